This design comes from an exercise in tuning for small area on the open sky130 flow, not from production work.
Where RTL was checked, it was by simulation tests only, not by an equivalence proof against the original.
The runs stand in the order in which they began. Some may have run side by side, so a run need not build on the results above it, and the first need not be the original design.
Some runs may be left out. An edit can pass the tests and still lose a function that they never use.
The RTL of run 5 was laid out without a check of its function.

[design/flow/config.mk]
export PLATFORM = sky130hd
export DESIGN_NAME = horn_core
export DESIGN_NICKNAME = horn_core
export VERILOG_FILES = /design/flow/design.v
export SDC_FILE = /design/flow/constraint.sdc
export NUM_CORES = 4
export LEC_CHECK = 0
export CAP_MARGIN = 30
export CORE_MARGIN = 2
export CORE_UTILIZATION = 40
export SLEW_MARGIN = 30
[design/flow/constraint.sdc]
create_clock -name core_clock -period 200.0 [get_ports {clk}]
set_input_delay 40.0000 -clock core_clock [delete_from_list [all_inputs] [get_ports {clk}]]
set_output_delay 40.0000 -clock core_clock [all_outputs]
set_load 0.01 [all_outputs]
[design/flow/design.v]
module pwm_calc #(
    parameter integer CLOCK_HZ   = 16000000,
    parameter integer PRESCALER  = 8,
    parameter integer MIN_FREQ   = 20,
    parameter integer MAX_FREQ   = 20000,
    parameter integer PERIOD_MAX = 65535,
    parameter integer PERIOD_W   = 16
) (
    input  wire [15:0]         freq,
    input  wire [7:0]          duty,
    output reg  [PERIOD_W-1:0] period,
    output reg  [PERIOD_W-1:0] compare
);
    localparam [31:0] TIMER_HZ = CLOCK_HZ / PRESCALER;
    reg [15:0] f;
    reg [7:0]  d;
    reg [31:0] q;
    reg [31:0] raw;
    reg [31:0] prod;
    always @* begin
        if (freq < MIN_FREQ)      f = MIN_FREQ;
        else if (freq > MAX_FREQ) f = MAX_FREQ;
        else                      f = freq;
        d = (duty > 8'd100) ? 8'd100 : duty;
        q   = TIMER_HZ / {16'd0, f};
        raw = (q >= 32'd1) ? q - 32'd1 : 32'd0;
        if (raw > PERIOD_MAX) period = PERIOD_MAX;
        else                  period = raw[PERIOD_W-1:0];
        prod = {{(32-PERIOD_W){1'b0}}, period} * {24'd0, d};
        if (d == 8'd100) compare = period;
        else             compare = prod / 32'd100;
    end
endmodule
module pattern_rom (
    input  wire [2:0]  pat,       
    output reg  [7:0]  base,      
    input  wire [7:0]  addr,
    output reg  [39:0] word
);
    always @* begin
        case (pat)
            3'd0:    base = 8'd0;    
            3'd1:    base = 8'd2;    
            3'd2:    base = 8'd5;    
            3'd3:    base = 8'd8;    
            3'd4:    base = 8'd12;   
            default: base = 8'd0;    
        endcase
    end
    always @* begin
        case (addr)
            8'd0:    word = {16'd5, 16'd440,  8'd100};
            8'd1:    word = 40'd0;
            8'd2:    word = {16'd3, 16'd2000, 8'd50};
            8'd3:    word = {16'd2, 16'd2000, 8'd25};
            8'd4:    word = 40'd0;
            8'd5:    word = {16'd2, 16'd1000, 8'd50};
            8'd6:    word = {16'd2, 16'd1500, 8'd50};
            8'd7:    word = 40'd0;
            8'd8:    word = {16'd2, 16'd800,  8'd100};
            8'd9:    word = {16'd1, 16'd10,   8'd0};
            8'd10:   word = {16'd2, 16'd800,  8'd30};
            8'd11:   word = 40'd0;
            8'd12:   word = {16'd4, 16'd440,  8'd50};
            8'd13:   word = 40'd0;
            default: word = 40'd0;
        endcase
    end
endmodule
module horn_core #(
    parameter integer TICK_W          = 16,
    parameter         SW_ACTIVE_LEVEL = 1'b0,
    parameter integer DEB_MAX         = 10,
    parameter integer DEB_PRESS       = 3,
    parameter integer DEB_RELEASE     = 4,
    parameter integer DEB_SEED        = 0,
    parameter integer T_KILL          = 3,
    parameter integer T_MAX_HONK      = 20,
    parameter integer T_COMMIT_INIT   = 2,
    parameter integer T_COMMIT        = 4,
    parameter integer T_REBEEP_WAIT   = 5,
    parameter integer LV_COUNT_MAX    = 6,
    parameter integer LV_CONFIRM      = 4,
    parameter         ENDBEEP_FALLS_INTO_DEAD = 1'b1
) (
    input  wire              clk,
    input  wire              rst,           
    input  wire [31:0]       cmd,
    input  wire [TICK_W-1:0] tick,
    input  wire              raw_level,
    input  wire              cmp_tripped,
    input  wire              config_mode,
    input  wire              charging,
    output reg  [15:0]       tone_period,
    output reg  [15:0]       tone_compare,
    output reg               horn_out,
    output reg               ind_red,
    output reg               cmp_sel,
    output reg               sw_status,
    output reg               seq_active,
    output reg  [2:0]        lvg_state,
    output reg               res_bool,
    output reg  [15:0]       res_period,
    output reg  [15:0]       res_compare,
    output reg               cmd_err
);
    localparam [3:0] OP_NOP        = 4'd0,
                     OP_POLL       = 4'd1,
                     OP_SW_UPDATE  = 4'd2,
                     OP_SW_GET     = 4'd3,
                     OP_SW_CLEAR   = 4'd4,
                     OP_SEQ_START  = 4'd5,
                     OP_SEQ_UPDATE = 4'd6,
                     OP_SEQ_ABORT  = 4'd7,
                     OP_PWM_CALC   = 4'd8,
                     OP_LVG_UPDATE = 4'd9;
    localparam [2:0] S_INIT = 3'd0,
                     S_KILL = 3'd1,
                     S_CB   = 3'd2,
                     S_CHI  = 3'd3,
                     S_CHA  = 3'd4,
                     S_EB   = 3'd5,
                     S_DEAD = 3'd6;
    localparam [2:0] PAT_BELL_DECAY    = 3'd1,
                     PAT_CHARGE_CHIME  = 3'd2,
                     PAT_LOWBATT_CHIME = 3'd3,
                     PAT_MINI_HONK     = 3'd4;
    localparam [1:0] TONE_KEEP  = 2'd0,
                     TONE_START = 2'd1,    
                     TONE_STEP  = 2'd2,    
                     TONE_OFF   = 2'd3;    
    reg [3:0]        sw_count;
    reg [TICK_W-1:0] sw_last_tick;
    reg [2:0]        seq_pattern;
    reg [7:0]        seq_index;
    reg [15:0]       seq_remaining;
    reg [TICK_W-1:0] seq_last_tick;
    reg [15:0]       guard_timer;
    reg [15:0]       commit_timer;
    reg [2:0]        lv_count;
    reg              lv_sticky;
    reg [2:0]        sel_pattern;
    reg [TICK_W-1:0] lvg_last_tick;
    wire [3:0] op  = cmd[31:28];
    wire [2:0] pat = cmd[2:0];
    function [15:0] sat_dec16(input [15:0] v);
        sat_dec16 = (v != 16'd0) ? v - 16'd1 : 16'd0;
    endfunction
    function [2:0] release_pattern(input mode);
        release_pattern = mode ? PAT_MINI_HONK : PAT_BELL_DECAY;
    endfunction
    reg [2:0] start_pat;
    always @* begin
        if (op == OP_SEQ_START)    start_pat = pat;
        else if (lvg_state == S_CHA) start_pat = sel_pattern;
        else                       start_pat = PAT_LOWBATT_CHIME;
    end
    wire [7:0]  start_base, step_base;
    wire [39:0] start_word, step_word;
    pattern_rom u_rom_start (
        .pat  (start_pat),
        .base (start_base),
        .addr (start_base),
        .word (start_word)
    );
    pattern_rom u_rom_step (
        .pat  (seq_pattern),
        .base (step_base),
        .addr (step_base + seq_index + 8'd1),
        .word (step_word)
    );
    wire [15:0] start_dur = start_word[39:24];
    wire [15:0] step_dur  = step_word[39:24];
    reg              upd_playing;
    reg              upd_tone;
    reg [7:0]        upd_index;
    reg [15:0]       upd_remaining;
    reg              upd_active;
    always @* begin
        upd_playing   = seq_active;
        upd_tone      = 1'b0;
        upd_index     = seq_index;
        upd_remaining = seq_remaining;
        upd_active    = seq_active;
        if (tick != seq_last_tick) begin
            if (!seq_active) begin
                upd_playing = 1'b0;
            end else if (seq_remaining != 16'd0) begin
                upd_remaining = seq_remaining - 16'd1;
                upd_playing   = 1'b1;
            end else if (step_dur != 16'd0) begin
                upd_index     = seq_index + 8'd1;
                upd_remaining = step_dur;
                upd_tone      = 1'b1;
                upd_playing   = 1'b1;
            end else begin
                upd_active    = 1'b0;
                upd_playing   = 1'b0;
            end
        end
    end
    reg [3:0]        n_sw_count;
    reg              n_sw_status;
    reg [TICK_W-1:0] n_sw_last_tick;
    reg [2:0]        n_seq_pattern;
    reg [7:0]        n_seq_index;
    reg [15:0]       n_seq_remaining;
    reg [TICK_W-1:0] n_seq_last_tick;
    reg              n_seq_active;
    reg              n_horn_out;
    reg              n_ind_red;
    reg              n_cmp_sel;
    reg [2:0]        n_lvg_state;
    reg [15:0]       n_guard_timer;
    reg [15:0]       n_commit_timer;
    reg [2:0]        n_lv_count;
    reg              n_lv_sticky;
    reg [2:0]        n_sel_pattern;
    reg [TICK_W-1:0] n_lvg_last_tick;
    reg [1:0]        n_tone;
    reg              n_res_bool;
    reg              n_cmd_err;
    reg              sw;
    reg              do_sw;
    reg              do_lvg;
    task seq_start;
        begin
            n_seq_pattern   = start_pat;
            n_seq_index     = 8'd0;
            n_seq_remaining = start_dur;
            n_seq_last_tick = tick;
            if (start_dur == 16'd0) begin
                n_seq_active = 1'b0;
            end else begin
                n_seq_active = 1'b1;
                n_tone       = TONE_START;
            end
        end
    endtask
    task seq_update;
        begin
            n_seq_last_tick = tick;
            n_seq_index     = upd_index;
            n_seq_remaining = upd_remaining;
            n_seq_active    = upd_active;
            if (upd_tone) n_tone = TONE_STEP;
        end
    endtask
    task horn_off;
        begin
            n_horn_out = 1'b0;
            n_tone     = TONE_OFF;
        end
    endtask
    task enter_active;
        begin
            n_guard_timer  = T_MAX_HONK;
            n_commit_timer = T_COMMIT;
            n_sel_pattern  = release_pattern(config_mode);
            n_lvg_state    = S_CHA;
        end
    endtask
    always @* begin
        n_sw_count      = sw_count;
        n_sw_status     = sw_status;
        n_sw_last_tick  = sw_last_tick;
        n_seq_pattern   = seq_pattern;
        n_seq_index     = seq_index;
        n_seq_remaining = seq_remaining;
        n_seq_last_tick = seq_last_tick;
        n_seq_active    = seq_active;
        n_horn_out      = horn_out;
        n_ind_red       = ind_red;
        n_cmp_sel       = cmp_sel;
        n_lvg_state     = lvg_state;
        n_guard_timer   = guard_timer;
        n_commit_timer  = commit_timer;
        n_lv_count      = lv_count;
        n_lv_sticky     = lv_sticky;
        n_sel_pattern   = sel_pattern;
        n_lvg_last_tick = lvg_last_tick;
        n_tone          = TONE_KEEP;
        n_res_bool      = 1'b0;
        n_cmd_err       = 1'b0;
        sw              = 1'b0;
        do_sw  = (op == OP_POLL) || (op == OP_SW_UPDATE);
        do_lvg = ((op == OP_POLL) && !charging) || (op == OP_LVG_UPDATE);
        if (do_sw && tick != sw_last_tick) begin
            n_sw_last_tick = tick;
            if (raw_level == SW_ACTIVE_LEVEL) begin
                if (n_sw_count < DEB_MAX) begin
                    n_sw_count = n_sw_count + 4'd1;
                    if (n_sw_count == DEB_PRESS) begin
                        n_sw_status = 1'b1;
                        n_sw_count  = DEB_MAX;
                    end
                end
            end else begin
                if (n_sw_count > 4'd0) begin
                    n_sw_count = n_sw_count - 4'd1;
                    if (n_sw_count == DEB_MAX - DEB_RELEASE) begin
                        n_sw_status = 1'b0;
                        n_sw_count  = 4'd0;
                    end
                end
            end
        end
        case (op)
            OP_NOP, OP_POLL, OP_SW_UPDATE, OP_PWM_CALC, OP_LVG_UPDATE: ;
            OP_SW_GET:     n_res_bool  = sw_status;
            OP_SW_CLEAR:   n_sw_status = 1'b0;
            OP_SEQ_START:  if (pat <= 3'd4) seq_start;
                           else             n_cmd_err = 1'b1;
            OP_SEQ_UPDATE: if (tick != seq_last_tick) begin
                               seq_update;
                               n_res_bool = upd_playing;
                           end else begin
                               n_res_bool = seq_active;
                           end
            OP_SEQ_ABORT:  n_seq_active = 1'b0;
            default:       n_cmd_err = 1'b1;    
        endcase
        if (do_lvg && tick != lvg_last_tick) begin
            n_lvg_last_tick = tick;
            sw = n_sw_status;
            case (lvg_state)
                S_INIT: begin
                    n_cmp_sel      = 1'b0;
                    n_guard_timer  = T_KILL;
                    n_lv_count     = 3'd0;
                    n_lv_sticky    = 1'b0;
                    n_commit_timer = T_COMMIT_INIT;
                    n_sel_pattern  = sw ? release_pattern(config_mode)
                                        : PAT_CHARGE_CHIME;
                    n_lvg_state    = S_KILL;
                end
                S_KILL: begin
                    if (cmp_tripped) begin
                        n_lvg_state = S_DEAD;
                    end else begin
                        n_guard_timer = sat_dec16(guard_timer);
                        if (n_guard_timer == 16'd0) begin
                            n_cmp_sel     = 1'b1;
                            n_guard_timer = T_MAX_HONK;
                            n_lvg_state   = S_CHA;
                        end
                    end
                end
                S_CB: begin
                    if (tick != seq_last_tick) seq_update;
                    if (upd_playing) begin
                        if (sw) begin
                            n_seq_active = 1'b0;      
                            enter_active;
                        end
                    end else begin
                        if (lv_sticky) begin
                            seq_start;                
                            n_lvg_state = S_EB;
                        end else begin
                            n_guard_timer = T_REBEEP_WAIT;
                            n_lvg_state   = S_CHI;
                        end
                    end
                end
                S_CHI: begin
                    horn_off;
                    if (sw) begin
                        enter_active;
                    end else begin
                        n_guard_timer = sat_dec16(guard_timer);
                        if (n_guard_timer == 16'd0 && lv_sticky) begin
                            seq_start;                
                            n_lvg_state = S_EB;
                        end
                    end
                end
                S_CHA: begin
                    if (sw) begin
                        n_sel_pattern  = release_pattern(config_mode);
                        n_commit_timer = sat_dec16(commit_timer);
                        if (n_commit_timer == 16'd0) n_horn_out = 1'b1;
                        if (cmp_tripped) begin
                            if (lv_count < LV_COUNT_MAX) n_lv_count = lv_count + 3'd1;
                            if (n_lv_count >= LV_CONFIRM) n_lv_sticky = 1'b1;
                        end else begin
                            if (lv_count != 3'd0) n_lv_count = lv_count - 3'd1;
                        end
                        n_guard_timer = sat_dec16(guard_timer);
                        if (n_guard_timer == 16'd0) n_sw_status = 1'b0;    
                    end else begin
                        n_horn_out  = 1'b0;
                        seq_start;                    
                        n_lvg_state = S_CB;
                    end
                end
                S_EB: begin
                    if (sw) begin
                        n_seq_active = 1'b0;          
                        enter_active;
                    end else begin
                        if (tick != seq_last_tick) seq_update;
                        if (!upd_playing) begin
                            horn_off;
                            n_guard_timer = 16'd0;
                        end
                    end
                    if (ENDBEEP_FALLS_INTO_DEAD) n_ind_red = 1'b1;
                end
                default: begin                        
                    n_ind_red = 1'b1;
                end
            endcase
        end
    end
    wire [39:0] tone_word = (n_tone == TONE_START) ? start_word : step_word;
    wire [15:0] seq_period, seq_compare;
    wire [15:0] cmd_period, cmd_compare;
    pwm_calc u_calc_seq (
        .freq    (tone_word[23:8]),
        .duty    (tone_word[7:0]),
        .period  (seq_period),
        .compare (seq_compare)
    );
    pwm_calc u_calc_cmd (
        .freq    (cmd[23:8]),
        .duty    (cmd[7:0]),
        .period  (cmd_period),
        .compare (cmd_compare)
    );
    always @(posedge clk) begin
        if (rst) begin
            sw_count      <= DEB_SEED;
            sw_status     <= 1'b0;
            sw_last_tick  <= {TICK_W{1'b0}};
            seq_pattern   <= 3'd0;
            seq_index     <= 8'd0;
            seq_remaining <= 16'd0;
            seq_last_tick <= {TICK_W{1'b0}};
            seq_active    <= 1'b0;
            tone_period   <= 16'd0;
            tone_compare  <= 16'd0;
            horn_out      <= 1'b0;
            ind_red       <= 1'b0;
            cmp_sel       <= 1'b0;
            lvg_state     <= S_INIT;
            guard_timer   <= 16'd0;
            commit_timer  <= 16'd0;
            lv_count      <= 3'd0;
            lv_sticky     <= 1'b0;
            sel_pattern   <= PAT_CHARGE_CHIME;
            lvg_last_tick <= {TICK_W{1'b0}};
            res_bool      <= 1'b0;
            res_period    <= 16'd0;
            res_compare   <= 16'd0;
            cmd_err       <= 1'b0;
        end else begin
            sw_count      <= n_sw_count;
            sw_status     <= n_sw_status;
            sw_last_tick  <= n_sw_last_tick;
            seq_pattern   <= n_seq_pattern;
            seq_index     <= n_seq_index;
            seq_remaining <= n_seq_remaining;
            seq_last_tick <= n_seq_last_tick;
            seq_active    <= n_seq_active;
            horn_out      <= n_horn_out;
            ind_red       <= n_ind_red;
            cmp_sel       <= n_cmp_sel;
            lvg_state     <= n_lvg_state;
            guard_timer   <= n_guard_timer;
            commit_timer  <= n_commit_timer;
            lv_count      <= n_lv_count;
            lv_sticky     <= n_lv_sticky;
            sel_pattern   <= n_sel_pattern;
            lvg_last_tick <= n_lvg_last_tick;
            case (n_tone)
                TONE_START, TONE_STEP: begin
                    tone_period  <= seq_period;
                    tone_compare <= seq_compare;
                end
                TONE_OFF:  tone_compare <= 16'd0;
                default: ;
            endcase
            res_bool      <= n_res_bool;
            res_period    <= (op == OP_PWM_CALC) ? cmd_period  : 16'd0;
            res_compare   <= (op == OP_PWM_CALC) ? cmd_compare : 16'd0;
            cmd_err       <= n_cmd_err;
        end
    end
endmodule
[design/flow/run.sh]
#!/bin/bash
# synth_recipe.tcl (not shown) runs the flow's synth.tcl, then flattens the netlist and writes it again
# the make line also repeats each setting of config.mk as NAME=value (left out here)
make -C /OpenROAD-flow-scripts/flow DESIGN_CONFIG=/design/flow/config.mk WORK_HOME=/design/flow/orfs CLKGATE_MAP_FILE= SYNTH_SCRIPT=/design/flow/synth_recipe.tcl finish
==> impl_metrics.tcl, run 1 <==
set metrics [dict create \
    drv_cap 0 \
    regArea_um2 3840 \
    totalWireLength_um 212000 \
    cts_setup_buffers 0 \
    layout_commonest_cell "nor2_1" \
    fillers 17900 \
    clkSlewWorstSetupHoldPaths_ns 0.08 \
    post-route-util_pct 42.6 \
    synth-seq-cells 192 \
    dieArea_um2 179000 \
    rsz0062_at_grt "false" \
    viasPerCell 5.97 \
    clock-sinks 192 \
    hold_buffers 0 \
    grt_pass1_wl_um 347000 \
    die_w_um 423 \
    drt_pass1_iterations 6 \
    hold_depth 2 \
    crit_type "input pin to flip-flop" \
    holdPathEnd "seq_last_tick[9]" \
    hp-class "flip-flop to flip-flop" \
    final_nets 10700 \
    finalCritPeriodShare_pct 81.6 \
    synth_warnings 3 \
    placed_cells 12100 \
    synth_edf_count 0 \
    coreArea_um2 174000 \
    multiInputGateArea_um2 62600 \
    cp_top_family "compound AO/OA/AOI/OAI gates" \
    start_util_pct 40.3 \
    path_max_fanout 40 \
    rows 153 \
    grt_pass1_vias 68500 \
    cpPeakStageDelay_ns 0.71 \
    worstMarginPinSlew_ns 0.959 \
    finalHoldViolCount 0 \
    dp_hpwl_um 166000 \
    numCtsBuffers 17 \
    via_count 72400 \
    drt_iter0_drc 5145 \
    ctsResizeCount 0 \
    arrival_ns 163.48 \
    r2r_cells 496 \
    drive_above_1_share_pct 9.48 \
    drtAntennaViolNets 0 \
    final_cell_mix "1058 x nor2_1, 868 x a21oi_1, 818 x nand2_1" \
    cp_num_cells 593 \
    cp-start-kind "input pin" \
    slew_headroom_pct 35.6 \
    port_buffers 123 \
    async_reset_ff_share_pct 0 \
    cts_root_buf "clkbuf_16" \
    htree_levels 4 \
    clk_latency_ns 0.51 \
    fin_cells 12100 \
    report.final.slew_viol_count 0 \
    area_delta_synth_final_pct 5.69 \
    crit_required_ns 200.34 \
    wl_per_cell_um 17.5 \
    ios 128 \
    netlist-cell-type-count 205 \
    grt-ovfl-total 0 \
    antenna_found_initial 5 \
    use_met3_pct 1.34 \
    place.gp.congestion 0.910 \
    hp-start "seq_last_tick[9]" \
    endpoint_kind "flip-flop" \
    cts_tree "done" \
    syn_inst 9846 \
    r2r_start "seq_pattern[2]" \
    fin_tns_setup_ns 0 \
    route.detailed.drc 0 \
    synth-main-ff-cell "dfxtp_1" \
    grt_util_all_layers_pct 22.6 \
    met1_usage_pct 31.2 \
    grt_max_degree 87 \
    min_period_ns 163.14 \
    final-setup-viol-count 0 \
    status "finished clean" \
    clockBufferDepth 2 \
    fmax_ghz 0.00613 \
    slowest_stage "a21oi_1" \
    busiest_layer "met2" \
    die_y_um 423 \
    synth.avg_cell_area_um2 7.12 \
    crit_path_frequent_cell "a21oi_1" \
    grtUsageMet2_pct 37.9 \
    endpoint "res_compare[0]" \
    r2r_slack_ns 83.45 \
    synth-seq-area-share_pct 5.48 \
    finClkSkew_ns 0.0176 \
    crit_buf_inv 23 \
    synthesis.area_um2 70100 \
    cp-startpoint "cmd[8]" \
    timing.rr.end "tone_compare[1]" \
]
-- cell usage after synthesis, drive strengths merged (96+ instances only) --
master | instances | area (um2)
o21bai | 108 | 811
inv | 556 | 2090
a31oi | 97 | 658
a21o | 302 | 2310
xnor2 | 469 | 4120
or3 | 99 | 649
nor3 | 297 | 1590
xor2 | 213 | 1900
mux2 | 200 | 2270
nand2 | 835 | 3190
dfxtp | 192 | 3840
nand2b | 211 | 1330
a211oi | 106 | 878
mux2i | 121 | 1240
ha | 715 | 8950
o21ai | 693 | 3530
o31ai | 116 | 923
nor2b | 96 | 603
clkbuf | 260 | 1360
and2 | 144 | 936
a21oi | 890 | 4540
nor2 | 1098 | 4230
nand3 | 263 | 1430
fa | 155 | 3100
o21a | 126 | 950
and3 | 113 | 759
-- per-layer routing --
layer,up-vias,part of all wire [%],wire length [um]
li1,36000,-,-
met1,34300,47,100000
met2,1804,46,96800
met3,245,4.4,9290
met4,2,2.4,5040
met5,-,0.0061,13
-- layout make-up --
class,count,area share [%]
clock buffer,18,0.592
clock inverter,14,0.263
timing repair buffer,231,2.77
tap,2325,3.92
sequential,192,5.18
multi-input combinational,8785,84.4
inverter,561,2.84
antenna,1,0.00338
-- kinds of logic (layout without fill, tap and decap cells) --
logic type | count (synthesis) | count (layout) | synth area share, %
AOI/OAI and AO/OA | 3210 | 3210 | 31.0
other | 2 | 46 | 0.0107
muxes | 321 | 321 | 5.00
and+or+nand+nor | 3651 | 3651 | 26.7
buffers and inverters | 912 | 824 | 5.90
DFF | 192 | 192 | 5.48
adders and majority gates | 875 | 875 | 17.2
xor gates and xnor gates | 683 | 683 | 8.60
-- metrics by stage --
step / area (um2) / hold slack, ns / setup slack [ns]
finish: 74100 / 0.466 / 36.86
global route: 74100 / 0.485 / 24.10
CTS: 74100 / 0.467 / 38.01
detailed placement: 73400 / 0.456 / 37.92
global placement: 73400 / 0.448 / 39.30
floorplan: 70300 / 0.443 / 49.75
Power of run 1 is not shown: the default activity estimate is doubtful for this run.
==> inputs of run 2 (changes only) <==
==> design/flow/design.v (replaced) <==
module pwm_period (
    input  wire [15:0] freq,
    output reg  [15:0] period
);
    localparam [20:0] N = 21'd2000000;    
    wire sat = (freq < 16'd31);
    wire big = (freq > 16'd20000);
    wire [14:0] f = freq[14:0];
    reg [14:0] rem;
    reg [15:0] hi;
    reg [15:0] s;
    reg [15:0] q;
    reg [15:0] qm1;
    reg        c, a, nb, z;
    integer    i, j;
    always @* begin
        rem = N >> 16;
        for (i = 15; i >= 0; i = i - 1) begin
            hi = {rem, N[i]};
            c  = 1'b1;
            for (j = 0; j < 16; j = j + 1) begin
                a    = hi[j];
                nb   = (j < 15) ? ~f[j] : 1'b1;
                s[j] = a ^ nb ^ c;
                c    = (a & nb) | (a & c) | (nb & c);
            end
            q[i] = c;
            rem  = (c ? s[14:0] : hi[14:0]) & ((N >> i) >= 21'd32768 ? 15'h7fff
                                                : 15'h7fff >> (15 - blen(N >> i)));
        end
        z = 1'b1;                        
        for (j = 0; j < 16; j = j + 1) begin
            qm1[j] = q[j] ^ z;
            z      = z & ~q[j];
        end
        period = sat ? 16'hFFFF : big ? 16'd99 : qm1;
    end
    function integer blen(input [20:0] x);
        integer k;
        begin
            blen = 0;
            for (k = 0; k < 21; k = k + 1)
                if (x[k]) blen = k + 1;
        end
    endfunction
endmodule
module pwm_compare (
    input  wire [15:0] period,
    input  wire [6:0]  duty,
    output reg  [15:0] compare
);
    reg [22:0] x;
    reg [15:0] u;
    reg [15:0] pp;
    reg [20:0] y;
    reg [5:0]  t;
    reg [4:0]  r;
    reg        c, ge;
    integer    j, k;
    always @* begin
        u    = period & {16{duty[0]}};
        x    = 23'd0;
        x[0] = u[0];
        u    = {1'b0, u[15:1]};
        for (j = 1; j < 7; j = j + 1) begin
            pp = period & {16{duty[j]}};
            c  = 1'b0;
            for (k = 0; k < 16; k = k + 1) begin
                {c, u[k]} = {(u[k] & pp[k]) | (u[k] & c) | (pp[k] & c),
                             u[k] ^ pp[k] ^ c};
            end
            x[j] = u[0];
            u    = {c, u[15:1]};
        end
        x[22:7] = u;
        y = x[22:2];
        r = y[20:16];
        for (j = 15; j >= 0; j = j - 1) begin
            t  = {r, y[j]};
            ge = (t >= 6'd25);
            compare[j] = ge;
            r  = ge ? t[4:0] - 5'd25 : t[4:0];
        end
    end
endmodule
module pattern_rom (
    input  wire [3:0]  cur_addr,      
    input  wire [3:0]  start_addr,    
    output wire [15:0] period,        
    output wire [15:0] compare,
    output wire [2:0]  next_dur,      
    output wire [2:0]  start_dur      
);
    wire [15:0] cur = 16'd1 << cur_addr;
    wire [15:0] st  = 16'd1 << start_addr;
    assign period =
        ({16{cur[0]}} & 16'd4544) |
        ({16{cur[2]}} & 16'd999) |
        ({16{cur[3]}} & 16'd999) |
        ({16{cur[5]}} & 16'd1999) |
        ({16{cur[6]}} & 16'd1332) |
        ({16{cur[8]}} & 16'd2499) |
        ({16{cur[9]}} & 16'd65535) |
        ({16{cur[10]}} & 16'd2499) |
        ({16{cur[12]}} & 16'd4544);
    assign compare =
        ({16{cur[0]}} & 16'd4544) |
        ({16{cur[2]}} & 16'd499) |
        ({16{cur[3]}} & 16'd249) |
        ({16{cur[5]}} & 16'd999) |
        ({16{cur[6]}} & 16'd666) |
        ({16{cur[8]}} & 16'd2499) |
        ({16{cur[10]}} & 16'd749) |
        ({16{cur[12]}} & 16'd2272);
    assign next_dur =
        ({3{cur[1]}} & 3'd3) |
        ({3{cur[2]}} & 3'd2) |
        ({3{cur[4]}} & 3'd2) |
        ({3{cur[5]}} & 3'd2) |
        ({3{cur[7]}} & 3'd2) |
        ({3{cur[8]}} & 3'd1) |
        ({3{cur[9]}} & 3'd2) |
        ({3{cur[11]}} & 3'd4);
    assign start_dur =
        ({3{st[0]}} & 3'd5) |
        ({3{st[2]}} & 3'd3) |
        ({3{st[3]}} & 3'd2) |
        ({3{st[5]}} & 3'd2) |
        ({3{st[6]}} & 3'd2) |
        ({3{st[8]}} & 3'd2) |
        ({3{st[9]}} & 3'd1) |
        ({3{st[10]}} & 3'd2) |
        ({3{st[12]}} & 3'd4);
endmodule
module horn_core (
    input  wire        clk,
    input  wire        rst,           
    input  wire [31:0] cmd,
    input  wire [15:0] tick,
    input  wire        raw_level,
    input  wire        cmp_tripped,
    input  wire        config_mode,
    input  wire        charging,
    output wire [15:0] tone_period,
    output wire [15:0] tone_compare,
    output reg         horn_out,
    output reg         ind_red,
    output reg         cmp_sel,
    output reg         sw_status,
    output reg         seq_active,
    output reg  [2:0]  lvg_state,
    output reg         res_bool,
    output wire [15:0] res_period,
    output wire [15:0] res_compare,
    output reg         cmd_err
);
    localparam [3:0] OP_NOP        = 4'd0,
                     OP_POLL       = 4'd1,
                     OP_SW_UPDATE  = 4'd2,
                     OP_SW_GET     = 4'd3,
                     OP_SW_CLEAR   = 4'd4,
                     OP_SEQ_START  = 4'd5,
                     OP_SEQ_UPDATE = 4'd6,
                     OP_SEQ_ABORT  = 4'd7,
                     OP_PWM_CALC   = 4'd8,
                     OP_LVG_UPDATE = 4'd9;
    localparam [2:0] S_INIT = 3'd0,
                     S_KILL = 3'd1,
                     S_CB   = 3'd2,
                     S_CHI  = 3'd3,
                     S_CHA  = 3'd4,
                     S_EB   = 3'd5,
                     S_DEAD = 3'd6;
    localparam [1:0] SEL_BELL   = 2'd0,
                     SEL_CHARGE = 2'd1,
                     SEL_MINI   = 2'd2;
    localparam [3:0] ADDR_NONE = 4'd1;
    reg [2:0]  sw_cnt;           
    reg [15:0] sw_last_tick;
    reg [3:0]  seq_addr;         
    reg [2:0]  seq_remaining;
    reg [15:0] seq_last_tick;
    reg        tone_off;         
    reg [4:0]  guard_timer;
    reg [2:0]  commit_timer;
    reg [2:0]  lv_count;
    reg        lv_sticky;
    reg [1:0]  sel_pattern;
    reg [15:0] lvg_last_tick;
    reg        pwm_valid;
    reg [15:0] pwm_period_q;
    reg [6:0]  pwm_duty_q;
    wire [3:0] op  = cmd[31:28];
    wire [2:0] pat = cmd[2:0];
    reg [3:0] start_addr;
    always @* begin
        if (op == OP_SEQ_START)
            start_addr = rom_base(pat);
        else if (lvg_state == S_CHA)
            start_addr = (sel_pattern == SEL_BELL)   ? 4'd2 :
                         (sel_pattern == SEL_CHARGE) ? 4'd5 : 4'd12;
        else
            start_addr = 4'd8;
    end
    wire [2:0]  start_dur;
    wire [2:0]  next_dur;
    wire [15:0] step_period, step_compare;
    pattern_rom u_rom (
        .cur_addr     (seq_addr),
        .start_addr   (start_addr),
        .period       (step_period),
        .compare      (step_compare),
        .next_dur     (next_dur),
        .start_dur    (start_dur)
    );
    wire seq_tick = (tick != seq_last_tick);
    reg        upd_playing;
    reg        upd_step;
    reg [2:0]  upd_remaining;
    reg        upd_active;
    always @* begin
        upd_playing   = seq_active;
        upd_step      = 1'b0;
        upd_remaining = seq_remaining;
        upd_active    = seq_active;
        if (seq_tick) begin
            if (!seq_active) begin
                upd_playing = 1'b0;
            end else if (seq_remaining != 3'd0) begin
                upd_remaining = seq_remaining - 3'd1;
                upd_playing   = 1'b1;
            end else if (next_dur != 3'd0) begin
                upd_step      = 1'b1;
                upd_remaining = next_dur;
                upd_playing   = 1'b1;
            end else begin
                upd_active    = 1'b0;
                upd_playing   = 1'b0;
            end
        end
    end
    reg [2:0]  n_sw_cnt;
    reg        n_sw_status;
    reg        n_sw_last;
    reg [3:0]  n_seq_addr;
    reg [2:0]  n_seq_remaining;
    reg        n_seq_last;
    reg        n_seq_active;
    reg        n_tone_off;
    reg        n_horn_out;
    reg        n_ind_red;
    reg        n_cmp_sel;
    reg [2:0]  n_lvg_state;
    reg [4:0]  n_guard_timer;
    reg [2:0]  n_commit_timer;
    reg [2:0]  n_lv_count;
    reg        n_lv_sticky;
    reg [1:0]  n_sel_pattern;
    reg        n_lvg_last;
    reg        n_res_bool;
    reg        n_cmd_err;
    reg        sw;
    reg        do_sw;
    reg        do_lvg;
    task seq_start;
        begin
            n_seq_addr      = start_addr;
            n_seq_remaining = start_dur;
            n_seq_last      = 1'b1;
            n_seq_active    = 1'b1;       
            n_tone_off      = 1'b0;
        end
    endtask
    task seq_update;
        begin
            n_seq_last      = 1'b1;
            n_seq_remaining = upd_remaining;
            n_seq_active    = upd_active;
            if (upd_step) begin
                n_seq_addr = seq_addr + 4'd1;
                n_tone_off = 1'b0;
            end
        end
    endtask
    task horn_off;
        begin
            n_horn_out = 1'b0;
            n_tone_off = 1'b1;
        end
    endtask
    task enter_active;
        begin
            n_guard_timer  = 5'd20;
            n_commit_timer = 3'd4;
            n_sel_pattern  = config_mode ? SEL_MINI : SEL_BELL;
            n_lvg_state    = S_CHA;
        end
    endtask
    always @* begin
        n_sw_cnt        = sw_cnt;
        n_sw_status     = sw_status;
        n_sw_last       = 1'b0;
        n_seq_addr      = seq_addr;
        n_seq_remaining = seq_remaining;
        n_seq_last      = 1'b0;
        n_seq_active    = seq_active;
        n_tone_off      = tone_off;
        n_horn_out      = horn_out;
        n_ind_red       = ind_red;
        n_cmp_sel       = cmp_sel;
        n_lvg_state     = lvg_state;
        n_guard_timer   = guard_timer;
        n_commit_timer  = commit_timer;
        n_lv_count      = lv_count;
        n_lv_sticky     = lv_sticky;
        n_sel_pattern   = sel_pattern;
        n_lvg_last      = 1'b0;
        n_res_bool      = 1'b0;
        n_cmd_err       = 1'b0;
        sw              = 1'b0;
        do_sw  = (op == OP_POLL) || (op == OP_SW_UPDATE);
        do_lvg = ((op == OP_POLL) && !charging) || (op == OP_LVG_UPDATE);
        if (do_sw) begin
            n_sw_last = 1'b1;
            if (tick != sw_last_tick) begin
                if (raw_level == 1'b0) begin              
                    if (sw_cnt == 3'd2) begin             
                        n_sw_cnt    = 3'd4;
                        n_sw_status = 1'b1;
                    end else if (sw_cnt[2] == 1'b0) begin
                        n_sw_cnt = sw_cnt + 3'd1;
                    end else if (sw_cnt != 3'd4) begin
                        n_sw_cnt = sw_cnt - 3'd1;
                    end
                end else begin                            
                    if (sw_cnt == 3'd7) begin             
                        n_sw_cnt    = 3'd0;
                        n_sw_status = 1'b0;
                    end else if (sw_cnt[2] == 1'b1) begin
                        n_sw_cnt = sw_cnt + 3'd1;
                    end else if (sw_cnt != 3'd0) begin
                        n_sw_cnt = sw_cnt - 3'd1;
                    end
                end
            end
        end
        case (op)
            OP_NOP, OP_POLL, OP_SW_UPDATE, OP_PWM_CALC, OP_LVG_UPDATE: ;
            OP_SW_GET:     n_res_bool  = sw_status;
            OP_SW_CLEAR:   n_sw_status = 1'b0;
            OP_SEQ_START:  if (pat <= 3'd4) seq_start;
                           else             n_cmd_err = 1'b1;
            OP_SEQ_UPDATE: begin
                               seq_update;
                               n_res_bool = upd_playing;
                           end
            OP_SEQ_ABORT:  n_seq_active = 1'b0;
            default:       n_cmd_err = 1'b1;    
        endcase
        if (do_lvg) n_lvg_last = 1'b1;
        if (do_lvg && tick != lvg_last_tick) begin
            sw = n_sw_status;
            case (lvg_state)
                S_INIT: begin
                    n_cmp_sel      = 1'b0;
                    n_guard_timer  = 5'd3;
                    n_lv_count     = 3'd0;
                    n_lv_sticky    = 1'b0;
                    n_commit_timer = 3'd2;
                    n_sel_pattern  = sw ? (config_mode ? SEL_MINI : SEL_BELL)
                                        : SEL_CHARGE;
                    n_lvg_state    = S_KILL;
                end
                S_KILL: begin
                    if (cmp_tripped) begin
                        n_lvg_state = S_DEAD;
                    end else begin
                        if (guard_timer <= 5'd1) begin
                            n_cmp_sel     = 1'b1;
                            n_guard_timer = 5'd20;
                            n_lvg_state   = S_CHA;
                        end else begin
                            n_guard_timer = guard_timer - 5'd1;
                        end
                    end
                end
                S_CB: begin
                    seq_update;
                    if (upd_playing) begin
                        if (sw) begin
                            n_seq_active = 1'b0;      
                            enter_active;
                        end
                    end else begin
                        if (lv_sticky) begin
                            seq_start;                
                            n_lvg_state = S_EB;
                        end else begin
                            n_guard_timer = 5'd5;
                            n_lvg_state   = S_CHI;
                        end
                    end
                end
                S_CHI: begin
                    horn_off;
                    if (sw) begin
                        enter_active;
                    end else begin
                        if (guard_timer != 5'd0)
                            n_guard_timer = guard_timer - 5'd1;
                        if (guard_timer <= 5'd1 && lv_sticky) begin
                            seq_start;                
                            n_lvg_state = S_EB;
                        end
                    end
                end
                S_CHA: begin
                    if (sw) begin
                        n_sel_pattern = config_mode ? SEL_MINI : SEL_BELL;
                        if (commit_timer != 3'd0)
                            n_commit_timer = commit_timer - 3'd1;
                        if (commit_timer <= 3'd1) n_horn_out = 1'b1;
                        if (cmp_tripped) begin
                            if (lv_count != 3'd6) n_lv_count = lv_count + 3'd1;
                            if (lv_count >= 3'd3) n_lv_sticky = 1'b1;
                        end else begin
                            if (lv_count != 3'd0) n_lv_count = lv_count - 3'd1;
                        end
                        if (guard_timer != 5'd0)
                            n_guard_timer = guard_timer - 5'd1;
                        if (guard_timer <= 5'd1) n_sw_status = 1'b0;    
                    end else begin
                        n_horn_out  = 1'b0;
                        seq_start;                    
                        n_lvg_state = S_CB;
                    end
                end
                S_EB: begin
                    if (sw) begin
                        n_seq_active = 1'b0;          
                        enter_active;
                    end else begin
                        seq_update;
                        if (!upd_playing) begin
                            horn_off;
                            n_guard_timer = 5'd0;
                        end
                    end
                    n_ind_red = 1'b1;
                end
                default: begin                        
                    n_ind_red = 1'b1;
                end
            endcase
        end
    end
    wire [15:0] cmd_period;
    wire [15:0] cmd_compare;
    pwm_period u_period (
        .freq   (cmd[23:8]),
        .period (cmd_period)
    );
    pwm_compare u_compare (
        .period  (pwm_period_q),
        .duty    (pwm_duty_q),
        .compare (cmd_compare)
    );
    assign res_period  = pwm_valid ? pwm_period_q : 16'd0;
    assign res_compare = pwm_valid ? cmd_compare  : 16'd0;
    assign tone_period  = step_period;
    assign tone_compare = tone_off ? 16'd0 : step_compare;
    always @(posedge clk) begin
        pwm_period_q <= cmd_period;
        pwm_duty_q   <= (cmd[7:0] > 8'd100) ? 7'd100 : cmd[6:0];
        if (rst) begin
            sw_cnt        <= 3'd0;
            sw_status     <= 1'b0;
            sw_last_tick  <= 16'd0;
            seq_addr      <= ADDR_NONE;
            seq_remaining <= 3'd0;
            seq_last_tick <= 16'd0;
            seq_active    <= 1'b0;
            tone_off      <= 1'b0;
            horn_out      <= 1'b0;
            ind_red       <= 1'b0;
            cmp_sel       <= 1'b0;
            lvg_state     <= S_INIT;
            guard_timer   <= 5'd0;
            commit_timer  <= 3'd0;
            lv_count      <= 3'd0;
            lv_sticky     <= 1'b0;
            sel_pattern   <= SEL_CHARGE;
            lvg_last_tick <= 16'd0;
            res_bool      <= 1'b0;
            cmd_err       <= 1'b0;
            pwm_valid     <= 1'b0;
        end else begin
            sw_cnt        <= n_sw_cnt;
            sw_status     <= n_sw_status;
            if (n_sw_last)  sw_last_tick  <= tick;
            seq_addr      <= n_seq_addr;
            seq_remaining <= n_seq_remaining;
            if (n_seq_last) seq_last_tick <= tick;
            seq_active    <= n_seq_active;
            tone_off      <= n_tone_off;
            horn_out      <= n_horn_out;
            ind_red       <= n_ind_red;
            cmp_sel       <= n_cmp_sel;
            lvg_state     <= n_lvg_state;
            guard_timer   <= n_guard_timer;
            commit_timer  <= n_commit_timer;
            lv_count      <= n_lv_count;
            lv_sticky     <= n_lv_sticky;
            sel_pattern   <= n_sel_pattern;
            if (n_lvg_last) lvg_last_tick <= tick;
            res_bool      <= n_res_bool;
            cmd_err       <= n_cmd_err;
            pwm_valid     <= (op == OP_PWM_CALC);
        end
    end
    function [3:0] rom_base(input [2:0] p);
        rom_base = ({4{p == 3'd1}} & 4'd2) |
                   ({4{p == 3'd2}} & 4'd5) |
                   ({4{p == 3'd3}} & 4'd8) |
                   ({4{p == 3'd4}} & 4'd12);
    endfunction
endmodule
--- a/design/flow/config.mk
+++ b/design/flow/config.mk
@@ -7,5 +7,6 @@
 export LEC_CHECK = 0
+export ABC_AREA = 1
 export CAP_MARGIN = 30
 export CORE_MARGIN = 2
-export CORE_UTILIZATION = 40
+export CORE_UTILIZATION = 60
 export SLEW_MARGIN = 30
==> impl_metrics.tcl, run 2 <==
set metrics [dict create \
    status "finished clean" \
    layout_commonest_cell "nand2_1" \
    syn_inst 2560 \
    clockBufferDepth 2 \
    via_count 16400 \
    cp-start-kind "input pin" \
    yosys-top-cells-count "640 x nand2_1, 374 x inv_1, 248 x fa_1" \
    fillers 2756 \
    synth_most_common_cell "nand2_1" \
    final-setup-viol-count 0 \
    clock-sinks 107 \
    finalHoldViolCount 0 \
    hold_depth 2 \
    r2r_cells 14 \
    coreArea_um2 30400 \
    netlist-cell-type-count 68 \
    grt_max_degree 38 \
    dieArea_um2 32100 \
    cts_setup_buffers 0 \
    rows 64 \
    clkSlewWorstSetupHoldPaths_ns 0.08 \
    slowest_stage "nor3_1" \
    grt_util_all_layers_pct 27.0 \
    grt_pass1_vias 15900 \
    cp-startpoint "cmd[10]" \
    clk_latency_ns 0.36 \
    drive_above_1_share_pct 8.39 \
    hold_buffers 0 \
    final_cell_mix "640 x nand2_1, 374 x inv_1, 248 x fa_1" \
    crit_type "input pin to flip-flop" \
    route.detailed.drc 0 \
    drt_iter0_drc 911 \
    grt_pass1_wl_um 71600 \
    synth-seq-area-share_pct 11.6 \
    final_cell_area_um2 20200 \
    numCtsBuffers 9 \
    ios 128 \
    slew_headroom_pct 42.0 \
    synthTopCellsByArea "fa_1 27%, nand2_1 13%, dfxtp_1 12%, inv_1 7.6%, ha_1 5.1%" \
    start_util_pct 60.6 \
    synth.avg_cell_area_um2 7.20 \
    grt-ovfl-total 0 \
    arrival_ns 119.33 \
    r2r_start "sw_last_tick[1]" \
    wl_per_cell_um 13.8 \
    cts_root_buf "clkbuf_16" \
    synth-main-ff-cell "dfxtp_1" \
    synth_area_leader_cell "fa_1" \
    die_w_um 179 \
    synth_top_area_share_pct 26.9 \
    hp-start "cmp_sel" \
    regArea_um2 2140 \
    synth_edf_count 0 \
    timing.rr.end "seq_last_tick[3]" \
    hp-class "flip-flop to flip-flop" \
    placed_cells 3003 \
    synth-seq-cells 107 \
    dpl_cell_area_um2 19900 \
    drtAntennaViolNets 0 \
    fin_cells 3019 \
    synthesis.area_um2 18400 \
    final_nets 2995 \
    dp_hpwl_um 34500 \
    diodes 0 \
    crit_path_frequent_cell "fa_1" \
    endpoint_kind "flip-flop" \
    path_max_fanout 24 \
    finalCritPeriodShare_pct 59.6 \
    cts_tree "done" \
    area_delta_synth_final_pct 9.58 \
    fin_tns_setup_ns 0 \
    hold_ws_ns 0.465 \
    drv_cap 0 \
    r2r_slack_ns 195.59 \
    drt_pass1_iterations 5 \
    worstMarginPinSlew_ns 0.864 \
    rsz0062_at_grt "false" \
    port_buffers 119 \
    die_y_um 179 \
    antenna_found_initial 1 \
    viasPerCell 5.44 \
    htree_levels 3 \
    synth_warnings 3 \
    fmax_ghz 0.00840 \
    ctsResizeCount 0 \
    multiInputGateArea_um2 14400 \
    crit_required_ns 200.22 \
    place.gp.congestion 0.939 \
    async_reset_ff_share_pct 0 \
    report.final.slew_viol_count 0 \
    min_period_ns 119.10 \
    totalWireLength_um 41700 \
    holdPathEnd "cmp_sel" \
    finClkSkew_ns 0.0188 \
    cpPeakStageDelay_ns 0.72 \
]
## run 2: cell types whose count changed after synthesis, sizes merged, moves of 278 or more
cell	before	now
nor2	1098	235
ha	715	75
o21ai	693	143
a21oi	890	98
xnor2	469	25
nor3	297	19
a21o	302	0
## run 2: worst max path at each step
stage | endpoint | slack (ns) | cells past startpoint
6_report | pwm_period_q[15] | 80.90 | 262
5_1_grt | pwm_period_q[15] | 76.62 | 262
4_1_cts | pwm_period_q[15] | 80.73 | 262
3_5_place_dp | pwm_period_q[15] | 80.39 | 262
3_3_place_gp | pwm_period_q[15] | 81.86 | 262
2_1_floorplan | pwm_period_q[15] | 87.90 | 263
## run 2: metrics by stage
step | worst slack (ns) | util (%)
after floorplan | 87.90 | -
after global placement | 81.86 | 65.3
after detailed placement | 80.39 | 65.3
after CTS | 80.73 | 66.4
after global routing | 76.62 | 66.4
final | 80.90 | 66.4
## run 2: cells by family (layout without fill, tap and decap cells)
| logic type | count (synthesis) | after routing | synth area share [%] |
|---|---|---|---|
| mux | 4 | 4 | 0.217 |
| buf+inv | 492 | 552 | 10.5 |
| simple gates | 1209 | 1209 | 30.7 |
| compound gates | 359 | 359 | 11.7 |
| fa+ha+maj | 324 | 324 | 32.1 |
| xor+xnor | 64 | 64 | 3.14 |
| other cells | 1 | 4 | 0.0203 |
| flops | 107 | 107 | 11.6 |
## run 2: final cells by class
type                    count  area share (%)
inverters                 393            7.48
clock buffers               9            1.11
well taps                 396            2.45
flip-flops and latches    107            10.6
multi-input cells        1964            71.1
clock inverters             7           0.483
repair buffers            143            6.76
## run 2: critical path, delay by kind of cell
kind | cells | cell delay [ns]
simple gates | 43 | 8.42
xor+xnor | 1 | 0.13
compound gates | 21 | 2.33
buf+inv | 28 | 7.23
fa+ha+maj | 169 | 61.02
## run 2: layer usage
layer / track usage, % / vias up / part of all wire (%)
met5: 0 / - / 0.031
met4: 7.59 / 2 / 2.3
met3: 2.33 / 64 / 3.8
met2: 48.2 / 345 / 50
met1: 35.0 / 7842 / 44
li1: - / 8174 / -
Power of run 2 is not shown: default switching activity piles up to over one toggle a cycle in this logic, so the estimate is an artifact.
==> inputs of run 3 (changes only) <==
==> design/flow/flow/run.sh (new file) <==
#!/bin/bash
# Own layout flow: the standard layout (standard.sh), with one change in
# synthesis: the ABC technology-mapping step runs an area-oriented script
# (flow/area.abc) in place of ORFS's abc_speed/abc_area script. Everything
# else, including the register mapping, flattening and renaming that
# synth_recipe.tcl does, is the standard synthesis unchanged.
# Each tool's full output goes to a log file in this folder (own_*.log) and
# under orfs/logs/.
set -euo pipefail
WORK=$(pwd)
FLOWDIR=$WORK/flow

# ORFS's synth.tcl with the abc call pointed at flow/area.abc
SRC=$FLOW_HOME/scripts/synth.tcl
n=$(grep -c '^  log_cmd abc {\*}\$abc_args$' "$SRC")
if [[ $n != 1 ]]; then echo "unexpected synth.tcl: $n abc calls" >&2; exit 1; fi
sed "s#^  log_cmd abc {\*}\$abc_args\$#  set abc_args [lreplace \$abc_args 1 1 $FLOWDIR/area.abc]\n  log_cmd abc {*}\$abc_args#" \
    "$SRC" > "$WORK/own_synth_core.tcl"

# synth_recipe.tcl, sourcing that copy instead of ORFS's synth.tcl
n=$(grep -c 'source \$::env(SCRIPTS_DIR)/synth.tcl' synth_recipe.tcl)
if [[ $n != 1 ]]; then echo "unexpected synth_recipe.tcl" >&2; exit 1; fi
sed "s#source \$::env(SCRIPTS_DIR)/synth.tcl#source $WORK/own_synth_core.tcl#" \
    synth_recipe.tcl > "$WORK/own_synth.tcl"

# standard.sh with that synthesis script
n=$(grep -c 'SYNTH_SCRIPT=' standard.sh)
if [[ $n != 1 ]]; then echo "unexpected standard.sh" >&2; exit 1; fi
sed "s#SYNTH_SCRIPT=[^ ]*#SYNTH_SCRIPT=$WORK/own_synth.tcl#" standard.sh > "$WORK/own_standard.sh"

bash "$WORK/own_standard.sh" > "$WORK/own_flow.log" 2>&1 || { tail -50 "$WORK/own_flow.log"; exit 1; }
tail -5 "$WORK/own_flow.log"
==> design/flow/flow/area.abc (new file) <==
strash; dc2; dch -f; amap; topo; mfs2; strash; dch -f; amap; topo
==> design/flow/standard.sh (new file) <==
#!/bin/bash
# synth_recipe.tcl (not shown) runs the flow's synth.tcl, then flattens the netlist and writes it again
# the make line also repeats each setting of config.mk as NAME=value (left out here)
make -C /OpenROAD-flow-scripts/flow DESIGN_CONFIG=/design/flow/config.mk WORK_HOME=/design/flow/orfs CLKGATE_MAP_FILE= SYNTH_SCRIPT=/design/flow/synth_recipe.tcl "${@:-finish}"
removed: design/flow/run.sh
==> impl_metrics.tcl, run 3 <==
set metrics [dict create \
    htree_levels 3 \
    status "finished clean" \
    regArea_um2 2140 \
    cts_setup_buffers 0 \
    start_util_pct 60.8 \
    synth_top_area_share_pct 32.6 \
    yosys-top-cells-count "353 x nor2_1, 277 x clkinv_1, 248 x fa_1" \
    netlist-cell-type-count 49 \
    viasPerCell 5.89 \
    drt_pass1_iterations 5 \
    min_period_ns 119.40 \
    grt-ovfl-total 0 \
    r2r_cells 19 \
    finalHoldViolCount 0 \
    syn_inst 1867 \
    synth-main-ff-cell "dfxtp_1" \
    grt_pass1_wl_um 61000 \
    rsz0062_at_grt "false" \
    cts_root_buf "clkbuf_16" \
    cp-start-kind "input pin" \
    slew_headroom_pct 43.1 \
    grt_util_all_layers_pct 27.7 \
    ios 128 \
    coreArea_um2 25000 \
    r2r_start "sw_last_tick[3]" \
    hold_buffers 0 \
    report.final.slew_viol_count 0 \
    cpPeakStageDelay_ns 1.01 \
    crit_path_frequent_cell "fa_1" \
    synth_edf_count 0 \
    cp-startpoint "cmd[18]" \
    synth-seq-cells 107 \
    dieArea_um2 26700 \
    fin_tns_setup_ns 0 \
    crit_type "input pin to flip-flop" \
    crit_required_ns 200.20 \
    finalCritPeriodShare_pct 59.7 \
    holdPathEnd "sw_last_tick[3]" \
    place.gp.congestion 0.892 \
    die_w_um 163 \
    r2r_slack_ns 194.71 \
    area_delta_synth_final_pct 13.5 \
    wl_per_cell_um 15.1 \
    synth_most_common_cell "nor2_1" \
    route.detailed.drc 0 \
    synth.avg_cell_area_um2 8.15 \
    die_y_um 163 \
    fin_cells 2353 \
    via_count 13900 \
    fmax_ghz 0.00837 \
    drtAntennaViolNets 0 \
    multiInputGateArea_um2 12000 \
    drive_above_1_share_pct 2.27 \
    grt_pass1_vias 12900 \
    final_cell_mix "353 x nor2_1, 276 x clkinv_1, 248 x fa_1" \
    slowest_stage "clkdlybuf4s50_1" \
    fillers 2126 \
    final-setup-viol-count 0 \
    drt_iter0_drc 909 \
    endpoint_kind "flip-flop" \
    final_nets 2395 \
    placed_cells 2337 \
    timing.rr.end "seq_last_tick[9]" \
    hold_depth 2 \
    async_reset_ff_share_pct 0 \
    numCtsBuffers 9 \
    crit_buf_inv 35 \
    arrival_ns 119.61 \
    drv_cap 0 \
    hp-start "sw_last_tick[3]" \
    finClkSkew_ns 0.0191 \
    port_buffers 119 \
    diodes 0 \
    synth_warnings 3 \
    layout_commonest_cell "nor2_1" \
    synth-seq-area-share_pct 14.1 \
    synthesis.area_um2 15200 \
    totalWireLength_um 35500 \
    rows 58 \
    clkSlewWorstSetupHoldPaths_ns 0.08 \
    path_max_fanout 25 \
    hp-class "flip-flop to flip-flop" \
    clockBufferDepth 2 \
    ctsResizeCount 0 \
    clock-sinks 107 \
    cp_top_family "adder cells" \
    synthTopCellsByArea "fa_1 33%, dfxtp_1 14%, nor2_1 8.7%, clkinv_1 6.8%, ha_1 6.2%" \
    antenna_found_initial 0 \
    cts_tree "done" \
    dp_hpwl_um 29200 \
    clk_latency_ns 0.36 \
    grt_max_degree 77 \
    synth_area_leader_cell "fa_1" \
    worstMarginPinSlew_ns 0.842 \
]
run 3: worst register-to-register path, stage by stage (launching register included):
cell and delay [ns]:
dfxtp_1 0.32, clkinv_1 0.10, a221o_1 0.40, a2111oi_0 0.44, o2111ai_1 0.21, a2111oi_0 0.59
a31oi_1 0.34, nand3_1 0.21, a22oi_1 0.08, a21oi_1 0.18, o21ai_1 0.27, clkinv_1 0.22
nor2_1 0.08, nor2_1 0.15, nor2_1 0.15, nor2_1 0.13, buf_4 0.28, clkinv_1 0.55
o22ai_1 0.39, nor2_1 0.07
run 3: worst max path at each step:
stage | to | cells past startpoint
floorplan | pwm_period_q[15] | 240
global placement | pwm_period_q[15] | 252
detailed placement | pwm_period_q[15] | 254
CTS | pwm_period_q[15] | 254
global route | pwm_period_q[15] | 255
finish | pwm_period_q[15] | 254
run 3: final cells by class:
cell class / instances / share of cell area (%)
Clock inverter: 7 / 0.398
Tap cell: 330 / 2.39
Multi-Input combinational cell: 1478 / 69.5
Inverter: 277 / 6.02
Clock buffer: 9 / 1.30
Sequential cell: 107 / 12.4
Timing Repair Buffer: 145 / 8.00
run 3: metrics by stage:
step / area [um2] / hold WS, ns / util, % / setup WS [ns]
final: 17300 / 0.479 / 69.0 / 80.60
after global routing: 17300 / 0.497 / 69.0 / 76.60
after CTS: 17300 / 0.479 / 69.0 / 80.57
after detailed placement: 17000 / 0.465 / 67.8 / 80.31
after global placement: 17000 / 0.450 / 67.8 / 82.18
after floorplan: 15200 / 0.434 / - / 83.52
run 3: metal layers:
metal	part of all wire [%]	wire length, um	vias to the layer above	track usage (%)
met4	1.2	425	0	4.79
met5	0	0	-	0
li1	-	-	6776	-
met2	49	17400	295	46.9
met3	3.9	1400	32	2.84
met1	46	16300	6755	39.3
run 3: cells by family (layout without fill, tap and decap cells):
logic type               Yosys count  after routing  share of synthesized area [%]
AND/OR/NAND/NOR                  615            615                           16.6
AO/OA/AOI/OAI                    532            532                           23.0
adder cells (fa/ha/maj)          323            323                           38.8
buffers and inverters            285            438                           7.23
flip-flops                       107            107                           14.1
XOR/XNOR                           4              4                          0.230
other                              1              4                         0.0246
Power of run 3 is left out for the same reason.
==> inputs of run 4 (changes only) <==
--- a/design/flow/design.v
+++ b/design/flow/design.v
@@ -184,3 +184,3 @@
     reg [4:0]  guard_timer;
-    reg [2:0]  commit_timer;
+    reg        commit_short;     
     reg [2:0]  lv_count;
@@ -189,3 +189,2 @@
     reg [15:0] lvg_last_tick;
-    reg        pwm_valid;
     reg [15:0] pwm_period_q;
@@ -254,3 +253,3 @@
     reg [4:0]  n_guard_timer;
-    reg [2:0]  n_commit_timer;
+    reg        n_commit_short;
     reg [2:0]  n_lv_count;
@@ -293,3 +292,3 @@
             n_guard_timer  = 5'd20;
-            n_commit_timer = 3'd4;
+            n_commit_short = 1'b0;
             n_sel_pattern  = config_mode ? SEL_MINI : SEL_BELL;
@@ -312,3 +311,3 @@
         n_guard_timer   = guard_timer;
-        n_commit_timer  = commit_timer;
+        n_commit_short  = commit_short;
         n_lv_count      = lv_count;
@@ -368,3 +367,2 @@
                     n_lv_sticky    = 1'b0;
-                    n_commit_timer = 3'd2;
                     n_sel_pattern  = sw ? (config_mode ? SEL_MINI : SEL_BELL)
@@ -380,2 +378,3 @@
                             n_guard_timer = 5'd20;
+                            n_commit_short = 1'b1;
                             n_lvg_state   = S_CHA;
@@ -419,5 +418,4 @@
                         n_sel_pattern = config_mode ? SEL_MINI : SEL_BELL;
-                        if (commit_timer != 3'd0)
-                            n_commit_timer = commit_timer - 3'd1;
-                        if (commit_timer <= 3'd1) n_horn_out = 1'b1;
+                        if (guard_timer <= (commit_short ? 5'd19 : 5'd17))
+                            n_horn_out = 1'b1;
                         if (cmp_tripped) begin
@@ -467,4 +465,4 @@
     );
-    assign res_period  = pwm_valid ? pwm_period_q : 16'd0;
-    assign res_compare = pwm_valid ? cmd_compare  : 16'd0;
+    assign res_period  = pwm_period_q;
+    assign res_compare = cmd_compare;       
     assign tone_period  = step_period;
@@ -472,3 +470,2 @@
     always @(posedge clk) begin
-        pwm_period_q <= cmd_period;
         pwm_duty_q   <= (cmd[7:0] > 8'd100) ? 7'd100 : cmd[6:0];
@@ -488,3 +485,3 @@
             guard_timer   <= 5'd0;
-            commit_timer  <= 3'd0;
+            commit_short  <= 1'b0;
             lv_count      <= 3'd0;
@@ -495,3 +492,3 @@
             cmd_err       <= 1'b0;
-            pwm_valid     <= 1'b0;
+            pwm_period_q  <= 16'd0;
         end else begin
@@ -510,3 +507,3 @@
             guard_timer   <= n_guard_timer;
-            commit_timer  <= n_commit_timer;
+            commit_short  <= n_commit_short;
             lv_count      <= n_lv_count;
@@ -517,3 +514,3 @@
             cmd_err       <= n_cmd_err;
-            pwm_valid     <= (op == OP_PWM_CALC);
+            pwm_period_q  <= (op == OP_PWM_CALC) ? cmd_period : 16'd0;
         end
==> impl_metrics.tcl, run 4 <==
set metrics [dict create \
    synth-seq-area-share_pct 13.7 \
    htree_levels 3 \
    synth_most_common_cell "nor2_1" \
    r2r_cells 18 \
    cp-start-kind "input pin" \
    met1_usage_pct 37.9 \
    start_util_pct 60.8 \
    synthesis.area_um2 15200 \
    busiest_layer "met2" \
    fillers 2181 \
    fin_tns_setup_ns 0 \
    dieArea_um2 26700 \
    drtAntennaViolNets 0 \
    final_cell_area_um2 17300 \
    async_reset_ff_share_pct 0 \
    syn_inst 1878 \
    diodes 0 \
    synth_top_area_share_pct 32.6 \
    cts_setup_buffers 0 \
    drive_above_1_share_pct 2.50 \
    finalHoldViolCount 0 \
    grt_util_all_layers_pct 27.9 \
    report.final.slew_viol_count 0 \
    ios 128 \
    yosys-top-cells-count "356 x nor2_1, 296 x clkinv_1, 248 x fa_1" \
    final_nets 2407 \
    finalCritPeriodShare_pct 59.3 \
    synth-seq-cells 104 \
    synth.avg_cell_area_um2 8.11 \
    slowest_stage "clkdlybuf4s50_1" \
    synthTopCellsByArea "fa_1 33%, dfxtp_1 14%, nor2_1 8.8%, clkinv_1 7.3%, ha_1 6.0%" \
    final_cell_mix "355 x nor2_1, 296 x clkinv_1, 248 x fa_1" \
    clockBufferDepth 2 \
    die_y_um 163 \
    rows 58 \
    drv_cap 0 \
    grt-ovfl-total 0 \
    r2r_start "sw_last_tick[0]" \
    path_max_fanout 25 \
    clk_latency_ns 0.37 \
    fmax_ghz 0.00843 \
    final-setup-viol-count 0 \
    cts_tree "done" \
    cts_root_buf "clkbuf_16" \
    timing.rr.end "seq_last_tick[3]" \
    hp-start "commit_short" \
    rsz0062_at_grt "false" \
    preCtsSetupSlack_ns 80.56 \
    synth_warnings 3 \
    worstMarginPinSlew_ns 0.847 \
    grt_pass1_vias 13300 \
    synth_edf_count 0 \
    layout_commonest_cell "nor2_1" \
    coreArea_um2 25000 \
    drt_iter0_drc 819 \
    place.gp.congestion 0.911 \
    synth_area_leader_cell "fa_1" \
    hold_buffers 0 \
    totalWireLength_um 35500 \
    status "finished clean" \
    drt_pass1_iterations 5 \
    numCtsBuffers 9 \
    cp-startpoint "cmd[20]" \
    route.detailed.drc 0 \
    min_period_ns 118.61 \
    use_met3_pct 3.33 \
    synth-main-ff-cell "dfxtp_1" \
    port_buffers 119 \
    slew_headroom_pct 43.3 \
    arrival_ns 118.82 \
    endpoint "pwm_period_q[15]" \
    die_w_um 163 \
    dpl_cell_area_um2 17000 \
    hp-class "flip-flop to flip-flop" \
    fin_cells 2367 \
    grt_pass1_wl_um 61600 \
    worst_slack_ns 81.39 \
    endpoint_kind "flip-flop" \
    netlist-cell-type-count 45 \
    crit_required_ns 200.21 \
    clkSlewWorstSetupHoldPaths_ns 0.07 \
    clock-sinks 104 \
    viasPerCell 5.89 \
    finClkSkew_ns 0.0251 \
    crit_type "input pin to flip-flop" \
    r2r_slack_ns 195.14 \
    cpPeakStageDelay_ns 0.77 \
    crit_path_frequent_cell "fa_1" \
    dp_hpwl_um 29400 \
    ctsResizeCount 0 \
    wl_per_cell_um 15.0 \
    grtUsageMet2_pct 48.4 \
    placed_cells 2350 \
    grt_max_degree 77 \
    antenna_found_initial 0 \
    via_count 13900 \
    area_delta_synth_final_pct 13.8 \
]
run 4: worst max-delay path: cells and delay by family:
family | cells | cell delay [ns]
adders and majority gates | 165 | 60.17
and+or+nand+nor | 23 | 4.27
buffers and inverters | 36 | 8.36
AOI/OAI and AO/OA | 31 | 5.87
run 4: layout make-up:
type | count | area, um2 | share of cell area, %
repair buffers | 149 | 1410 | 8.15
multi-input cells | 1472 | 12000 | 69.2
well taps | 330 | 413 | 2.38
clock buffers | 9 | 225 | 1.30
inverters | 296 | 1110 | 6.41
clock inverters | 7 | 88.8 | 0.513
flip-flops and latches | 104 | 2080 | 12.0
run 4: worst min path at each step:
| stage | endpoint | slack, ns | cells past startpoint |
|---|---|---|---|
| final | commit_short | 0.46 | 2 |
| after global placement | commit_short | 0.45 | 2 |
| after CTS | commit_short | 0.46 | 2 |
| after global routing | commit_short | 0.48 | 2 |
| after floorplan | commit_short | 0.42 | 2 |
| after detailed placement | commit_short | 0.45 | 2 |
run 4: metrics by stage:
stage | util [%] | hold slack (ns)
after global routing | 69.2 | 0.475
after global placement | 67.9 | 0.448
after CTS | 69.2 | 0.460
after detailed placement | 67.9 | 0.450
final | 69.2 | 0.462
after floorplan | - | 0.424
run 4: kinds of logic (layout without fill, tap and decap cells):
family / count (synthesis) / after routing / share of synthesized area, %
AOI/OAI and AO/OA: 549 / 549 / 23.9
xor gates and xnor gates: 1 / 1 / 0.0575
adders and majority gates: 321 / 321 / 38.6
buffers and inverters: 305 / 461 / 7.74
DFF: 104 / 104 / 13.7
other: 1 / 4 / 0.0246
and+or+nand+nor: 597 / 597 / 16.0
run 4: per-layer routing:
metal  share of wire, %  routed length (um)
met2                 49               17400
met3                5.0                1780
met4                1.6                 578
met5                  0                   0
met1                 44               15800
Power of run 4 is left out for the same reason.
==> inputs of run 5 (changes only) <==
--- a/design/flow/design.v
+++ b/design/flow/design.v
@@ -13,18 +13,26 @@
     reg [15:0] qm1;
+    reg [15:0] fz;                       
     reg        c, a, nb, z;
-    integer    i, j;
+    integer    i, j, w;
     always @* begin
+        fz[15] = 1'b1;
+        for (j = 14; j >= 0; j = j - 1)
+            fz[j] = fz[j+1] & ~f[j];
         rem = N >> 16;
         for (i = 15; i >= 0; i = i - 1) begin
+            w  = blen(N >> i);           
             hi = {rem, N[i]};
             c  = 1'b1;
+            s  = 16'd0;
             for (j = 0; j < 16; j = j + 1) begin
-                a    = hi[j];
-                nb   = (j < 15) ? ~f[j] : 1'b1;
-                s[j] = a ^ nb ^ c;
-                c    = (a & nb) | (a & c) | (nb & c);
+                if (j < w) begin
+                    a    = hi[j];
+                    nb   = (j < 15) ? ~f[j] : 1'b1;
+                    s[j] = a ^ nb ^ c;
+                    c    = (a & nb) | (a & c) | (nb & c);
+                end
             end
+            if (w < 16) c = c & fz[w];
             q[i] = c;
-            rem  = (c ? s[14:0] : hi[14:0]) & ((N >> i) >= 21'd32768 ? 15'h7fff
-                                                : 15'h7fff >> (15 - blen(N >> i)));
+            rem  = (c ? s[14:0] : hi[14:0]) & ((w >= 15) ? 15'h7fff : 15'h7fff >> (15 - w));
         end
--- a/design/flow/flow/run.sh
+++ b/design/flow/flow/run.sh
@@ -28,3 +28,9 @@
 if [[ $n != 1 ]]; then echo "unexpected standard.sh" >&2; exit 1; fi
-sed "s#SYNTH_SCRIPT=[^ ]*#SYNTH_SCRIPT=$WORK/own_synth.tcl#" standard.sh > "$WORK/own_standard.sh"
+# and with smaller cells for the port buffers and the clock tree: every port
+# still gets its own buffer (buf_1, the smallest, in place of the
+# clkdlybuf4s50_1 that buffer_ports picks), and CTS builds the tree from
+# clkbuf_8 cells, in small clusters, without dummy loads
+OWN_VARS="'BUFFER_PORTS_ARGS=-buffer_cell sky130_fd_sc_hd__buf_1'"
+OWN_VARS+=" 'CTS_ARGS=-sink_clustering_enable -repair_clock_nets -dont_use_dummy_load -buf_list sky130_fd_sc_hd__clkbuf_8 -root_buf sky130_fd_sc_hd__clkbuf_8 -sink_clustering_size 8 -sink_clustering_max_diameter 50'"
+sed "s#SYNTH_SCRIPT=[^ ]*#SYNTH_SCRIPT=$WORK/own_synth.tcl $OWN_VARS#" standard.sh > "$WORK/own_standard.sh"
 
--- a/design/flow/config.mk
+++ b/design/flow/config.mk
@@ -8,5 +8,5 @@
 export ABC_AREA = 1
-export CAP_MARGIN = 30
+export CAP_MARGIN = 10
 export CORE_MARGIN = 2
-export CORE_UTILIZATION = 60
-export SLEW_MARGIN = 30
+export CORE_UTILIZATION = 70
+export SLEW_MARGIN = 10
==> impl_metrics.tcl, run 5 <==
set metrics [dict create \
    grt_pass1_wl_um 60700 \
    die_y_um 151 \
    synthesis.area_um2 15100 \
    synth_edf_count 0 \
    fmax_ghz 0.00833 \
    multiInputGateArea_um2 12000 \
    drtAntennaViolNets 0 \
    htree_levels 3 \
    crit_buf_inv 34 \
    finalHoldViolCount 0 \
    preCtsSetupSlack_ns 79.89 \
    start_util_pct 71.7 \
    numCtsBuffers 9 \
    slew_headroom_pct 18.2 \
    diodes 0 \
    drt_pass1_iterations 8 \
    worstMarginPinSlew_ns 1.20 \
    place.gp.congestion 0.984 \
    clk_latency_ns 0.39 \
    cts_root_buf "clkbuf_8" \
    crit_path_frequent_cell "fa_1" \
    grt_max_degree 78 \
    report.final.slew_viol_count 0 \
    antenna_found_initial 0 \
    clkSlewWorstSetupHoldPaths_ns 0.08 \
    viasPerCell 6.08 \
    area_delta_synth_final_pct 7.14 \
    synthTopCellsByArea "fa_1 33%, dfxtp_1 14%, nor2_1 9.4%, clkinv_1 6.8%, ha_1 6.0%" \
    totalWireLength_um 35600 \
    cts_tree "done" \
    port_buffers 119 \
    post-route-util_pct 76.9 \
    synth_area_leader_cell "fa_1" \
    via_count 13900 \
    status "finished clean" \
    final-setup-viol-count 0 \
    coreArea_um2 21100 \
    final_nets 2392 \
    clockBufferDepth 2 \
    grt_util_all_layers_pct 32.6 \
    synth-main-ff-cell "dfxtp_1" \
    cp_top_family "adder cells" \
    min_period_ns 120.09 \
    syn_inst 1866 \
    synth_warnings 3 \
    synth-seq-cells 104 \
    die_w_um 151 \
    route.detailed.drc 0 \
    synth_most_common_cell "nor2_1" \
    synth.avg_cell_area_um2 8.11 \
    regArea_um2 2080 \
    crit_required_ns 200.27 \
    dieArea_um2 22800 \
    clock-sinks 104 \
    rows 53 \
    hold_ws_ns 0.459 \
    finalCritPeriodShare_pct 60.0 \
    final_cell_mix "378 x nor2_1, 275 x clkinv_1, 248 x fa_1" \
    async_reset_ff_share_pct 0 \
    slowest_stage "buf_1" \
    fin_tns_setup_ns 0 \
    fillers 1562 \
    synth-seq-area-share_pct 13.8 \
    rsz0062_at_grt "false" \
    cp-start-kind "input pin" \
    path_max_fanout 25 \
    grt_pass1_vias 13600 \
    grt-ovfl-total 0 \
    yosys-top-cells-count "378 x nor2_1, 275 x clkinv_1, 248 x fa_1" \
    drv_cap 0 \
    layout_commonest_cell "nor2_1" \
    finClkSkew_ns 0.0404 \
    arrival_ns 120.36 \
    endpoint_kind "flip-flop" \
    hold_buffers 0 \
    drive_above_1_share_pct 2.03 \
    crit_type "input pin to flip-flop" \
    synth_top_area_share_pct 32.8 \
    wl_per_cell_um 15.5 \
    dp_hpwl_um 29200 \
    ctsResizeCount 0 \
    drt_iter0_drc 854 \
    netlist-cell-type-count 50 \
    worst_slack_ns 79.91 \
    cpPeakStageDelay_ns 0.70 \
    ios 128 \
    hp-class "flip-flop to flip-flop" \
    cts_setup_buffers 0 \
]
==> run 5: cell count changes after synthesis, sizes merged, moves of 4 or more <==
cell     delta
a2111oi     +4
a22oi       +4
nor4        -5
nand4       +4
o21ai      -16
clkinv     -21
a21oi       +9
a31oi       -5
a211oi      -8
a221oi     -12
nor2       +22
o21a        +4
==> run 5: worst paths after layout <==
| kind | from | endpoint | slack (ns) | cells after the start |
|---|---|---|---|---|
| worst max-delay path | cmd[19] | pwm_period_q[15] | 79.91 | 255 |
| worst min-delay path | commit_short | commit_short | 0.46 | 2 |
| worst max register to register | seq_addr[0] | guard_timer[0] | 194.77 | 20 |
| worst min register to register | commit_short | commit_short | 0.46 | 2 |
==> run 5: through the flow <==
step           instances  area [um2]
2_1_floorplan       1869       15100
3_3_place_gp        2281       16100
3_5_place_dp        2281       16100
4_1_cts             2290       16200
5_1_grt             2290       16200
6_report            2290       16200
==> run 5: final cells by class <==
type | count | area share, %
multi-input cells | 1481 | 73.9
inverters | 275 | 6.37
clock buffers | 9 | 0.764
repair buffers | 146 | 4.02
well taps | 275 | 2.12
flip-flops and latches | 104 | 12.8
==> run 5: layer usage <==
| layer | GRT usage (%) | wire, um |
|---|---|---|
| met2 | 58.2 | 18200 |
| met4 | 8.18 | 636 |
| met1 | 42.6 | 14900 |
| met3 | 3.89 | 1860 |
| met5 | 0 | 0 |
==> run 5: cells by family after synthesis <==
kind of cell | Yosys count | share of synthesized area (%)
XOR/XNOR | 1 | 0.0579
flip-flops | 104 | 13.8
other | 1 | 0.0248
AND/OR/NAND/NOR | 628 | 16.9
AO/OA/AOI/OAI | 527 | 23.1
buffers and inverters | 284 | 7.27
adder cells (fa/ha/maj) | 321 | 38.9
==> run 5: worst min-delay path, stage by stage, from the launching register on <==
cell      delay (ns)
dfxtp_1         0.30
clkinv_1        0.05
a211oi_1        0.06
Power of run 5 is left out for the same reason.
==> inputs of run 6 (changes only) <==
--- a/design/flow/design.v
+++ b/design/flow/design.v
@@ -155,3 +155,3 @@
     output reg         ind_red,
-    output reg         cmp_sel,
+    output wire        cmp_sel,
     output reg         sw_status,
@@ -258,3 +258,2 @@
     reg        n_ind_red;
-    reg        n_cmp_sel;
     reg [2:0]  n_lvg_state;
@@ -316,3 +315,2 @@
         n_ind_red       = ind_red;
-        n_cmp_sel       = cmp_sel;
         n_lvg_state     = lvg_state;
@@ -371,3 +369,2 @@
                 S_INIT: begin
-                    n_cmp_sel      = 1'b0;
                     n_guard_timer  = 5'd3;
@@ -384,3 +381,2 @@
                         if (guard_timer <= 5'd1) begin
-                            n_cmp_sel     = 1'b1;
                             n_guard_timer = 5'd20;
@@ -475,2 +471,3 @@
     assign res_compare = cmd_compare;       
+    assign cmp_sel = lvg_state[2] ^ lvg_state[1];
     assign tone_period  = step_period;
@@ -490,3 +487,2 @@
             ind_red       <= 1'b0;
-            cmp_sel       <= 1'b0;
             lvg_state     <= S_INIT;
@@ -512,3 +508,2 @@
             ind_red       <= n_ind_red;
-            cmp_sel       <= n_cmp_sel;
             lvg_state     <= n_lvg_state;
--- a/design/flow/config.mk
+++ b/design/flow/config.mk
@@ -10,3 +10,3 @@
 export CORE_MARGIN = 2
-export CORE_UTILIZATION = 70
+export CORE_UTILIZATION = 75
 export SLEW_MARGIN = 10
==> impl_metrics.tcl, run 6 <==
set metrics [dict create \
    status "finished clean" \
    final-setup-viol-count 0 \
    fin_tns_setup_ns 0 \
    clock-sinks 103 \
    synthTopCellsByArea "fa_1 33%, dfxtp_1 14%, nor2_1 8.0%, clkinv_1 7.1%, ha_1 6.1%" \
    synthesis.area_um2 15100 \
    cts_tree "done" \
    synth_top_area_share_pct 33.0 \
    clkSlewWorstSetupHoldPaths_ns 0.08 \
    via_count 14200 \
    cpPeakStageDelay_ns 0.79 \
    async_reset_ff_share_pct 0 \
    hold_buffers 0 \
    regArea_um2 2060 \
    area_delta_synth_final_pct 7.05 \
    ios 128 \
    min_period_ns 120.75 \
    fmax_ghz 0.00828 \
    synth.avg_cell_area_um2 8.19 \
    slowest_stage "nor3_1" \
    clk_latency_ns 0.40 \
    finalHoldViolCount 0 \
    synth_most_common_cell "nor2_1" \
    clockBufferDepth 2 \
    endpoint_kind "flip-flop" \
    synth-seq-cells 103 \
    final_nets 2364 \
    viasPerCell 6.31 \
    drtAntennaViolNets 0 \
    grt_util_all_layers_pct 34.9 \
    arrival_ns 121.02 \
    yosys-top-cells-count "322 x nor2_1, 286 x clkinv_1, 248 x fa_1" \
    cts_setup_buffers 0 \
    multiInputGateArea_um2 11900 \
    path_max_fanout 25 \
    route.detailed.drc 0 \
    synth-main-ff-cell "dfxtp_1" \
    antenna_found_initial 0 \
    final_cell_mix "322 x nor2_1, 286 x clkinv_1, 248 x fa_1" \
    worstMarginPinSlew_ns 0.963 \
    slew_headroom_pct 35.3 \
    drt_pass1_iterations 5 \
    finalCritPeriodShare_pct 60.4 \
    grt-ovfl-total 0 \
    drt_iter0_drc 1142 \
    drv_cap 0 \
    grt_max_degree 63 \
    crit_path_frequent_cell "fa_1" \
    syn_inst 1838 \
    port_buffers 119 \
    ctsResizeCount 0 \
    rows 51 \
    dieArea_um2 21200 \
    die_w_um 146 \
    crit_type "input pin to flip-flop" \
    synth_warnings 3 \
    cp-start-kind "input pin" \
    coreArea_um2 19600 \
    numCtsBuffers 9 \
    synth-seq-area-share_pct 13.7 \
    crit_required_ns 200.27 \
    synth_edf_count 0 \
    finClkSkew_ns 0.0525 \
    die_y_um 146 \
    place.gp.congestion 0.955 \
    wl_per_cell_um 16.1 \
    start_util_pct 76.8 \
    fillers 1325 \
    diodes 0 \
    totalWireLength_um 36300 \
    hp-class "flip-flop to flip-flop" \
    dp_hpwl_um 29500 \
    netlist-cell-type-count 47 \
    report.final.slew_viol_count 0 \
    grt_pass1_vias 13700 \
    rsz0062_at_grt "false" \
    htree_levels 3 \
    layout_commonest_cell "nor2_1" \
    synth_area_leader_cell "fa_1" \
    cts_root_buf "clkbuf_8" \
    drive_above_1_share_pct 1.96 \
    grt_pass1_wl_um 62100 \
]
## run 6: cell types whose count changed after synthesis, sizes merged, moves of 6 or more
cell,delta
nor2,-56
clkinv,+11
o22ai,-13
a211oi,+8
or3,+7
a221oi,+20
o21ai,+17
a2111oi,-6
## run 6: area by class of cell
cell class / instances / area share [%]
Multi-Input combinational cell: 1443 / 73.7
Sequential cell: 103 / 12.8
Inverter: 286 / 6.66
Timing Repair Buffer: 146 / 4.04
Tap cell: 265 / 2.06
Clock buffer: 9 / 0.769
## run 6: worst max-delay path, delay by kind of cell
kind	cells	cell delay, ns
adders and majority gates	164	60.17
AOI/OAI and AO/OA	31	5.69
buffers and inverters	33	8.31
and+or+nand+nor	22	6.74
## run 6: cells by family after synthesis
kind of cell               share of synthesized area [%]
xor gates and xnor gates                          0.0582
other                                             0.0249
DFF                                                 13.7
and+or+nand+nor                                     16.1
AOI/OAI and AO/OA                                   23.5
adders and majority gates                           39.1
buffers and inverters                               7.58
## run 6: worst paths after layout
kind                    from                to  slack (ns)  cells past startpoint
max                  cmd[20]  pwm_period_q[15]       79.25                    250
min          sw_last_tick[2]   sw_last_tick[2]        0.48                      2
max reg2reg      seq_addr[3]       seq_addr[3]      195.43                     15
min reg2reg  sw_last_tick[2]   sw_last_tick[2]        0.48                      2
## run 6: routing by layer
layer,share of wire (%),track usage (%)
met5,0,0
met2,50,60.3
met1,40,45.3
met3,6.8,4.14
met4,2.9,13.4
## run 6: stage by stage
stage          instances  instance area [um2]  setup WS [ns]  utilization [%]  hold slack [ns]
2_1_floorplan       1841                15100          83.73                -            0.435
4_1_cts             2252                16100          79.66             82.2            0.479
5_1_grt             2252                16100          75.54             82.2            0.507
3_5_place_dp        2243                16000          79.53             81.6            0.468
6_report            2252                16100          79.25             82.2            0.478
3_3_place_gp        2243                16000          82.39             81.6            0.454
Power of run 6 is left out for the same reason.
==> inputs of run 7 (changes only) <==
--- a/design/flow/flow/run.sh
+++ b/design/flow/flow/run.sh
@@ -33,3 +33,3 @@
 OWN_VARS="'BUFFER_PORTS_ARGS=-buffer_cell sky130_fd_sc_hd__buf_1'"
-OWN_VARS+=" 'CTS_ARGS=-sink_clustering_enable -repair_clock_nets -dont_use_dummy_load -buf_list sky130_fd_sc_hd__clkbuf_8 -root_buf sky130_fd_sc_hd__clkbuf_8 -sink_clustering_size 8 -sink_clustering_max_diameter 50'"
+OWN_VARS+=" 'CTS_ARGS=-sink_clustering_enable -repair_clock_nets -dont_use_dummy_load -buf_list sky130_fd_sc_hd__clkbuf_8 -root_buf sky130_fd_sc_hd__clkbuf_8 -sink_clustering_size 8 -sink_clustering_max_diameter 30'"
 sed "s#SYNTH_SCRIPT=[^ ]*#SYNTH_SCRIPT=$WORK/own_synth.tcl $OWN_VARS#" standard.sh > "$WORK/own_standard.sh"
==> design/flow/flow/area.abc (replaced) <==
strash; dc2; dch -f; amap; topo; mfs2; strash; dc2; dch -f; amap; topo; mfs2; strash; dch -f; amap; topo
--- a/design/flow/config.mk
+++ b/design/flow/config.mk
@@ -10,3 +10,4 @@
 export CORE_MARGIN = 2
-export CORE_UTILIZATION = 75
+export CORE_UTILIZATION = 78
+export GPL_TIMING_DRIVEN = 0
 export SLEW_MARGIN = 10
==> impl_metrics.tcl, run 7 <==
set metrics [dict create \
    area_delta_synth_final_pct 6.58 \
    worstMarginPinSlew_ns 1.12 \
    hp-class "flip-flop to flip-flop" \
    dpl_cell_area_um2 15800 \
    cts_root_buf "clkbuf_8" \
    drive_above_1_share_pct 2.19 \
    finalCritPeriodShare_pct 62.9 \
    drt_iter0_drc 1265 \
    ios 128 \
    final_cell_mix "303 x nor2_1, 278 x clkinv_1, 248 x fa_1" \
    grt_pass1_wl_um 64000 \
    wl_per_cell_um 17.0 \
    synth_top_area_share_pct 33.1 \
    syn_inst 1829 \
    drv_cap 0 \
    die_w_um 143 \
    crit_required_ns 200.22 \
    status "finished clean" \
    fmax_ghz 0.00794 \
    regArea_um2 2060 \
    async_reset_ff_share_pct 0 \
    r2r_start "seq_last_tick[8]" \
    cp-start-kind "input pin" \
    clkSlewWorstSetupHoldPaths_ns 0.10 \
    final_nets 2342 \
    synth.avg_cell_area_um2 8.19 \
    final_cell_area_um2 16000 \
    grt_max_degree 39 \
    clk_latency_ns 0.40 \
    netlist-cell-type-count 48 \
    place.gp.congestion 0.953 \
    min_period_ns 125.88 \
    finClkSkew_ns 0.0544 \
    drtAntennaViolNets 0 \
    via_count 14400 \
    report.final.slew_viol_count 0 \
    post-route-util_pct 85.1 \
    dieArea_um2 20300 \
    synth-seq-area-share_pct 13.8 \
    final-setup-viol-count 0 \
    layout_commonest_cell "nor2_1" \
    slowest_stage "nor3_1" \
    route.detailed.drc 0 \
    viasPerCell 6.55 \
    htree_levels 3 \
    coreArea_um2 18800 \
    synth_warnings 3 \
    grt_util_all_layers_pct 38.5 \
    arrival_ns 126.10 \
    cpPeakStageDelay_ns 0.87 \
    path_max_fanout 25 \
    crit_path_frequent_cell "fa_1" \
    port_buffers 119 \
    dp_hpwl_um 30300 \
    synth_area_leader_cell "fa_1" \
    hold_buffers 0 \
    totalWireLength_um 37500 \
    cts_setup_buffers 0 \
    crit_type "input pin to flip-flop" \
    rsz0062_at_grt "false" \
    numCtsBuffers 9 \
    synthesis.area_um2 15000 \
    fillers 1127 \
    multiInputGateArea_um2 11900 \
    synth-main-ff-cell "dfxtp_1" \
    die_y_um 143 \
    hp-start "sw_last_tick[0]" \
    synth-seq-cells 103 \
    clock-sinks 103 \
    diodes 0 \
    grt-ovfl-total 0 \
    start_util_pct 79.8 \
    synth_most_common_cell "nor2_1" \
    synthTopCellsByArea "fa_1 33%, dfxtp_1 14%, nor2_1 7.6%, clkinv_1 7.0%, ha_1 6.1%" \
    drt_pass1_iterations 8 \
    grt_pass1_vias 14200 \
    clockBufferDepth 2 \
    finalHoldViolCount 0 \
    fin_tns_setup_ns 0 \
    rows 50 \
    cp-startpoint "cmd[20]" \
    ctsResizeCount 0 \
    slew_headroom_pct 24.4 \
    endpoint_kind "flip-flop" \
    antenna_found_initial 0 \
    cts_tree "done" \
    yosys-top-cells-count "303 x nor2_1, 278 x clkinv_1, 248 x fa_1" \
    synth_edf_count 0 \
]
## run 7: through the flow
stage | hold slack (ns) | setup WS (ns) | instances
finish | 0.480 | 74.12 | 2199
global route | 0.506 | 70.76 | 2199
CTS | 0.478 | 73.74 | 2199
detailed placement | 0.464 | 73.43 | 2190
global placement | 0.459 | 76.40 | 2185
floorplan | 0.442 | 83.38 | 1832
## run 7: kinds of logic after synthesis
group	Yosys count	share of synthesized area [%]
compound gates	553	24.0
other cells	1	0.0250
fa+ha+maj	321	39.2
simple gates	563	15.5
flops	103	13.8
buf+inv	287	7.41
xor+xnor	1	0.0585
## run 7: final timing paths
path,to,slack [ns],cells after the start
worst max-delay path,pwm_period_q[15],74.12,253
worst min-delay path,sw_last_tick[0],0.48,2
worst max register to register,guard_timer[0],194.79,17
worst min register to register,sw_last_tick[0],0.48,2
## run 7: final cells by class
cell class	instances	area share [%]
plain buffers	9	0.423
well taps	234	1.83
repair buffers	124	3.20
multi-input cells	1442	74.3
clock buffers	9	0.776
inverters	278	6.53
flip-flops and latches	103	12.9
## run 7: critical path: cells and delay by family
| family | cells | cell delay [ns] |
|---|---|---|
| compound gates | 30 | 6.39 |
| fa+ha+maj | 166 | 61.37 |
| buf+inv | 26 | 9.02 |
| simple gates | 31 | 9.22 |
## run 7: layer usage
metal | global-route usage [%] | wire length [um]
met3 | 5.77 | 2790
met5 | 0 | 0
met2 | 66.9 | 18700
met4 | 14.9 | 1420
met1 | 49.2 | 14600
Power of run 7 is left out for the same reason.
==> inputs of run 8 (changes only) <==
--- a/design/flow/flow/run.sh
+++ b/design/flow/flow/run.sh
@@ -33,3 +33,6 @@
 OWN_VARS="'BUFFER_PORTS_ARGS=-buffer_cell sky130_fd_sc_hd__buf_1'"
-OWN_VARS+=" 'CTS_ARGS=-sink_clustering_enable -repair_clock_nets -dont_use_dummy_load -buf_list sky130_fd_sc_hd__clkbuf_8 -root_buf sky130_fd_sc_hd__clkbuf_8 -sink_clustering_size 8 -sink_clustering_max_diameter 30'"
+# synthesis buffers a port that repeats another signal with the same
+# smallest buffer (buf_4 by default)
+OWN_VARS+=" 'MIN_BUF_CELL_AND_PORTS=sky130_fd_sc_hd__buf_1 A X'"
+OWN_VARS+=" 'CTS_ARGS=-sink_clustering_enable -repair_clock_nets -dont_use_dummy_load -buf_list sky130_fd_sc_hd__clkbuf_16 -root_buf sky130_fd_sc_hd__clkbuf_16'"
 sed "s#SYNTH_SCRIPT=[^ ]*#SYNTH_SCRIPT=$WORK/own_synth.tcl $OWN_VARS#" standard.sh > "$WORK/own_standard.sh"
==> impl_metrics.tcl, run 8 <==
set metrics [dict create \
    htree_levels 3 \
    report.final.slew_viol_count 0 \
    async_reset_ff_share_pct 0 \
    grt-ovfl-total 0 \
    synth_edf_count 0 \
    cts_tree "done" \
    grt_pass1_wl_um 65100 \
    die_y_um 142 \
    rsz0062_at_grt "false" \
    dieArea_um2 20300 \
    drive_above_1_share_pct 1.63 \
    finClkSkew_ns 0.0421 \
    slew_headroom_pct 16.0 \
    path_max_fanout 25 \
    place.gp.congestion 0.965 \
    grt_util_all_layers_pct 39.3 \
    clock-sinks 103 \
    yosys-top-cells-count "303 x nor2_1, 278 x clkinv_1, 248 x fa_1" \
    diodes 0 \
    area_delta_synth_final_pct 7.08 \
    status "finished clean" \
    viasPerCell 6.63 \
    worstMarginPinSlew_ns 1.25 \
    hold_buffers 0 \
    cts_setup_buffers 0 \
    clk_latency_ns 0.37 \
    ios 128 \
    via_count 14600 \
    final_nets 2341 \
    numCtsBuffers 9 \
    synth-main-ff-cell "dfxtp_1" \
    cts_root_buf "clkbuf_16" \
    antenna_found_initial 0 \
    drtAntennaViolNets 0 \
    drt_pass1_iterations 5 \
    die_w_um 142 \
    synth_top_area_share_pct 33.2 \
    drt_iter0_drc 1080 \
    rows 50 \
    ctsResizeCount 0 \
    start_util_pct 79.7 \
    route.detailed.drc 0 \
    synthTopCellsByArea "fa_1 33%, dfxtp_1 14%, nor2_1 7.6%, clkinv_1 7.0%, ha_1 6.1%" \
    final_cell_mix "303 x nor2_1, 278 x clkinv_1, 248 x fa_1" \
    synth.avg_cell_area_um2 8.17 \
    layout_commonest_cell "nor2_1" \
    clkSlewWorstSetupHoldPaths_ns 0.09 \
    grt_max_degree 46 \
    final-setup-viol-count 0 \
    min_period_ns 126.35 \
    finalHoldViolCount 0 \
    hp-class "flip-flop to flip-flop" \
    synth-seq-cells 103 \
    crit_required_ns 200.20 \
    drv_cap 0 \
    clockBufferDepth 2 \
    fin_tns_setup_ns 0 \
    synth_warnings 3 \
    coreArea_um2 18800 \
    wl_per_cell_um 17.4 \
    synthesis.area_um2 15000 \
    cp-start-kind "input pin" \
    synth-seq-area-share_pct 13.8 \
    synth_area_leader_cell "fa_1" \
    slowest_stage "nor4_1" \
    syn_inst 1829 \
    dp_hpwl_um 30700 \
    endpoint_kind "flip-flop" \
    netlist-cell-type-count 48 \
    fmax_ghz 0.00791 \
    totalWireLength_um 38200 \
    arrival_ns 126.55 \
    port_buffers 119 \
    finalCritPeriodShare_pct 63.2 \
    crit_path_frequent_cell "fa_1" \
    cpPeakStageDelay_ns 1.00 \
    grt_pass1_vias 14500 \
    synth_most_common_cell "nor2_1" \
    crit_type "input pin to flip-flop" \
]
run 8: cell types whose count changed in the layout (fill, tap and decap cells not counted), moves of 9 or more:
cell       previous run  this run
buf_1               107       116
clkbuf_8              9         0
clkbuf_16             0         9
buf_4                13         3
run 8: final timing paths:
check                         start          endpoint  slack [ns]  depth (start not counted)
setup / recovery            cmd[21]  pwm_period_q[15]       73.65                        253
hold / removal      sw_last_tick[6]   sw_last_tick[6]        0.49                          2
setup reg to reg  seq_last_tick[12]    guard_timer[0]      194.74                         18
hold reg to reg     sw_last_tick[6]   sw_last_tick[6]        0.49                          2
run 8: final cells by class:
type,count,area [um2]
clock buffer,9,225
timing repair buffer,123,489
multi-input combinational,1442,11900
fill,1114,2760
sequential,103,2060
inverter,278,1040
tap,234,293
buffer,9,33.8
run 8: kinds of logic (layout without fill, tap and decap cells):
| family | Yosys count | count (layout) | share of synthesized area [%] |
|---|---|---|---|
| AOI/OAI and AO/OA | 553 | 553 | 24.0 |
| xor gates and xnor gates | 1 | 1 | 0.0586 |
| adders and majority gates | 321 | 321 | 39.3 |
| other | 1 | 4 | 0.0251 |
| buffers and inverters | 287 | 419 | 7.20 |
| and+or+nand+nor | 563 | 563 | 15.6 |
| DFF | 103 | 103 | 13.8 |
run 8: worst max-delay path, delay by kind of cell:
kind | cells | cell delay, ns
adder cells (fa/ha/maj) | 166 | 61.60
AND/OR/NAND/NOR | 31 | 9.25
buffers and inverters | 26 | 9.08
AO/OA/AOI/OAI | 30 | 6.45
run 8: through the flow:
step | setup WS [ns] | cells | area [um2] | utilization, % | hold slack, ns
global placement | 76.37 | 2185 | 15700 | 83.7 | 0.460
floorplan | 83.38 | 1832 | 15000 | - | 0.442
detailed placement | 73.53 | 2189 | 15800 | 84.0 | 0.475
finish | 73.65 | 2198 | 16000 | 85.3 | 0.487
CTS | 73.66 | 2198 | 16000 | 85.2 | 0.486
global route | 70.29 | 2198 | 16000 | 85.3 | 0.500
run 8: metal layers:
metal / global-route usage, % / up-vias / wire length (um)
li1: - / 6621 / -
met1: 48.3 / 7044 / 14500
met2: 69.6 / 762 / 19400
met3: 5.92 / 150 / 3010
met4: 16.6 / 0 / 1240
met5: 0 / - / 0
Power of run 8 is left out for the same reason.
==> inputs of run 9 (changes only) <==
--- a/design/flow/flow/run.sh
+++ b/design/flow/flow/run.sh
@@ -36,3 +36,3 @@
 OWN_VARS+=" 'MIN_BUF_CELL_AND_PORTS=sky130_fd_sc_hd__buf_1 A X'"
-OWN_VARS+=" 'CTS_ARGS=-sink_clustering_enable -repair_clock_nets -dont_use_dummy_load -buf_list sky130_fd_sc_hd__clkbuf_16 -root_buf sky130_fd_sc_hd__clkbuf_16'"
+OWN_VARS+=" 'CTS_ARGS=-sink_clustering_enable -repair_clock_nets -dont_use_dummy_load -buf_list {sky130_fd_sc_hd__clkbuf_8 sky130_fd_sc_hd__clkbuf_16} -root_buf sky130_fd_sc_hd__clkbuf_16 -sink_clustering_size 10 -sink_clustering_max_diameter 40'"
 sed "s#SYNTH_SCRIPT=[^ ]*#SYNTH_SCRIPT=$WORK/own_synth.tcl $OWN_VARS#" standard.sh > "$WORK/own_standard.sh"
==> impl_metrics.tcl, run 9 <==
set metrics [dict create \
    ios 128 \
    wl_met3_um 3010 \
    final_cell_mix "303 x nor2_1, 278 x clkinv_1, 248 x fa_1" \
    slew_headroom_pct 16.0 \
    drv_cap 0 \
    antenna_found_initial 0 \
    synth_top_area_share_pct 33.2 \
    die_y_um 142 \
    cp-startpoint "cmd[21]" \
    clockBufferDepth 2 \
    clock-sinks 103 \
    via_count 14600 \
    met2_length_um 19400 \
    htree_levels 3 \
    grt_pass1_vias 14500 \
    hold_ws_ns 0.487 \
    min_period_ns 126.35 \
    synth-main-ff-cell "dfxtp_1" \
    crit_required_ns 200.20 \
    rows 50 \
    synth_area_leader_cell "fa_1" \
    final-setup-viol-count 0 \
    synthSimpleGateAreaFrac_pct 15.6 \
    synth_xor_area_share_pct 0.0586 \
    arrival_ns 126.55 \
    final_cell_area_um2 16000 \
    fillers 1114 \
    report.final.slew_viol_count 0 \
    route.detailed.drc 0 \
    coreArea_um2 18800 \
    finClkSkew_ns 0.0421 \
    hp-class "flip-flop to flip-flop" \
    synth.avg_cell_area_um2 8.17 \
    synth_warnings 3 \
    port_buffers 119 \
    die_w_um 142 \
    layout_commonest_cell "nor2_1" \
    clk_latency_ns 0.37 \
    start_util_pct 79.7 \
    grt_pass1_wl_um 65100 \
    drt_pass1_iterations 5 \
    synthTopCellsByArea "fa_1 33%, dfxtp_1 14%, nor2_1 7.6%, clkinv_1 7.0%, ha_1 6.1%" \
    synth_most_common_cell "nor2_1" \
    status "finished clean" \
    crit_buf_inv 26 \
    wl_per_cell_um 17.4 \
    area_delta_synth_final_pct 7.08 \
    top_layer "met4" \
    hp-start "sw_last_tick[6]" \
    netlist-cell-type-count 48 \
    place.gp.congestion 0.965 \
    cts_tree "done" \
    fmax_ghz 0.00791 \
    rsz0062_at_grt "false" \
    r2r_start "seq_last_tick[12]" \
    clkSlewWorstSetupHoldPaths_ns 0.09 \
    endpoint_kind "flip-flop" \
    grt_util_all_layers_pct 39.3 \
    regArea_um2 2060 \
    dieArea_um2 20300 \
    grt-ovfl-total 0 \
    cpPeakStageDelay_ns 1.00 \
    multiInputGateArea_um2 11900 \
    grt_max_degree 46 \
    preCtsSetupSlack_ns 73.53 \
    synthesis.area_um2 15000 \
    hold_buffers 0 \
    synthMuxAreaShare_pct 0 \
    crit_path_frequent_cell "fa_1" \
    fin_tns_setup_ns 0 \
    synth-seq-area-share_pct 13.8 \
    drt_iter0_drc 1080 \
    synth_edf_count 0 \
    worstMarginPinSlew_ns 1.25 \
    ctsResizeCount 0 \
    cp_top_family "adder cells" \
    crit_type "input pin to flip-flop" \
    path_max_fanout 25 \
    synth-adder-area-share_pct 39.3 \
    viasPerCell 6.63 \
    worst_slack_ns 73.65 \
    dp_hpwl_um 30700 \
    numCtsBuffers 9 \
    drive_above_1_share_pct 1.63 \
    wl_met1_um 14500 \
    synth_comb_area_leader "adder cells" \
    synth-seq-cells 103 \
    dpl_cell_area_um2 15800 \
    syn_inst 1829 \
    diodes 0 \
    finalHoldViolCount 0 \
    slowest_stage "nor4_1" \
    finalCritPeriodShare_pct 63.2 \
    cp-start-kind "input pin" \
    cts_root_buf "clkbuf_16" \
    totalWireLength_um 38200 \
    drtAntennaViolNets 0 \
    synth_compound_area_share_pct 24.0 \
    cts_setup_buffers 0 \
    yosys-top-cells-count "303 x nor2_1, 278 x clkinv_1, 248 x fa_1" \
    async_reset_ff_share_pct 0 \
    final_nets 2341 \
]
## run 9: cell counts after synthesis
Identical to the previous run, type by type.
## run 9: worst paths after layout
check	endpoint	slack, ns	depth (start not counted)
hold reg to reg	sw_last_tick[6]	0.49	2
hold / removal	sw_last_tick[6]	0.49	2
setup reg to reg	guard_timer[0]	194.74	18
setup / recovery	pwm_period_q[15]	73.65	253
## run 9: through the flow
| step | std cells | utilization [%] |
|---|---|---|
| detailed placement | 2189 | 84.0 |
| floorplan | 1832 | - |
| finish | 2198 | 85.3 |
| global route | 2198 | 85.3 |
| global placement | 2185 | 83.7 |
| CTS | 2198 | 85.2 |
## run 9: cells by family (layout without fill, tap and decap cells)
logic type | count (synthesis) | count (layout)
compound gates | 553 | 553
fa+ha+maj | 321 | 321
other cells | 1 | 4
simple gates | 563 | 563
xor+xnor | 1 | 1
flops | 103 | 103
buf+inv | 287 | 419
## run 9: area by class of cell
type                            instances  share of cell area, %
Buffer                                  9                  0.211
Clock buffer                            9                   1.41
Inverter                              278                   6.52
Multi-Input combinational cell       1442                   74.1
Sequential cell                       103                   12.9
Tap cell                              234                   1.83
Timing Repair Buffer                  123                   3.06
## run 9: layer usage
| metal | vias up | global-route usage (%) |
|---|---|---|
| li1 | 6621 | - |
| met1 | 7044 | 48.3 |
| met2 | 762 | 69.6 |
| met3 | 150 | 5.92 |
| met4 | 0 | 16.6 |
| met5 | - | 0 |
## run 9: worst register-to-register path: stages, from the launching register on
cell       delay [ns]
dfxtp_1          0.36
nor2_1           0.05
a21oi_1          0.15
o211ai_1         0.12
a2111oi_0        0.48
nand4_1          0.18
a21oi_1          0.16
o211ai_1         0.11
a211oi_1         0.40
or2_0            0.33
a21oi_1          0.16
o21ai_0          0.52
nor2_1           0.16
nor2_1           0.13
nor2_1           0.07
nor4_1           0.69
o21ai_0          0.33
a2111oi_0        0.56
a211oi_1         0.10
Power of run 9 is left out for the same reason.
==> inputs of run 10 (changes only) <==
--- a/design/flow/flow/run.sh
+++ b/design/flow/flow/run.sh
@@ -36,3 +36,3 @@
 OWN_VARS+=" 'MIN_BUF_CELL_AND_PORTS=sky130_fd_sc_hd__buf_1 A X'"
-OWN_VARS+=" 'CTS_ARGS=-sink_clustering_enable -repair_clock_nets -dont_use_dummy_load -buf_list {sky130_fd_sc_hd__clkbuf_8 sky130_fd_sc_hd__clkbuf_16} -root_buf sky130_fd_sc_hd__clkbuf_16 -sink_clustering_size 10 -sink_clustering_max_diameter 40'"
+OWN_VARS+=" 'CTS_ARGS=-sink_clustering_enable -repair_clock_nets -dont_use_dummy_load -buf_list sky130_fd_sc_hd__clkbuf_16 -root_buf sky130_fd_sc_hd__clkbuf_16'"
 sed "s#SYNTH_SCRIPT=[^ ]*#SYNTH_SCRIPT=$WORK/own_synth.tcl $OWN_VARS#" standard.sh > "$WORK/own_standard.sh"
==> design/flow/flow/area.abc (replaced) <==
strash; dc2; &get -n; &deepsyn -T 120; &put; dch -f; amap; topo; mfs2; strash; dc2; dch -f; amap; topo; mfs2; strash; dch -f; amap; topo
==> impl_metrics.tcl, run 10 <==
set metrics [dict create \
    clockBufferDepth 2 \
    synth-seq-area-share_pct 14.2 \
    area_delta_synth_final_pct 7.13 \
    synth_top_area_share_pct 34.3 \
    hold_ws_ns 0.480 \
    report.final.slew_viol_count 0 \
    drtAntennaViolNets 0 \
    hold_buffers 0 \
    min_period_ns 124.81 \
    crit_path_frequent_cell "fa_1" \
    yosys-top-cells-count "333 x clkinv_1, 248 x fa_1, 224 x nor2_1" \
    clk_latency_ns 0.36 \
    layout_commonest_cell "clkinv_1" \
    drt_iter0_drc 1174 \
    slew_headroom_pct 21.3 \
    synthesis.area_um2 14500 \
    cts_setup_buffers 0 \
    final_cell_mix "333 x clkinv_1, 248 x fa_1, 224 x nor2_1" \
    via_count 13700 \
    diodes 0 \
    synth_area_leader_cell "fa_1" \
    crit_type "input pin to flip-flop" \
    multiInputGateArea_um2 11200 \
    ios 128 \
    grt-ovfl-total 0 \
    finalHoldViolCount 0 \
    fin_cells 2111 \
    synth_most_common_cell "clkinv_1" \
    drv_cap 0 \
    clock-sinks 103 \
    cts_root_buf "clkbuf_16" \
    final_nets 2259 \
    syn_inst 1748 \
    drt_pass1_iterations 5 \
    antenna_found_initial 0 \
    cp-start-kind "input pin" \
    port_buffers 119 \
    status "finished clean" \
    dieArea_um2 19700 \
    final-setup-viol-count 0 \
    synthTopCellsByArea "fa_1 34%, dfxtp_1 14%, clkinv_1 8.6%, o22ai_1 6.9%, ha_1 6.3%" \
    cpPeakStageDelay_ns 0.88 \
    clkSlewWorstSetupHoldPaths_ns 0.07 \
    place.gp.congestion 0.933 \
    wl_per_cell_um 17.4 \
    arrival_ns 125.00 \
    rows 49 \
    synth.avg_cell_area_um2 8.29 \
    synth_edf_count 0 \
    numCtsBuffers 9 \
    synth_warnings 3 \
    htree_levels 3 \
    grt_util_all_layers_pct 38.4 \
    crit_required_ns 200.19 \
    die_w_um 140 \
    totalWireLength_um 36800 \
    slowest_stage "nor3_1" \
    viasPerCell 6.50 \
    async_reset_ff_share_pct 0 \
    hp-class "flip-flop to flip-flop" \
    synth-main-ff-cell "dfxtp_1" \
    coreArea_um2 18100 \
    cts_tree "done" \
    endpoint_kind "flip-flop" \
    ctsResizeCount 0 \
    fillers 1033 \
    start_util_pct 80.1 \
    grt_max_degree 27 \
    finalCritPeriodShare_pct 62.4 \
    grt_pass1_vias 13800 \
    path_max_fanout 23 \
    fin_tns_setup_ns 0 \
    netlist-cell-type-count 45 \
    grt_pass1_wl_um 62100 \
    fmax_ghz 0.00801 \
    route.detailed.drc 0 \
    finClkSkew_ns 0.0285 \
    placed_cells 2102 \
    drive_above_1_share_pct 1.43 \
    dp_hpwl_um 29400 \
    synth-seq-cells 103 \
    die_y_um 140 \
    regArea_um2 2060 \
    rsz0062_at_grt "false" \
    worstMarginPinSlew_ns 1.18 \
]
-- run 10: cell count changes in the layout (fill, tap and decap cells not counted), sizes merged, moves of 9 or more --
cell    change
nor2       -79
nor3       -13
o22a       -21
a221oi     -16
clkinv     +55
nor2b       -9
a21oi      -38
a22o       +16
o211ai     -12
o21ai      -33
o22ai      +77
-- run 10: metal layers --
metal,part of all wire [%],GRT usage (%),wire length [um],vias to the layer above
li1,-,-,-,6275
met1,38,48.2,13900,6576
met2,51,67.5,18800,705
met3,7.6,5.20,2790,163
met4,3.7,16.2,1360,0
met5,0,0,0,-
-- run 10: kinds of logic after synthesis --
kind of cell,Yosys count,synth area share (%)
and+or+nand+nor,472,13.5
AOI/OAI and AO/OA,509,22.8
adders and majority gates,321,40.6
DFF,103,14.2
other,1,0.0259
buffers and inverters,342,8.86
-- run 10: final timing paths --
check                                      from           endpoint  slack (ns)  cells past startpoint
worst max-delay path                    cmd[20]   pwm_period_q[15]       75.19                    252
worst min-delay path                  lv_sticky          lv_sticky        0.48                      2
worst max register to register  sw_last_tick[7]  seq_last_tick[15]      195.71                     18
worst min register to register        lv_sticky          lv_sticky        0.48                      2
-- run 10: area by class of cell --
cell class / count / share of cell area, %
tap: 229 / 1.85
inverter: 333 / 8.05
multi-input combinational: 1306 / 72.1
timing repair buffer: 122 / 3.10
buffer: 9 / 0.218
sequential: 103 / 13.3
clock buffer: 9 / 1.45
-- run 10: stage by stage --
step / setup WS, ns / utilization [%] / area, um2
6_report: 75.19 / 85.8 / 15500
5_1_grt: 71.24 / 85.8 / 15500
4_1_cts: 75.53 / 85.8 / 15500
3_5_place_dp: 75.49 / 84.5 / 15300
3_3_place_gp: 75.91 / 84.2 / 15200
2_1_floorplan: 82.24 / - / 14500
-- run 10: critical path: cells and delay by family --
kind	cells	cell delay, ns
compound gates	32	6.30
buf+inv	30	8.72
simple gates	27	9.60
fa+ha+maj	163	60.27
Power of run 10 is left out for the same reason.
==> inputs of run 11 (changes only) <==
--- a/design/flow/flow/run.sh
+++ b/design/flow/flow/run.sh
@@ -1,7 +1,8 @@
 #!/bin/bash
-# Own layout flow: the standard layout (standard.sh), with one change in
-# synthesis: the ABC technology-mapping step runs an area-oriented script
-# (flow/area.abc) in place of ORFS's abc_speed/abc_area script. Everything
-# else, including the register mapping, flattening and renaming that
-# synth_recipe.tcl does, is the standard synthesis unchanged.
+# Own layout flow: the standard layout (standard.sh), with these changes
+# in synthesis: the ABC technology-mapping step runs an area-oriented script
+# (flow/area.abc) in place of ORFS's abc_speed/abc_area script, and the
+# arithmetic is left to ABC rather than mapped to adder cells first.
+# Everything else, including the register mapping, flattening and renaming
+# that synth_recipe.tcl does, is the standard synthesis unchanged.
 # Each tool's full output goes to a log file in this folder (own_*.log) and
@@ -36,2 +37,4 @@
 OWN_VARS+=" 'MIN_BUF_CELL_AND_PORTS=sky130_fd_sc_hd__buf_1 A X'"
+# no adder cells: ABC maps the arithmetic with the rest of the logic
+OWN_VARS+=" ADDER_MAP_FILE="
 OWN_VARS+=" 'CTS_ARGS=-sink_clustering_enable -repair_clock_nets -dont_use_dummy_load -buf_list sky130_fd_sc_hd__clkbuf_16 -root_buf sky130_fd_sc_hd__clkbuf_16'"
==> design/flow/flow/area.abc (replaced) <==
strash; dc2; &get -n; &deepsyn -T 150 -S 11; &put; dch -f; amap; topo; mfs2; strash; dc2; dch -f; amap; topo; mfs2; strash; dch -f; amap; topo
==> impl_metrics.tcl, run 11 <==
set metrics [dict create \
    htree_levels 3 \
    wl_per_cell_um 14.4 \
    yosys-top-cells-count "652 x nor2_1, 373 x nand2_1, 331 x o21ai_0" \
    area_delta_synth_final_pct 7.32 \
    finalHoldViolCount 0 \
    r2r_start "sw_last_tick[12]" \
    clkSlewWorstSetupHoldPaths_ns 0.05 \
    cp-start-kind "input pin" \
    clock-sinks 103 \
    path_max_fanout 23 \
    place.gp.congestion 0.999 \
    ctsResizeCount 0 \
    crit_required_ns 200.27 \
    synthTopCellsByArea "nor2_1 18%, dfxtp_1 15%, o21ai_0 12%, nand2_1 10%, a21oi_1 9.2%" \
    synth_warnings 3 \
    arrival_ns 112.65 \
    preCtsSetupSlack_ns 89.49 \
    min_period_ns 112.38 \
    synth_most_common_cell "nor2_1" \
    rows 48 \
    crit_type "input pin to flip-flop" \
    synth-seq-cells 103 \
    ios 128 \
    cp-startpoint "cmd[11]" \
    drt_iter0_drc 1993 \
    async_reset_ff_share_pct 0 \
    synth_edf_count 0 \
    dieArea_um2 18500 \
    port_buffers 119 \
    synth.avg_cell_area_um2 5.35 \
    layout_commonest_cell "nor2_1" \
    synth_area_leader_cell "nor2_1" \
    netlist-cell-type-count 50 \
    viasPerCell 6.50 \
    endpoint_kind "flip-flop" \
    grt_pass1_vias 16100 \
    post-route-util_pct 85.1 \
    hp-class "flip-flop to flip-flop" \
    rsz0062_at_grt "false" \
    coreArea_um2 17200 \
    final_nets 2739 \
    hold_ws_ns 0.477 \
    worst_slack_ns 87.62 \
    totalWireLength_um 41800 \
    grt_util_all_layers_pct 42.8 \
    synth-main-ff-cell "dfxtp_1" \
    cts_tree "done" \
    dp_hpwl_um 32000 \
    grt_pass1_wl_um 67500 \
    slew_headroom_pct 15.0 \
    drive_above_1_share_pct 0.559 \
    cpPeakStageDelay_ns 0.90 \
    antenna_found_initial 0 \
    finClkSkew_ns 0.0357 \
    final-setup-viol-count 0 \
    clockBufferDepth 2 \
    fillers 1200 \
    status "finished clean" \
    fin_tns_setup_ns 0 \
    drv_cap 0 \
    syn_inst 2548 \
    die_w_um 136 \
    synthesis.area_um2 13600 \
    synth_top_area_share_pct 18.0 \
    worstMarginPinSlew_ns 1.26 \
    route.detailed.drc 0 \
    clk_latency_ns 0.37 \
    fmax_ghz 0.00890 \
    drtAntennaViolNets 0 \
    die_y_um 136 \
    drt_pass1_iterations 6 \
    final_cell_mix "652 x nor2_1, 373 x nand2_1, 326 x o21ai_0" \
    hold_buffers 0 \
    cts_setup_buffers 0 \
    synth-seq-area-share_pct 15.1 \
    crit_path_frequent_cell "nor2_1" \
    start_util_pct 79.3 \
    cts_root_buf "clkbuf_16" \
    numCtsBuffers 9 \
    hp-start "seq_remaining[0]" \
    grt_max_degree 32 \
    report.final.slew_viol_count 0 \
    slowest_stage "a21oi_1" \
    diodes 0 \
    via_count 18900 \
    grt-ovfl-total 0 \
    finalCritPeriodShare_pct 56.2 \
]
==> run 11: final cells by class <==
cell class                      count  area (um2)  area share (%)
Buffer                              9        33.8           0.231
Clock buffer                        9         225            1.54
Inverter                          255         957            6.55
Multi-Input combinational cell   2184       10600            72.4
Sequential cell                   103        2060            14.1
Tap cell                          225         282            1.93
Timing Repair Buffer              123         479            3.28
==> run 11: critical path: cells and delay by family <==
family	cells	cell delay, ns
simple gates	178	25.77
compound gates	169	38.40
buf+inv	27	8.41
==> run 11: metal layers <==
layer  global-route usage (%)  vias up  routed length, um
met3                     7.57      241               4450
li1                         -     9207                  -
met5                        0        -                  0
met1                     50.9     8264              16300
met2                     74.3     1197              19300
met4                     20.3        0               1730
==> run 11: cell families (layout without fill, tap and decap cells) <==
group                     Yosys count  after routing  share of synthesized area (%)
AOI/OAI and AO/OA                 920            920                           39.2
xor gates and xnor gates           11             11                          0.707
buffers and inverters             264            396                           7.28
DFF                               103            103                           15.1
other                               1              4                         0.0275
and+or+nand+nor                  1249           1249                           37.7
==> run 11: worst paths after layout <==
check                      to  slack [ns]  cells past startpoint
min reg2reg  seq_remaining[0]        0.48                      2
min          seq_remaining[0]        0.48                      2
max           pwm_period_q[9]       87.62                    374
max reg2reg  seq_remaining[1]      193.76                     26
==> run 11: through the flow <==
stage / instance area, um2 / std cells
after floorplan: 13600 / 2551
final: 14600 / 2908
after detailed placement: 14400 / 2899
after global placement: 14400 / 2895
after global routing: 14600 / 2908
after CTS: 14600 / 2908
Power of run 11 is left out for the same reason.
==> inputs of run 12 (changes only) <==
--- a/design/flow/flow/run.sh
+++ b/design/flow/flow/run.sh
@@ -39,3 +39,3 @@
 OWN_VARS+=" ADDER_MAP_FILE="
-OWN_VARS+=" 'CTS_ARGS=-sink_clustering_enable -repair_clock_nets -dont_use_dummy_load -buf_list sky130_fd_sc_hd__clkbuf_16 -root_buf sky130_fd_sc_hd__clkbuf_16'"
+OWN_VARS+=" 'CTS_ARGS=-sink_clustering_enable -repair_clock_nets -dont_use_dummy_load -buf_list sky130_fd_sc_hd__clkbuf_16 -root_buf sky130_fd_sc_hd__clkbuf_16 -sink_clustering_size 24 -sink_clustering_max_diameter 120'"
 sed "s#SYNTH_SCRIPT=[^ ]*#SYNTH_SCRIPT=$WORK/own_synth.tcl $OWN_VARS#" standard.sh > "$WORK/own_standard.sh"
==> impl_metrics.tcl, run 12 <==
set metrics [dict create \
    fillers 1200 \
    layout_commonest_cell "nor2_1" \
    via_count 18900 \
    final_cell_area_um2 14600 \
    clock-sinks 103 \
    drtAntennaViolNets 0 \
    drt_pass1_iterations 6 \
    slowest_stage "a21oi_1" \
    hold_depth 2 \
    cp-start-kind "input pin" \
    place.gp.congestion 0.999 \
    final_nets 2739 \
    wl_met1_um 16300 \
    synth-main-ff-cell "dfxtp_1" \
    met2_length_um 19300 \
    synth_most_common_cell "nor2_1" \
    dp_hpwl_um 32000 \
    area_delta_synth_final_pct 7.32 \
    wl_per_cell_um 14.4 \
    synth_area_leader_cell "nor2_1" \
    ctsResizeCount 0 \
    die_w_um 136 \
    syn_inst 2548 \
    preCtsSetupSlack_ns 89.49 \
    final-setup-viol-count 0 \
    hp-class "flip-flop to flip-flop" \
    hp-start "seq_remaining[0]" \
    numCtsBuffers 9 \
    synthesis.area_um2 13600 \
    start_util_pct 79.3 \
    slew_headroom_pct 15.0 \
    diodes 0 \
    final_cell_mix "652 x nor2_1, 373 x nand2_1, 326 x o21ai_0" \
    fin_cells 2908 \
    cp_num_cells 374 \
    cts_root_buf "clkbuf_16" \
    cts_tree "done" \
    route.detailed.drc 0 \
    ios 128 \
    synth_edf_count 0 \
    totalWireLength_um 41800 \
    cpPeakStageDelay_ns 0.90 \
    wl_met3_um 4450 \
    synth.avg_cell_area_um2 5.35 \
    dieArea_um2 18500 \
    synth_top_area_share_pct 18.0 \
    cp_top_family "compound AO/OA/AOI/OAI gates" \
    min_period_ns 112.38 \
    finalHoldViolCount 0 \
    async_reset_ff_share_pct 0 \
    grt_util_all_layers_pct 42.8 \
    top_layer "met4" \
    drt_iter0_drc 1993 \
    dpl_cell_area_um2 14400 \
    path_max_fanout 23 \
    hold_buffers 0 \
    finClkSkew_ns 0.0357 \
    rows 48 \
    fin_tns_setup_ns 0 \
    worstMarginPinSlew_ns 1.26 \
    finalCritPeriodShare_pct 56.2 \
    htree_levels 3 \
    coreArea_um2 17200 \
    clockBufferDepth 2 \
    worst_slack_ns 87.62 \
    r2r_slack_ns 193.76 \
    grt-ovfl-total 0 \
    r2r_cells 26 \
    cts_setup_buffers 0 \
    die_y_um 136 \
    synth_warnings 3 \
    synth-seq-cells 103 \
    crit_path_frequent_cell "nor2_1" \
    fmax_ghz 0.00890 \
    status "finished clean" \
    grt_max_degree 32 \
    crit_required_ns 200.27 \
    synthTopCellsByArea "nor2_1 18%, dfxtp_1 15%, o21ai_0 12%, nand2_1 10%, a21oi_1 9.2%" \
    placed_cells 2899 \
    antenna_found_initial 0 \
    yosys-top-cells-count "652 x nor2_1, 373 x nand2_1, 331 x o21ai_0" \
    cp-startpoint "cmd[11]" \
    clkSlewWorstSetupHoldPaths_ns 0.05 \
    report.final.slew_viol_count 0 \
    rsz0062_at_grt "false" \
    arrival_ns 112.65 \
    endpoint_kind "flip-flop" \
    port_buffers 119 \
    netlist-cell-type-count 50 \
    r2r_start "sw_last_tick[12]" \
    crit_type "input pin to flip-flop" \
    drive_above_1_share_pct 0.559 \
    drv_cap 0 \
    grt_pass1_wl_um 67500 \
    viasPerCell 6.50 \
    synth-seq-area-share_pct 15.1 \
    crit_buf_inv 27 \
    grt_pass1_vias 16100 \
    clk_latency_ns 0.37 \
]
run 12: cell counts after synthesis:
No cell type changed its count.
run 12: worst paths after layout:
kind / endpoint
worst max-delay path: pwm_period_q[9]
worst min-delay path: seq_remaining[0]
worst max register to register: seq_remaining[1]
worst min register to register: seq_remaining[0]
run 12: logic make-up (layout without fill, tap and decap cells):
kind of cell | count (synthesis) | in the layout | synth area share, %
AOI/OAI and AO/OA | 920 | 920 | 39.2
xor gates and xnor gates | 11 | 11 | 0.707
buffers and inverters | 264 | 396 | 7.28
DFF | 103 | 103 | 15.1
other | 1 | 4 | 0.0275
and+or+nand+nor | 1249 | 1249 | 37.7
run 12: cell type report:
| cell class | instances | area [um2] | share of cell area, % |
|---|---|---|---|
| Inverter | 255 | 957 | 6.55 |
| Buffer | 9 | 33.8 | 0.231 |
| Sequential cell | 103 | 2060 | 14.1 |
| Timing Repair Buffer | 123 | 479 | 3.28 |
| Tap cell | 225 | 282 | 1.93 |
| Clock buffer | 9 | 225 | 1.54 |
| Multi-Input combinational cell | 2184 | 10600 | 72.4 |
run 12: layer usage:
layer	vias to the layer above	GRT usage, %
li1	9207	-
met1	8264	50.9
met2	1197	74.3
met3	241	7.57
met4	0	20.3
met5	-	0
run 12: stage by stage:
step	hold slack [ns]	util [%]
5_1_grt	0.497	85.1
4_1_cts	0.475	85.1
2_1_floorplan	0.427	-
3_5_place_dp	0.465	83.8
6_report	0.477	85.1
3_3_place_gp	0.436	83.6
run 12: worst register-to-register path, stage by stage (launching register included):
cell and delay (ns):
dfxtp_1 0.35, clkinv_1 0.11, a2111oi_0 0.44, nor4b_1 0.31, a41oi_1 0.38, nand2_1 0.22, nor2_1 0.08, a21oi_1 0.29
o31ai_1 0.32, nand2_1 0.20, nor2_1 0.11, o311ai_0 1.00, clkinv_1 0.28, nor2_1 0.36, nor2_1 0.13, clkinv_1 0.11
nor3_1 0.06, or2_0 0.27, a21oi_1 0.18, clkinv_1 0.13, nor2_1 0.16, a21oi_1 0.06, nor2_1 0.18, o21ai_0 0.11
o21a_1 0.12, nor2_1 0.10, nor2_1 0.04
Power of run 12 is left out for the same reason.
==> inputs of run 13 (changes only) <==
--- a/design/flow/flow/run.sh
+++ b/design/flow/flow/run.sh
@@ -39,3 +39,3 @@
 OWN_VARS+=" ADDER_MAP_FILE="
-OWN_VARS+=" 'CTS_ARGS=-sink_clustering_enable -repair_clock_nets -dont_use_dummy_load -buf_list sky130_fd_sc_hd__clkbuf_16 -root_buf sky130_fd_sc_hd__clkbuf_16 -sink_clustering_size 24 -sink_clustering_max_diameter 120'"
+OWN_VARS+=" 'CTS_ARGS=-repair_clock_nets -dont_use_dummy_load -buf_list sky130_fd_sc_hd__clkbuf_16 -root_buf sky130_fd_sc_hd__clkbuf_16'"
 sed "s#SYNTH_SCRIPT=[^ ]*#SYNTH_SCRIPT=$WORK/own_synth.tcl $OWN_VARS#" standard.sh > "$WORK/own_standard.sh"
==> impl_metrics.tcl, run 13 <==
set metrics [dict create \
    cts_root_buf "clkbuf_16" \
    grt_pass1_wl_um 67500 \
    hold_depth 2 \
    r2r_cells 26 \
    clockBufferDepth 2 \
    finClkSkew_ns 0.0357 \
    cts_tree "done" \
    hp-start "seq_remaining[0]" \
    final-setup-viol-count 0 \
    crit_path_frequent_cell "nor2_1" \
    yosys-top-cells-count "652 x nor2_1, 373 x nand2_1, 331 x o21ai_0" \
    fillers 1200 \
    start_util_pct 79.3 \
    grt_max_degree 32 \
    place.gp.congestion 0.999 \
    final_nets 2739 \
    synth_top_area_share_pct 18.0 \
    grt_pass1_vias 16100 \
    synth_most_common_cell "nor2_1" \
    clkSlewWorstSetupHoldPaths_ns 0.05 \
    wl_per_cell_um 14.4 \
    synth-seq-cells 103 \
    arrival_ns 112.65 \
    numCtsBuffers 9 \
    drtAntennaViolNets 0 \
    status "finished clean" \
    timing.rr.end "seq_remaining[1]" \
    totalWireLength_um 41800 \
    drv_cap 0 \
    die_y_um 136 \
    fin_tns_setup_ns 0 \
    multiInputGateArea_um2 10600 \
    synth_warnings 3 \
    hold_buffers 0 \
    synthTopCellsByArea "nor2_1 18%, dfxtp_1 15%, o21ai_0 12%, nand2_1 10%, a21oi_1 9.2%" \
    rows 48 \
    report.final.slew_viol_count 0 \
    r2r_slack_ns 193.76 \
    grt_util_all_layers_pct 42.8 \
    path_max_fanout 23 \
    synth-main-ff-cell "dfxtp_1" \
    slew_headroom_pct 15.0 \
    dieArea_um2 18500 \
    regArea_um2 2060 \
    grt-ovfl-total 0 \
    netlist-cell-type-count 50 \
    drt_iter0_drc 1993 \
    synth_area_leader_cell "nor2_1" \
    dp_hpwl_um 32000 \
    min_period_ns 112.38 \
    htree_levels 3 \
    endpoint_kind "flip-flop" \
    final_cell_mix "652 x nor2_1, 373 x nand2_1, 326 x o21ai_0" \
    synthesis.area_um2 13600 \
    clock-sinks 103 \
    r2r_start "sw_last_tick[12]" \
    cp-start-kind "input pin" \
    synth-seq-area-share_pct 15.1 \
    cts_setup_buffers 0 \
    hp-class "flip-flop to flip-flop" \
    drive_above_1_share_pct 0.559 \
    area_delta_synth_final_pct 7.32 \
    rsz0062_at_grt "false" \
    cp-startpoint "cmd[11]" \
    diodes 0 \
    antenna_found_initial 0 \
    cpPeakStageDelay_ns 0.90 \
    die_w_um 136 \
    via_count 18900 \
    coreArea_um2 17200 \
    synth.avg_cell_area_um2 5.35 \
    fmax_ghz 0.00890 \
    finalCritPeriodShare_pct 56.2 \
    route.detailed.drc 0 \
    crit_type "input pin to flip-flop" \
    layout_commonest_cell "nor2_1" \
    slowest_stage "a21oi_1" \
    syn_inst 2548 \
    viasPerCell 6.50 \
    holdPathEnd "seq_remaining[0]" \
    ctsResizeCount 0 \
    crit_required_ns 200.27 \
    worstMarginPinSlew_ns 1.26 \
    synth_edf_count 0 \
    drt_pass1_iterations 6 \
    clk_latency_ns 0.37 \
    finalHoldViolCount 0 \
    async_reset_ff_share_pct 0 \
    port_buffers 119 \
    ios 128 \
]
[run 13: cell counts after synthesis]
No cell type changed its count.
[run 13: worst max path at each step]
| stage | slack [ns] | end | cells past startpoint |
|---|---|---|---|
| after floorplan | 104.13 | pwm_period_q[9] | 374 |
| after global placement | 90.31 | pwm_period_q[9] | 369 |
| after detailed placement | 89.49 | pwm_period_q[9] | 372 |
| after CTS | 89.52 | pwm_period_q[9] | 372 |
| after global routing | 79.10 | pwm_period_q[9] | 375 |
| final | 87.62 | pwm_period_q[9] | 374 |
[run 13: cell type report]
type | instances | area share [%]
multi-input cells | 2184 | 72.4
flip-flops and latches | 103 | 14.1
inverters | 255 | 6.55
repair buffers | 123 | 3.28
well taps | 225 | 1.93
clock buffers | 9 | 1.54
plain buffers | 9 | 0.231
[run 13: critical path: cells and delay by family]
family,cells,cell delay (ns)
and+or+nand+nor,178,25.77
buffers and inverters,27,8.41
AOI/OAI and AO/OA,169,38.40
[run 13: layer usage]
layer,vias to the layer above,share of wire [%],track usage (%)
met5,-,0,0
met4,0,4.1,20.3
met3,241,11,7.57
met2,1197,46,74.3
met1,8264,39,50.9
li1,9207,-,-
[run 13: logic make-up after synthesis]
logic type / synth area share (%)
buffers and inverters: 7.28
AO/OA/AOI/OAI: 39.2
AND/OR/NAND/NOR: 37.7
other: 0.0275
XOR/XNOR: 0.707
flip-flops: 15.1
[run 13: through the flow]
stage               cells  hold slack (ns)  worst slack (ns)  instance area (um2)  util, %
finish               2908            0.477             87.62                14600     85.1
global route         2908            0.497             79.10                14600     85.1
CTS                  2908            0.475             89.52                14600     85.1
detailed placement   2899            0.465             89.49                14400     83.8
global placement     2895            0.436             90.31                14400     83.6
floorplan            2551            0.427            104.13                13600        -
Power of run 13 is left out for the same reason.
==> inputs of run 14 (changes only) <==
--- a/design/flow/flow/run.sh
+++ b/design/flow/flow/run.sh
@@ -29,6 +29,6 @@
 if [[ $n != 1 ]]; then echo "unexpected standard.sh" >&2; exit 1; fi
-# and with smaller cells for the port buffers and the clock tree: every port
-# still gets its own buffer (buf_1, the smallest, in place of the
-# clkdlybuf4s50_1 that buffer_ports picks), and CTS builds the tree from
-# clkbuf_8 cells, in small clusters, without dummy loads
+# and with smaller cells for the port buffers and no dummy loads in the
+# clock tree: every port still gets its own buffer (buf_1, the smallest, in
+# place of the clkdlybuf4s50_1 that buffer_ports picks), and CTS builds the
+# tree from clkbuf_16 cells without adding dummy loads
 OWN_VARS="'BUFFER_PORTS_ARGS=-buffer_cell sky130_fd_sc_hd__buf_1'"
@@ -39,3 +39,3 @@
 OWN_VARS+=" ADDER_MAP_FILE="
-OWN_VARS+=" 'CTS_ARGS=-repair_clock_nets -dont_use_dummy_load -buf_list sky130_fd_sc_hd__clkbuf_16 -root_buf sky130_fd_sc_hd__clkbuf_16'"
+OWN_VARS+=" 'CTS_ARGS=-sink_clustering_enable -repair_clock_nets -dont_use_dummy_load -buf_list sky130_fd_sc_hd__clkbuf_16 -root_buf sky130_fd_sc_hd__clkbuf_16'"
 sed "s#SYNTH_SCRIPT=[^ ]*#SYNTH_SCRIPT=$WORK/own_synth.tcl $OWN_VARS#" standard.sh > "$WORK/own_standard.sh"
==> impl_metrics.tcl, run 14 <==
set metrics [dict create \
    synth_top_area_share_pct 18.0 \
    die_y_um 136 \
    clock-sinks 103 \
    slowest_stage "a21oi_1" \
    met2_length_um 19300 \
    cts_setup_buffers 0 \
    final_nets 2739 \
    diodes 0 \
    dp_hpwl_um 32000 \
    grt-ovfl-total 0 \
    hold_buffers 0 \
    synth_edf_count 0 \
    viasPerCell 6.50 \
    fin_tns_setup_ns 0 \
    slew_headroom_pct 15.0 \
    cp-start-kind "input pin" \
    async_reset_ff_share_pct 0 \
    preCtsSetupSlack_ns 89.49 \
    worstMarginPinSlew_ns 1.26 \
    synth_most_common_cell "nor2_1" \
    ctsResizeCount 0 \
    cts_root_buf "clkbuf_16" \
    r2r_slack_ns 193.76 \
    drt_iter0_drc 1993 \
    grt_max_degree 32 \
    grt_pass1_wl_um 67500 \
    cpPeakStageDelay_ns 0.90 \
    synth-main-ff-cell "dfxtp_1" \
    wl_per_cell_um 14.4 \
    top_layer "met4" \
    final-setup-viol-count 0 \
    drt_pass1_iterations 6 \
    drv_cap 0 \
    crit_path_frequent_cell "nor2_1" \
    crit_type "input pin to flip-flop" \
    wl_met1_um 16300 \
    synth_compound_area_share_pct 39.2 \
    hp-class "flip-flop to flip-flop" \
    synthTopCellsByArea "nor2_1 18%, dfxtp_1 15%, o21ai_0 12%, nand2_1 10%, a21oi_1 9.2%" \
    final_cell_area_um2 14600 \
    totalWireLength_um 41800 \
    finClkSkew_ns 0.0357 \
    clockBufferDepth 2 \
    arrival_ns 112.65 \
    synth_xor_area_share_pct 0.707 \
    place.gp.congestion 0.999 \
    drtAntennaViolNets 0 \
    finalCritPeriodShare_pct 56.2 \
    crit_required_ns 200.27 \
    syn_inst 2548 \
    final_cell_mix "652 x nor2_1, 373 x nand2_1, 326 x o21ai_0" \
    die_w_um 136 \
    synth-seq-area-share_pct 15.1 \
    clk_latency_ns 0.37 \
    report.final.slew_viol_count 0 \
    finalHoldViolCount 0 \
    route.detailed.drc 0 \
    netlist-cell-type-count 50 \
    synth.avg_cell_area_um2 5.35 \
    coreArea_um2 17200 \
    yosys-top-cells-count "652 x nor2_1, 373 x nand2_1, 331 x o21ai_0" \
    synthMuxAreaShare_pct 0 \
    fmax_ghz 0.00890 \
    ios 128 \
    synth_comb_area_leader "compound AO/OA/AOI/OAI gates" \
    grt_util_all_layers_pct 42.8 \
    via_count 18900 \
    htree_levels 3 \
    rsz0062_at_grt "false" \
    post-route-util_pct 85.1 \
    dieArea_um2 18500 \
    rows 48 \
    grt_pass1_vias 16100 \
    status "finished clean" \
    cts_tree "done" \
    synth-seq-cells 103 \
    endpoint_kind "flip-flop" \
    numCtsBuffers 9 \
    synth-adder-area-share_pct 0 \
    wl_met3_um 4450 \
    start_util_pct 79.3 \
    port_buffers 119 \
    synthesis.area_um2 13600 \
    drive_above_1_share_pct 0.559 \
    synthSimpleGateAreaFrac_pct 37.7 \
    antenna_found_initial 0 \
    synth_area_leader_cell "nor2_1" \
    path_max_fanout 23 \
    synth_warnings 3 \
    dpl_cell_area_um2 14400 \
    layout_commonest_cell "nor2_1" \
    clkSlewWorstSetupHoldPaths_ns 0.05 \
    area_delta_synth_final_pct 7.32 \
    min_period_ns 112.38 \
    worst_slack_ns 87.62 \
]
run 14: worst paths after layout:
check,end,startpoint,cells past startpoint
max,pwm_period_q[9],cmd[11],374
min,seq_remaining[0],seq_remaining[0],2
max reg2reg,seq_remaining[1],sw_last_tick[12],26
min reg2reg,seq_remaining[0],seq_remaining[0],2
run 14: per-stage QoR:
step           hold slack (ns)  cells
2_1_floorplan            0.427   2551
3_3_place_gp             0.436   2895
3_5_place_dp             0.465   2899
4_1_cts                  0.475   2908
5_1_grt                  0.497   2908
6_report                 0.477   2908
run 14: cells by family (layout without fill, tap and decap cells):
logic type / count (synthesis) / count (layout)
AO/OA/AOI/OAI: 920 / 920
XOR/XNOR: 11 / 11
AND/OR/NAND/NOR: 1249 / 1249
flip-flops: 103 / 103
other: 1 / 4
buffers and inverters: 264 / 396
run 14: worst max-delay path: cells and delay by family:
kind	cells	cell delay [ns]
buf+inv	27	8.41
simple gates	178	25.77
compound gates	169	38.40
run 14: per-layer routing:
metal  vias up  global-route usage (%)
met3       241                    7.57
met5         -                       0
li1       9207                       -
met1      8264                    50.9
met2      1197                    74.3
met4         0                    20.3
run 14: layout make-up:
cell class	instances	area (um2)
Timing Repair Buffer	123	479
Inverter	255	957
Multi-Input combinational cell	2184	10600
Tap cell	225	282
Clock buffer	9	225
Sequential cell	103	2060
Fill cell	1200	2560
Buffer	9	33.8
Power of run 14 is left out for the same reason.

port drivers added, routing unchanged:
Ports are ideal in the flow. The routed layouts listed here were re-timed in OpenROAD.
Step 1, drivers: a clkbuf_16 drives clk and a buf_2 each remaining input, both assumed.
Step 2 adds t to the input delays and takes it off the output delays; t is the mean of the earliest and latest rising clock arrival at the registers after step 1. Input paths then give back, and output paths get back, about the clock's delay inside the block.
Three values: no drivers, after step 1, after step 2; two values: the first two.
| run | shift t [ns] | setup slack, ns | worst slew at a driven data input, ns |
|---|---|---|---|
| run 1 | 0.556 | 36.863 / 36.889 / 36.333 | 0.17 |
| run 2 | 0.400 | 80.896 / 80.921 / 80.520 | 0.08 |
| run 3 | 0.401 | 80.597 / 80.623 / 80.221 | 0.03 |
| run 4 | 0.406 | 81.393 / 81.420 / 81.013 | 0.04 |
| run 5 | 0.416 | 79.911 / 79.923 / 79.507 | 0.05 |
| run 6 | 0.415 | 79.249 / 79.268 / 78.852 | 0.06 |
| run 7 | 0.410 | 74.122 / 74.131 / 73.721 | 0.04 |
| run 8 | 0.392 | 73.654 / 73.672 / 73.280 | 0.04 |
| run 9 | 0.392 | 73.654 / 73.672 / 73.280 | 0.04 |
| run 10 | 0.393 | 75.193 / 75.221 / 74.827 | 0.05 |
| run 11 | 0.393 | 87.619 / 87.636 / 87.243 | 0.07 |
| run 12 | 0.393 | 87.619 / 87.636 / 87.243 | 0.07 |
| run 13 | 0.393 | 87.619 / 87.636 / 87.243 | 0.07 |
| run 14 | 0.393 | 87.619 / 87.636 / 87.243 | 0.07 |
After both steps setup and hold are still met in every run listed. For run 1, which loses most, drivers alone change the setup slack by +0.026 ns; drivers and shift together by -0.530 ns.
